This is an optimization exercise on Yosys and OpenROAD, whose aim is small area, a short achievable clock period and few clock cycles per item, not a production implementation.
Function was checked by simulation only, so behaviour that the tests miss may differ from the original.
The runs stand in the order in which they began. Some may have run side by side, so a run need not build on the results above it, and the first need not be the original design.
Some runs may be left out. An edit can pass the tests and still lose a function that they never use.

### flow/design.v
module time_orderer #(
    parameter NCHAN = 8,    
    parameter DEPTH = 4     
) (
    input  wire         clk,
    input  wire         rst_n,
    input  wire         cmd_valid,
    output wire         cmd_ready,
    input  wire [127:0] cmd,
    output reg          res_valid,
    output reg  [3:0]   res_status,
    output reg          hit_valid,
    input  wire         hit_ready,
    output reg          hit_dir,
    output reg  [14:0]  hit_chan,
    output reg  [63:0]  hit_time,
    output reg  [31:0]  hit_tot,
    output reg  [4:0]   fault
);
    localparam CW = $clog2(NCHAN);
    localparam PW = $clog2(DEPTH);
    localparam HW = 1 + 64 + 32;         
    localparam [3:0] ST_OK         = 4'd0;
    localparam [3:0] ST_CHAN_RANGE = 4'd1;
    localparam [3:0] ST_CAPACITY   = 4'd4;
    localparam [3:0] ST_ILLEGAL    = 4'd5;
    localparam S_IDLE  = 1'b0;
    localparam S_MERGE = 1'b1;
    reg state;
    reg [HW-1:0] store [0:NCHAN*DEPTH-1];
    reg [PW-1:0] rd_ptr [0:NCHAN-1];
    reg [PW-1:0] wr_ptr [0:NCHAN-1];
    reg [PW:0]   count  [0:NCHAN-1];
    wire         cmd_is_add   = (cmd[127:124] == 4'h4) && (cmd[122:111] == 12'd0);
    wire         cmd_is_merge = (cmd == {4'h5, 124'd0});
    wire         add_dir      = cmd[123];
    wire [14:0]  add_chan     = cmd[110:96];
    wire [31:0]  add_tot      = cmd[95:64];
    wire [63:0]  add_time     = cmd[63:0];
    wire         add_in_range = (add_chan < NCHAN);
    wire [CW-1:0] add_c       = add_chan[CW-1:0];
    wire         add_full     = (count[add_c] == DEPTH);
    assign cmd_ready = (state == S_IDLE);
    wire accept = cmd_valid && cmd_ready;
    wire do_write = accept && cmd_is_add && add_in_range && !add_full;
    reg [HW-1:0] head [0:NCHAN-1];
    integer h;
    always @* begin
        for (h = 0; h < NCHAN; h = h + 1)
            head[h] = store[h*DEPTH + rd_ptr[h]];
    end
    reg          best_found;
    reg [CW-1:0] best_c;
    reg [63:0]   best_time;
    integer s;
    always @* begin
        best_found = 1'b0;
        best_c     = {CW{1'b0}};
        best_time  = 64'd0;
        for (s = 0; s < NCHAN; s = s + 1) begin
            if (count[s] != 0 && (!best_found || head[s][95:32] < best_time)) begin
                best_found = 1'b1;
                best_c     = s[CW-1:0];
                best_time  = head[s][95:32];
            end
        end
    end
    wire out_free = !hit_valid || hit_ready;
    always @(posedge clk) begin
        if (rst_n && do_write)
            store[add_c*DEPTH + wr_ptr[add_c]] <= {add_dir, add_time, add_tot};
    end
    integer c;
    always @(posedge clk) begin
        if (!rst_n) begin
            state      <= S_IDLE;
            res_valid  <= 1'b0;
            res_status <= ST_OK;
            hit_valid  <= 1'b0;
            fault      <= 5'd0;
            for (c = 0; c < NCHAN; c = c + 1) begin
                rd_ptr[c] <= {PW{1'b0}};
                wr_ptr[c] <= {PW{1'b0}};
                count[c]  <= {(PW+1){1'b0}};
            end
        end else begin
            res_valid <= 1'b0;
            if (accept) begin
                if (cmd_is_add) begin
                    res_valid <= 1'b1;
                    if (!add_in_range) begin
                        res_status <= ST_CHAN_RANGE;
                        fault[0]   <= 1'b1;
                    end else if (add_full) begin
                        res_status <= ST_CAPACITY;
                        fault[3]   <= 1'b1;
                    end else begin
                        res_status     <= ST_OK;
                        wr_ptr[add_c]  <= wr_ptr[add_c] + 1'b1;
                        count[add_c]   <= count[add_c] + 1'b1;
                    end
                end else if (cmd_is_merge) begin
                    state <= S_MERGE;
                end else begin
                    res_valid  <= 1'b1;
                    res_status <= ST_ILLEGAL;
                    fault[4]   <= 1'b1;
                end
            end
            if (state == S_MERGE && out_free) begin
                if (best_found) begin
                    hit_valid      <= 1'b1;
                    hit_dir        <= head[best_c][96];
                    hit_chan       <= {{(15-CW){1'b0}}, best_c};
                    hit_time       <= head[best_c][95:32];
                    hit_tot        <= head[best_c][31:0];
                    rd_ptr[best_c] <= rd_ptr[best_c] + 1'b1;
                    count[best_c]  <= count[best_c] - 1'b1;
                end else begin
                    hit_valid  <= 1'b0;
                    res_valid  <= 1'b1;
                    res_status <= ST_OK;
                    state      <= S_IDLE;
                end
            end
        end
    end
endmodule
### flow/run.sh
#!/bin/bash
# synth_recipe.tcl (not shown) runs the flow's synth.tcl, then flattens the netlist and writes it again
# the make line also repeats each setting of config.mk as NAME=value (left out here)
make -C /OpenROAD-flow-scripts/flow DESIGN_CONFIG=/design/flow/config.mk WORK_HOME=/design/flow/orfs CLKGATE_MAP_FILE= SYNTH_SCRIPT=/design/flow/synth_recipe.tcl finish
### flow/config.mk
export PLATFORM = sky130hd
export DESIGN_NAME = time_orderer
export DESIGN_NICKNAME = time_orderer
export VERILOG_FILES = /design/flow/design.v
export SDC_FILE = /design/flow/constraint.sdc
export NUM_CORES = 4
export LEC_CHECK = 0
export CAP_MARGIN = 20
export CORE_MARGIN = 2
export CORE_UTILIZATION = 40
export SLEW_MARGIN = 20
export SYNTH_MEMORY_MAX_BITS = 8192
### flow/constraint.sdc
create_clock -name core_clock -period 27.0 [get_ports {clk}]
set_input_delay 5.4000 -clock core_clock [delete_from_list [all_inputs] [get_ports {clk}]]
set_output_delay 5.4000 -clock core_clock [all_outputs]
set_load 0.01 [all_outputs]
==> flow_summary.yaml, run 1 <==
status:
  run_status: "timing/DRC/antenna clean"
routing:
  dr.max_layer_used: "met5"
  wl_um: 498600
  average_detailed_routed_wire_length_per_instance_um: 36.08
  routed_via_density: 6.104
  dr_total_vias: 84360
  drt_first_iter_violations: 11304
  antenna_left: 0
  route.detailed.drc: 0
  met2_wirelength_um: 233800
  detailedRoute.firstPassIterationCount: 7
  wl_met1_um: 200500
  met3RoutedLength_um: 43450
floorplanning:
  initial_utilization: 0.4025
  fp-row-count: 216
  placeableCoreArea_mm2: 0.3465
  top_level_ports: 256
  die_width_um: 594.4
  die_h_um: 594.4
  area_of_the_die_mm2: 0.3534
global_route:
  gr-total-overflow: 0
  groute.usage.overall: 0.2771
  maximum_number_of_pins_on_one_net_before_global_route_repair: 85
  wire_length_of_the_first_global_routing_pass_um: 679700
  grt_pass1_vias: 83167
  antenna_found_initial: 34
synth:
  post_synth_xor_area_fraction: 0.0001794
  synth_compound_gate_area_share: 0.05559
  yosys_most_used_dff: "sky130_fd_sc_hd__edfxtp_1"
  syn_area_per_cell_um2: 17.76
  synth_seq_area_share: 0.7023
  synthMuxAreaShare: 0.1415
  synth_simple_gate_area_share: 0.04199
  synth_warnings: 3
  synthDominantCellAreaShare: 0.6986
  synth_async_sr_flop_share: 0
  postSynthRegisterBits: 3270
  synth-edff-count: 3244
  yosys.area_share.adder: 0.04020
  synth_cell_type_count: 88
  netlist_area_mm2: 0.1394
  synth.area.top_cells: "sky130_fd_sc_hd__edfxtp_1, sky130_fd_sc_hd__mux4_2, sky130_fd_sc_hd__ha_1"
  synth_area_leader_cell: "sky130_fd_sc_hd__edfxtp_1"
  syn-instance-count: 7852
  synth_comb_area_leader: "multiplexers"
job:
  max_cap_viol_count: 0
setup_path:
  critical_path_required_ns: 27.64
  critPathArrivalTime_ns: 27.06
  timing.critical_path.slowest_cell_delay_ns: 0.62
  setup.reg_to_reg.worst_slack_ns: 0.59
  cpLargestDelayFamily: "compound AO/OA/AOI/OAI gates"
  crit_path_capture_type: "flip-flop"
  timing.critical_path.slowest_stage_cell: "sky130_fd_sc_hd__or4b_1"
  crit-reg2reg-capture: "hit_time[44]"
  critical_path_buffers_and_inverters: 30
  type_of_the_worst_setup_path: "reg -> reg"
  timing.critical_path.from_type: "flip-flop"
  origin_of_the_critical_flop_to_flop_path: "rd_ptr[0][0]"
  most_common_cell_type_on_the_critical_path: "sky130_fd_sc_hd__buf_4"
  ff2ff_path_depth: 110
  cp_max_fo: 30
place:
  place.gp.congestion: 0.9931
  half_perimeter_wire_length_of_the_detailed_placement_result_um: 330600
  placement.io_buffers: 241
  post-place-cells: 13151
cts:
  cts_root_buffer: "sky130_fd_sc_hd__clkbuf_16"
  max_root_sink_buffers: 4
  worst_setup_hold_path_clk_slew_ns: 0.06
  worst_skew_pair.late_latency_ns: 0.98
  cts_hold_repair.buffers: 0
  number_of_clock_buffers_inserted_by_tritoncts: 346
  cts_sinks: 3270
  clock_tree_from_tritoncts: "done"
  clock_tree.htree_level_count: 5
sta:
  final_hold_viol_count: 0
  finalClockSkew_ns: 0.07107
  fin_crit_ns: 26.41
  finalMaxSlewViolations: 0
  setup_viol: 0
  fmax_mhz: 37.86
  slew_headroom: 0.2102
  worstMarginPinSlew_ns: 1.185
  period_utilization: 0.9783
min_path:
  min_delay_path_depth: 1
  hold_start: "res_status[3]"
  hold-path-endpoint: "res_status[3]"
  class_of_the_most_critical_hold_timing_path: "reg -> reg"
cells_and_area:
  fillCellCount: 29138
  layout-drive-gt1-share: 0.2513
  finalNonFillerCells: 13820
  area_used_by_multi_input_combinational_logic_mm2: 0.03962
  flow.area_growth_from_synthesis_pct: 18.53
  regArea_mm2: 0.09793
  layout.cells.most_common: "sky130_fd_sc_hd__edfxtp_1"
  finish.net_count: 9516
  mostFrequentLayoutCells: "sky130_fd_sc_hd__edfxtp_1, sky130_fd_sc_hd__buf_4, sky130_fd_sc_hd__mux4_2, sky130_fd_sc_hd__nand2_1, sky130_fd_sc_hd__ha_1"
==> Yosys cell counts, types with 12 or more instances <==
| cell | count |
|---|---|
| sky130_fd_sc_hd__buf_4 | 20 |
| sky130_fd_sc_hd__a31oi_1 | 45 |
| sky130_fd_sc_hd__nor4_1 | 52 |
| sky130_fd_sc_hd__a32o_1 | 13 |
| sky130_fd_sc_hd__dfxtp_1 | 26 |
| sky130_fd_sc_hd__o21a_1 | 42 |
| sky130_fd_sc_hd__and2_1 | 12 |
| sky130_fd_sc_hd__o211ai_1 | 50 |
| sky130_fd_sc_hd__a21oi_1 | 290 |
| sky130_fd_sc_hd__nand2b_1 | 17 |
| sky130_fd_sc_hd__nor2b_1 | 39 |
| sky130_fd_sc_hd__a21o_1 | 85 |
| sky130_fd_sc_hd__a211oi_1 | 59 |
| sky130_fd_sc_hd__nand3_1 | 64 |
| sky130_fd_sc_hd__a221oi_1 | 51 |
| sky130_fd_sc_hd__or3_1 | 12 |
| sky130_fd_sc_hd__nand4_1 | 102 |
| sky130_fd_sc_hd__clkbuf_1 | 265 |
| sky130_fd_sc_hd__buf_2 | 35 |
| sky130_fd_sc_hd__edfxtp_1 | 3244 |
| sky130_fd_sc_hd__nor3_1 | 43 |
| sky130_fd_sc_hd__nor2_1 | 354 |
| sky130_fd_sc_hd__mux2_2 | 41 |
| sky130_fd_sc_hd__a22o_1 | 25 |
| sky130_fd_sc_hd__a2111oi_0 | 17 |
| sky130_fd_sc_hd__ha_1 | 448 |
| sky130_fd_sc_hd__o32a_1 | 40 |
| sky130_fd_sc_hd__mux2i_1 | 170 |
| sky130_fd_sc_hd__inv_1 | 246 |
| sky130_fd_sc_hd__and3_1 | 23 |
| sky130_fd_sc_hd__o221ai_1 | 12 |
| sky130_fd_sc_hd__o21ai_0 | 303 |
| sky130_fd_sc_hd__a22oi_1 | 40 |
| sky130_fd_sc_hd__o21ai_1 | 16 |
| sky130_fd_sc_hd__nand2_1 | 551 |
| sky130_fd_sc_hd__mux4_2 | 780 |
| sky130_fd_sc_hd__buf_1 | 77 |
==> worst max path at each step <==
stage	end	from	slack [ns]	cells past startpoint
after floorplan	count[0][1]	rd_ptr[1][0]	2.61	108
after global placement	hit_tot[13]	rd_ptr[1][0]	-1.76	97
after detailed placement	hit_tot[13]	rd_ptr[1][0]	-1.77	97
after CTS	hit_tot[28]	rd_ptr[0][0]	0.07	105
after global routing	hit_time[44]	rd_ptr[0][0]	-0.01	109
final	hit_time[44]	rd_ptr[0][0]	0.59	110
==> layer usage <==
metal / global-route usage / vias to the layer above
li1: - / 34193
met1: 0.3808 / 44639
met2: 0.4434 / 4624
met3: 0.04684 / 878
met4: 0.1046 / 26
met5: 0 / -
==> worst reg2reg max path, delay by kind of cell, from the launching register on <==
family | cells | cell delay, ns
adders and majority gates | 7 | 1.92
buffers and inverters | 30 | 6.12
DFF | 1 | 0.48
and+or+nand+nor | 30 | 6.91
AOI/OAI and AO/OA | 41 | 9.96
muxes | 2 | 0.72
==> cell type report <==
class,instances,share of cell area
Sequential cell,3270,0.5925
Tap cell,4578,0.03465
Clock buffer,409,0.05425
Multi-Input combinational cell,3950,0.2397
Clock inverter,224,0.01465
Inverter,249,0.005723
Timing Repair Buffer,1119,0.05820
Antenna cell,21,0.0003179
==> logic make-up after synthesis <==
family | Yosys count
fa+ha+maj | 448
compound gates | 1187
other cells | 1
xor+xnor | 2
flops | 3270
simple gates | 1307
mux | 991
buf+inv | 646
==> flip-flops by register name, indices dropped and copies added, names as in the netlist <==
signal      count
hit_dir         1
count          24
hit_tot        32
state           1
fault           3
hit_chan        3
hit_valid       1
res_status      4
store        3104
wr_ptr         16
hit_time       64
rd_ptr         16
res_valid       1
==> per-stage QoR <==
stage / utilization / worst slack (ns) / TNS [ns] / hold WS, ns / cell area, µm²
after global placement: 0.4434 / -1.763 / -209.83 / 0.4520 / 153600
final: 0.4771 / 0.5863 / 0 / 0.4654 / 165300
after floorplan: - / 2.608 / 0 / 0.4563 / 139500
after global routing: 0.4770 / -0.01152 / -0.01152 / 0.4943 / 165300
after CTS: 0.4765 / 0.07359 / 0 / 0.4706 / 165100
after detailed placement: 0.4434 / -1.774 / -219.20 / 0.4464 / 153600
==> what timing repair did <==
action,4_1_cts,5_1_grt
setup endpoints to repair,180,178
gates cloned,0,2
pin swaps,0,6
resized for setup,12,12
setup buffers,0,13
Testbench counts, summed over its fixed seeds: cycles 13,468, commands 6,730.
Power of run 1 is not shown: the default activity estimate is doubtful for this run.
==> inputs of run 2 (changes only) <==
==> flow/design.v (replaced) <==
module time_orderer (
    input  wire         clk,
    input  wire         rst_n,
    input  wire         cmd_valid,
    output wire         cmd_ready,
    input  wire [127:0] cmd,
    output reg          res_valid,
    output reg  [3:0]   res_status,
    output reg          hit_valid,
    input  wire         hit_ready,
    output reg          hit_dir,
    output reg  [14:0]  hit_chan,
    output reg  [63:0]  hit_time,
    output reg  [31:0]  hit_tot,
    output reg  [4:0]   fault
);
    localparam NCHAN = 8;
    localparam DEPTH = 4;
    localparam HW    = 97;               
    integer i, j;
    reg         rdy_q;
    reg         m_v;
    reg [127:0] m_cmd;
    assign cmd_ready = rdy_q;
    wire acc     = cmd_valid & rdy_q;
    wire acc_op5 = acc & (cmd[127:124] == 4'h5);
    reg [HW-1:0] store [0:NCHAN*DEPTH-1];
    reg [1:0]    rd_ptr [0:NCHAN-1];
    reg [1:0]    wr_ptr [0:NCHAN-1];
    reg [2:0]    cnt    [0:NCHAN-1];
    reg [5:0]    total;
    reg          mresp_pend;             
    wire [3:0]  op       = m_cmd[127:124];
    wire        is_op5   = (op == 4'h5);
    wire        is_add   = (op == 4'h4) && (m_cmd[122:111] == 12'd0);
    wire        is_merge = is_op5 && (m_cmd[123:0] == 124'd0);
    wire        in_range = (m_cmd[110:99] == 12'd0);
    wire [2:0]  ac       = m_cmd[98:96];
    wire        full     = (cnt[ac] == 3'd4);
    wire        m_act    = m_v && !mresp_pend;         
    wire        merging  = m_act && is_merge && (total != 6'd0);
    wire        m_done   = m_act && !merging;           
    wire        do_store = m_done && is_add && in_range && !full;
    wire        m_free   = !m_v || m_done || (merging && total == 6'd1 && pop);
    reg [HW-1:0] head [0:NCHAN-1];
    reg [NCHAN-1:0] vld;
    always @* begin
        for (i = 0; i < NCHAN; i = i + 1) begin
            head[i] = store[i*DEPTH + rd_ptr[i]];
            vld[i]  = (cnt[i] != 3'd0);
        end
    end
    reg le [0:NCHAN-1][0:NCHAN-1];
    reg [NCHAN-1:0] win;
    always @* begin
        for (i = 0; i < NCHAN; i = i + 1)
            for (j = 0; j < NCHAN; j = j + 1)
                le[i][j] = 1'b0;
        for (i = 0; i < NCHAN; i = i + 1)
            for (j = i + 1; j < NCHAN; j = j + 1)
                le[i][j] = (head[i][95:32] <= head[j][95:32]);
        for (i = 0; i < NCHAN; i = i + 1) begin
            win[i] = vld[i];
            for (j = 0; j < NCHAN; j = j + 1) begin
                if (j < i) win[i] = win[i] & (!vld[j] | !le[j][i]);
                if (j > i) win[i] = win[i] & (!vld[j] |  le[i][j]);
            end
        end
    end
    reg [HW-1:0] sel_hit;
    reg [2:0]    sel_c;
    always @* begin
        sel_hit = {HW{1'b0}};
        sel_c   = 3'd0;
        for (i = 0; i < NCHAN; i = i + 1) begin
            sel_hit = sel_hit | ({HW{win[i]}} & head[i]);
            sel_c   = sel_c | ({3{win[i]}} & i[2:0]);
        end
    end
    wire taken    = hit_valid && hit_ready;
    wire out_free = !hit_valid || hit_ready;
    wire pop      = merging && out_free;
    wire last_pop = pop && (total == 6'd1);
    always @(posedge clk) begin
        if (do_store)
            store[{ac, wr_ptr[ac]}] <= {m_cmd[123], m_cmd[63:0], m_cmd[95:64]};
    end
    always @(posedge clk) begin
        if (m_free) m_cmd <= cmd;
    end
    always @(posedge clk) begin
        if (pop) begin
            hit_dir  <= sel_hit[96];
            hit_time <= sel_hit[95:32];
            hit_tot  <= sel_hit[31:0];
            hit_chan <= {12'd0, sel_c};
        end
    end
    always @(posedge clk) begin
        if (!rst_n) begin
            rdy_q      <= 1'b1;
            m_v        <= 1'b0;
            hit_valid  <= 1'b0;
            res_valid  <= 1'b0;
            res_status <= 4'd0;
            fault      <= 5'd0;
            total      <= 6'd0;
            mresp_pend <= 1'b0;
            for (i = 0; i < NCHAN; i = i + 1) begin
                rd_ptr[i] <= 2'd0;
                wr_ptr[i] <= 2'd0;
                cnt[i]    <= 3'd0;
            end
        end else begin
            if (m_free) m_v <= acc;
            rdy_q <= !((m_free ? acc_op5 : (m_v && is_op5)) || (mresp_pend && !taken));
            for (i = 0; i < NCHAN; i = i + 1) begin
                if (do_store && ac == i) begin
                    wr_ptr[i] <= wr_ptr[i] + 2'd1;
                    cnt[i]    <= cnt[i] + 3'd1;
                end
                if (pop && win[i]) begin
                    rd_ptr[i] <= rd_ptr[i] + 2'd1;
                    cnt[i]    <= cnt[i] - 3'd1;
                end
            end
            if (do_store)  total <= total + 6'd1;
            else if (pop)  total <= total - 6'd1;
            if (out_free) hit_valid <= pop;
            if (last_pop)   mresp_pend <= 1'b1;
            else if (taken) mresp_pend <= 1'b0;
            res_valid <= 1'b0;
            if (mresp_pend && taken) begin
                res_valid  <= 1'b1;
                res_status <= 4'd0;
            end else if (m_done) begin
                res_valid <= 1'b1;
                if (is_add) begin
                    if (!in_range) begin
                        res_status <= 4'd1;
                        fault[0]   <= 1'b1;
                    end else if (full) begin
                        res_status <= 4'd4;
                        fault[3]   <= 1'b1;
                    end else
                        res_status <= 4'd0;
                end else if (is_merge) begin
                    res_status <= 4'd0;
                end else begin
                    res_status <= 4'd5;
                    fault[4]   <= 1'b1;
                end
            end
        end
    end
endmodule
==> flow_summary.yaml, run 2 <==
sta:
  rsz0062_at_grt: "false"
  final_hold_viol_count: 0
  period_utilization: 0.3600
  slew_headroom: 0.1025
  fmax_mhz: 102.9
  worstMarginPinSlew_ns: 1.335
  setup-tns-final_ns: 0
  setup_viol: 0
  fin_crit_ns: 9.719
  finalMaxSlewViolations: 0
  finalClockSkew_ns: 0.1181
place:
  cell_area_reported_after_detailed_placement_mm2: 0.1807
  post-place-cells: 16826
  half_perimeter_wire_length_of_the_detailed_placement_result_um: 521700
  place.gp.congestion: 1.016
  placement.io_buffers: 239
routing:
  met2_wirelength_um: 333900
  drt_first_iter_violations: 17790
  wl_um: 747100
  antenna_left: 0
  dr.max_layer_used: "met5"
  route.detailed.drc: 0
  average_detailed_routed_wire_length_per_instance_um: 42.63
  detailedRoute.firstPassIterationCount: 9
  dr_total_vias: 115112
  met3RoutedLength_um: 71060
  wl_met1_um: 299800
  routed_via_density: 6.569
global_route:
  antenna_found_initial: 80
  grt_pass1_vias: 109745
  wire_length_of_the_first_global_routing_pass_um: 986600
  maximum_number_of_pins_on_one_net_before_global_route_repair: 79
  groute.usage.overall: 0.3443
  gr-total-overflow: 0
synth:
  synthDominantCellAreaShare: 0.5946
  syn-instance-count: 10928
  synth-edff-count: 3332
  synth_cell_type_count: 78
  synth_seq_area_share: 0.6034
  synth.area.top_cells: "sky130_fd_sc_hd__edfxtp_1, sky130_fd_sc_hd__ha_1, sky130_fd_sc_hd__mux4_2"
  netlist_area_mm2: 0.1683
  synth_common_cells: "sky130_fd_sc_hd__edfxtp_1, sky130_fd_sc_hd__ha_1, sky130_fd_sc_hd__a21oi_1"
  synth_most_common_cell: "sky130_fd_sc_hd__edfxtp_1"
  syn_area_per_cell_um2: 15.40
  synth_area_leader_cell: "sky130_fd_sc_hd__edfxtp_1"
  yosys_most_used_dff: "sky130_fd_sc_hd__edfxtp_1"
  synth_async_sr_flop_share: 0
  synth_warnings: 6
  postSynthRegisterBits: 3406
cts:
  cts_hold_repair.buffers: 0
  clock_tree.htree_level_count: 5
  clock_tree_from_tritoncts: "done"
  cts_root_buffer: "sky130_fd_sc_hd__clkbuf_16"
  max_root_sink_buffers: 4
  number_of_clock_buffers_inserted_by_tritoncts: 362
  cts_sinks: 3406
  worst_setup_hold_path_clk_slew_ns: 0.06
  worst_skew_pair.late_latency_ns: 1.05
  postCtsResizedCells: 0
  cts_post_setup_buffers_inserted: 0
status:
  run_status: "timing/DRC/antenna clean"
setup_path:
  critical_path_required_ns: 27.81
  timing.critical_path.slowest_stage_cell: "sky130_fd_sc_hd__nor4b_1"
  crit-reg2reg-capture: "hit_time[55]"
  timing.critical_path.slowest_cell_delay_ns: 1.04
  critPathArrivalTime_ns: 10.53
  setup.reg_to_reg.worst_slack_ns: 17.28
  ff2ff_path_depth: 14
  timing.critical_path.from_type: "flip-flop"
  crit_path_capture_type: "flip-flop"
  cp_max_fo: 61
  type_of_the_worst_setup_path: "reg -> reg"
  critical_path.cell_chain: "buf_12, mux4_2, ha_1, nand4_1, nor4_1, nand3_1, nor4b_1, a211oi_1, a311oi_1, and3_4, buf_4, buf_4, a22oi_1, nand3_1"
min_path:
  hold-path-endpoint: "fault[4]"
  min_delay_path_depth: 2
  class_of_the_most_critical_hold_timing_path: "reg -> reg"
  hold_start: "fault[4]"
cells_and_area:
  layout-drive-gt1-share: 0.1606
  mostFrequentLayoutCells: "sky130_fd_sc_hd__edfxtp_1, sky130_fd_sc_hd__ha_1, sky130_fd_sc_hd__a21oi_1, sky130_fd_sc_hd__mux4_2, sky130_fd_sc_hd__nand2_1"
  finalNonFillerCells: 17524
  largest_register_ff_count: 3104
  layout.cells.most_common: "sky130_fd_sc_hd__edfxtp_1"
  finish.net_count: 13611
  flow.area_growth_from_synthesis_pct: 14.46
  post-route-cell-area_mm2: 0.1926
  final_core_area_utilization: 0.4591
floorplanning:
  fp-row-count: 238
  top_level_ports: 256
  die_width_um: 652.6
  initial_utilization: 0.4011
  die_h_um: 652.6
  area_of_the_die_mm2: 0.4259
  placeableCoreArea_mm2: 0.4196
job:
  max_cap_viol_count: 0
==> run 2: cell families after synthesis <==
kind of cell | synth area share
xor+xnor | 0.0009888
simple gates | 0.06580
other cells | 0.00002228
mux | 0.1047
compound gates | 0.07210
buf+inv | 0.01857
flops | 0.6034
fa+ha+maj | 0.1345
==> run 2: how the worst max path moves through the flow <==
stage	startpoint	to	slack, ns	cells after the start
finish	flip-flop	hit_time[55]	17.28	14
global route	flip-flop	hit_time[54]	17.31	14
floorplan	hit_ready	cnt[3][2]	16.69	9
CTS	flip-flop	hit_time[48]	17.67	14
detailed placement	hit_ready	cnt[3][2]	17.63	10
global placement	hit_ready	rd_ptr[3][0]	17.55	6
==> run 2: cell type report <==
cell class                 instances  area, µm²
multi-input combinational       6732      64450
inverter                         469       1768
clock buffer                     440       9478
tap                             5520       6907
sequential                      3406     101600
timing repair buffer             704       6062
antenna                           27      67.56
fill                           35915     227000
clock inverter                   226       2296
==> run 2: per-stage QoR <==
stage	hold slack, ns	setup slack [ns]
CTS	0.4520	17.67
floorplan	0.4489	16.69
detailed placement	0.4411	17.63
finish	0.4523	17.28
global placement	0.4466	17.55
global route	0.4849	17.31
==> run 2: worst max-delay path, delay by kind of cell, from the launching register on <==
kind,cells,cell delay (ns)
buf+inv,3,2.04
flops,1,0.69
compound gates,3,1.23
mux,1,0.83
fa+ha+maj,1,0.42
simple gates,6,3.92
==> run 2: layer usage <==
layer,vias up,track usage
li1,46453,-
met1,60030,0.4677
met2,7170,0.5321
met3,1425,0.07049
met4,34,0.1584
met5,-,0
Testbench counts for the RTL of run 2, summed over its fixed seeds: cycles 13,092, commands 6,730.
Power of run 2 is not shown: the default activity estimate is doubtful for this run.
==> inputs of run 3 (changes only) <==
==> flow/design.v (replaced) <==
module time_orderer (
    input  wire         clk,
    input  wire         rst_n,
    input  wire         cmd_valid,
    output wire         cmd_ready,
    input  wire [127:0] cmd,
    output reg          res_valid,
    output reg  [3:0]   res_status,
    output reg          hit_valid,
    input  wire         hit_ready,
    output reg          hit_dir,
    output reg  [14:0]  hit_chan,
    output reg  [63:0]  hit_time,
    output reg  [31:0]  hit_tot,
    output reg  [4:0]   fault
);
    localparam NCHAN = 8;
    localparam DEPTH = 4;
    localparam HW    = 97;               
    integer i, j, k;
    reg         rdy_q;
    reg         m_v;
    reg [127:0] m_cmd;
    assign cmd_ready = rdy_q;
    wire acc     = cmd_valid & rdy_q;
    wire acc_op5 = acc & (cmd[127:124] == 4'h5);
    reg [HW-1:0] slot [0:NCHAN-1][0:DEPTH-1];
    reg [DEPTH-1:0] sv [0:NCHAN-1];      
    reg [5:0]    total;
    reg          mresp_pend;             
    reg [NCHAN-1:0] stale;               
    reg          bef [0:NCHAN-1][0:NCHAN-1];
    wire [3:0]  op       = m_cmd[127:124];
    wire        is_op5   = (op == 4'h5);
    wire        is_add   = (op == 4'h4) && (m_cmd[122:111] == 12'd0);
    wire        is_merge = is_op5 && (m_cmd[123:0] == 124'd0);
    wire        in_range = (m_cmd[110:99] == 12'd0);
    wire [2:0]  ac       = m_cmd[98:96];
    wire [DEPTH-1:0] asv = sv[ac];
    wire        full     = asv[DEPTH-1];
    wire        m_act    = m_v && !mresp_pend;
    wire        merging  = m_act && is_merge && (total != 6'd0);
    wire        m_done   = m_act && !merging;
    wire        do_store = m_done && is_add && in_range && !full;
    wire        m_load   = !m_v || m_done;
    reg [NCHAN-1:0] vld;
    always @* begin
        for (i = 0; i < NCHAN; i = i + 1)
            vld[i] = sv[i][0];
    end
    reg [63:0]      st_t;
    reg [NCHAN-1:0] below;
    reg [NCHAN-1:0] goes_first;          
    always @* begin
        st_t = 64'd0;
        for (i = 0; i < NCHAN; i = i + 1)
            st_t = st_t | ({64{stale[i]}} & slot[i][0][95:32]);
        for (j = 0; j < NCHAN; j = j + 1) begin
            below[j] = 1'b0;
            for (i = 0; i < j; i = i + 1)
                below[j] = below[j] | stale[i];
            goes_first[j] = (st_t < slot[j][0][95:32]) |
                            ((st_t == slot[j][0][95:32]) & below[j]);
        end
    end
    reg befn [0:NCHAN-1][0:NCHAN-1];
    reg [NCHAN-1:0] win;
    always @* begin
        for (i = 0; i < NCHAN; i = i + 1)
            for (j = 0; j < NCHAN; j = j + 1)
                befn[i][j] = 1'b0;
        for (i = 0; i < NCHAN; i = i + 1)
            for (j = i + 1; j < NCHAN; j = j + 1)
                befn[i][j] = stale[i] ? goes_first[j] : (stale[j] ? !goes_first[i] : bef[i][j]);
        for (i = 0; i < NCHAN; i = i + 1) begin
            win[i] = vld[i];
            for (j = 0; j < NCHAN; j = j + 1) begin
                if (j < i) win[i] = win[i] & (!vld[j] | !befn[j][i]);
                if (j > i) win[i] = win[i] & (!vld[j] |  befn[i][j]);
            end
        end
    end
    reg [HW-1:0] sel_hit;
    reg [2:0]    sel_c;
    always @* begin
        sel_hit = {HW{1'b0}};
        sel_c   = 3'd0;
        for (i = 0; i < NCHAN; i = i + 1) begin
            sel_hit = sel_hit | ({HW{win[i]}} & slot[i][0]);
            sel_c   = sel_c | ({3{win[i]}} & i[2:0]);
        end
    end
    wire taken    = hit_valid && hit_ready;
    wire out_free = !hit_valid || hit_ready;
    wire pop      = merging && out_free;
    wire last_pop = pop && (total == 6'd1);
    wire [HW-1:0] wdata = {m_cmd[123], m_cmd[63:0], m_cmd[95:64]};
    always @(posedge clk) begin
        for (i = 0; i < NCHAN; i = i + 1)
            for (k = 0; k < DEPTH; k = k + 1) begin
                if (merging) begin
                    if (pop && win[i] && k < DEPTH - 1)
                        slot[i][k] <= slot[i][(k + 1) % DEPTH];
                end else begin
                    if (do_store && ac == i && !sv[i][k] && (k == 0 || sv[i][(k + DEPTH - 1) % DEPTH]))
                        slot[i][k] <= wdata;
                end
            end
    end
    always @(posedge clk) begin
        if (m_load) m_cmd <= cmd;
    end
    always @(posedge clk) begin
        if (pop) begin
            hit_dir  <= sel_hit[96];
            hit_time <= sel_hit[95:32];
            hit_tot  <= sel_hit[31:0];
            hit_chan <= {12'd0, sel_c};
        end
        for (i = 0; i < NCHAN; i = i + 1)
            for (j = i + 1; j < NCHAN; j = j + 1)
                bef[i][j] <= befn[i][j];
    end
    always @(posedge clk) begin
        if (!rst_n) begin
            rdy_q      <= 1'b1;
            m_v        <= 1'b0;
            hit_valid  <= 1'b0;
            res_valid  <= 1'b0;
            res_status <= 4'd0;
            fault      <= 5'd0;
            total      <= 6'd0;
            mresp_pend <= 1'b0;
            stale      <= {NCHAN{1'b0}};
            for (i = 0; i < NCHAN; i = i + 1)
                sv[i] <= {DEPTH{1'b0}};
        end else begin
            if (m_load)        m_v <= acc;
            else if (last_pop) m_v <= 1'b0;
            rdy_q <= !((m_load ? acc_op5 : (m_v && is_op5 && !last_pop)) ||
                       (mresp_pend && !taken));
            for (i = 0; i < NCHAN; i = i + 1) begin
                if (do_store && ac == i)
                    sv[i] <= {sv[i][DEPTH-2:0], 1'b1};
                if (pop && win[i])
                    sv[i] <= {1'b0, sv[i][DEPTH-1:1]};
                stale[i] <= (pop && win[i] && sv[i][1]) ||
                            (do_store && ac == i && !sv[i][0]);
            end
            if (do_store)  total <= total + 6'd1;
            else if (pop)  total <= total - 6'd1;
            if (out_free) hit_valid <= pop;
            if (last_pop)   mresp_pend <= 1'b1;
            else if (taken) mresp_pend <= 1'b0;
            res_valid <= 1'b0;
            if (mresp_pend && taken) begin
                res_valid  <= 1'b1;
                res_status <= 4'd0;
            end else if (m_done) begin
                res_valid <= 1'b1;
                if (is_add) begin
                    if (!in_range) begin
                        res_status <= 4'd1;
                        fault[0]   <= 1'b1;
                    end else if (full) begin
                        res_status <= 4'd4;
                        fault[3]   <= 1'b1;
                    end else
                        res_status <= 4'd0;
                end else if (is_merge) begin
                    res_status <= 4'd0;
                end else begin
                    res_status <= 4'd5;
                    fault[4]   <= 1'b1;
                end
            end
        end
    end
endmodule
==> flow_summary.yaml, run 3 <==
routing:
  antenna_left: 0
  routed_via_density: 6.001
  wl_um: 481500
  route.detailed.drc: 0
  average_detailed_routed_wire_length_per_instance_um: 31.32
  dr_total_vias: 92244
  detailedRoute.firstPassIterationCount: 9
  drt_first_iter_violations: 12526
cts:
  number_of_clock_buffers_inserted_by_tritoncts: 364
  cts_root_buffer: "sky130_fd_sc_hd__clkbuf_16"
  clock_tree_from_tritoncts: "done"
  cts_hold_repair.buffers: 0
  cts_sinks: 3416
  worst_setup_hold_path_clk_slew_ns: 0.07
  cts_post_setup_buffers_inserted: 0
  max_root_sink_buffers: 4
  postCtsResizedCells: 0
  worst_skew_pair.late_latency_ns: 1.00
  clock_tree.htree_level_count: 5
cells_and_area:
  flow.area_growth_from_synthesis_pct: 13.35
  largest_register_ff_count: 3104
  layout.cells.most_common: "sky130_fd_sc_hd__edfxtp_1"
  finish.net_count: 10903
  fillCellCount: 31812
  layout-drive-gt1-share: 0.08266
  mostFrequentLayoutCells: "sky130_fd_sc_hd__edfxtp_1, sky130_fd_sc_hd__a21o_1, sky130_fd_sc_hd__inv_1, sky130_fd_sc_hd__ha_1, sky130_fd_sc_hd__clkbuf_16"
setup_path:
  ff2ff_path_depth: 18
  critical_path_required_ns: 27.53
  timing.critical_path.from_type: "flip-flop"
  origin_of_the_critical_flop_to_flop_path: "stale[6]"
  type_of_the_worst_setup_path: "reg -> reg"
  cp_max_fo: 50
  critPathArrivalTime_ns: 10.36
  timing.critical_path.from: "stale[6]"
  crit_path_capture_type: "flip-flop"
synth:
  synth_common_cells: "sky130_fd_sc_hd__edfxtp_1, sky130_fd_sc_hd__a21o_1, sky130_fd_sc_hd__clkbuf_1"
  syn_area_per_cell_um2: 14.43
  synth_async_sr_flop_share: 0
  synth-edff-count: 3332
  synth.area.top_cells: "sky130_fd_sc_hd__edfxtp_1, sky130_fd_sc_hd__a21o_1, sky130_fd_sc_hd__ha_1"
  syn-instance-count: 10155
  yosys.area_share.adder: 0.04396
  synth_comb_area_leader: "compound AO/OA/AOI/OAI gates"
  synth_compound_gate_area_share: 0.1735
  synth_most_common_cell: "sky130_fd_sc_hd__edfxtp_1"
  post_synth_xor_area_fraction: 0.0002390
  synth_simple_gate_area_share: 0.04957
  synth_area_leader_cell: "sky130_fd_sc_hd__edfxtp_1"
  synth_seq_area_share: 0.6940
  netlist_area_mm2: 0.1466
  synthMuxAreaShare: 0.001562
  postSynthRegisterBits: 3416
  synthDominantCellAreaShare: 0.6826
  yosys_most_used_dff: "sky130_fd_sc_hd__edfxtp_1"
  synth_warnings: 5
  synth_cell_type_count: 84
job:
  max_cap_viol_count: 0
place:
  place.gp.congestion: 0.9532
  placement.io_buffers: 239
  half_perimeter_wire_length_of_the_detailed_placement_result_um: 298200
sta:
  period_utilization: 0.3639
  slew_headroom: 0.1682
  fmax_mhz: 101.8
  final_hold_viol_count: 0
  worstMarginPinSlew_ns: 1.236
  finalMaxSlewViolations: 0
  fin_crit_ns: 9.826
  finalClockSkew_ns: 0.09497
  setup_viol: 0
  rsz0062_at_grt: "false"
  setup-tns-final_ns: 0
min_path:
  min_delay_path_depth: 2
  class_of_the_most_critical_hold_timing_path: "reg -> reg"
  hold_start: "sv[4][1]"
floorplanning:
  placeableCoreArea_mm2: 0.3653
  die_width_um: 609.4
  area_of_the_die_mm2: 0.3713
  fp-row-count: 222
  top_level_ports: 256
  die_h_um: 609.4
  initial_utilization: 0.4013
global_route:
  gr-total-overflow: 0
  antenna_found_initial: 20
  grt_pass1_vias: 89951
  groute.usage.overall: 0.2529
  wire_length_of_the_first_global_routing_pass_um: 680200
  maximum_number_of_pins_on_one_net_before_global_route_repair: 223
status:
  run_status: "timing/DRC/antenna clean"
==> run 3: critical path, stage by stage (launching register included) <==
cell                       delay [ns]
sky130_fd_sc_hd__dfxtp_4         0.83
sky130_fd_sc_hd__buf_4           0.73
sky130_fd_sc_hd__a22oi_1         0.20
sky130_fd_sc_hd__nand4_1         0.46
sky130_fd_sc_hd__ha_1            0.23
sky130_fd_sc_hd__nand4_1         0.25
sky130_fd_sc_hd__nor4_2          0.76
sky130_fd_sc_hd__buf_4           0.22
sky130_fd_sc_hd__nand4_1         0.40
sky130_fd_sc_hd__nor4_2          0.40
sky130_fd_sc_hd__buf_4           0.22
sky130_fd_sc_hd__nor2_1          0.12
sky130_fd_sc_hd__a221o_1         0.36
sky130_fd_sc_hd__a2111o_2        0.80
sky130_fd_sc_hd__nor2_4          0.22
sky130_fd_sc_hd__buf_4           0.63
sky130_fd_sc_hd__nand2_1         0.38
sky130_fd_sc_hd__nand2_4         0.93
sky130_fd_sc_hd__buf_4           0.93
==> run 3: layer usage <==
| metal | vias up | global-route usage | wire length (µm) |
|---|---|---|---|
| li1 | 39370 | - | - |
| met3 | 859 | 0.03923 | 39590 |
| met5 | - | 0 | 63 |
| met4 | 10 | 0.09221 | 19400 |
| met1 | 47477 | 0.3613 | 205200 |
| met2 | 4528 | 0.3906 | 217200 |
==> run 3: stage by stage <==
step	instances	utilization	setup slack [ns]	cell area, µm²	hold WS, ns
finish	15372	0.4549	17.17	166100	0.4194
detailed placement	14704	0.4234	16.79	154700	0.4491
floorplan	10170	-	13.57	146600	0.4319
global route	15366	0.4548	17.11	166100	0.4331
global placement	14696	0.4230	16.76	154500	0.4522
CTS	15363	0.4547	17.48	166100	0.4204
==> run 3: layout make-up <==
class	count	area, µm²	area share
Timing Repair Buffer	516	4619	0.02780
Tap cell	4816	6026	0.03627
Inverter	611	2298	0.01383
Clock buffer	457	9617	0.05788
Clock inverter	202	1804	0.01086
Sequential cell	3416	101800	0.6125
Multi-Input combinational cell	5347	40000	0.2407
Antenna cell	7	17.52	0.0001054
==> run 3: worst paths after layout <==
path	slack [ns]	to
worst min register to register	0.42	sv[4][2]
worst min-delay path	0.42	sv[4][2]
worst max register to register	17.17	slot[30][63]
worst max-delay path	17.17	slot[30][63]
==> run 3: cells by family after synthesis <==
logic type / Yosys count
simple gates: 1332
other cells: 1
flops: 3416
xor+xnor: 4
mux: 22
buf+inv: 1407
fa+ha+maj: 515
compound gates: 3458
Testbench counts for the RTL of run 3, summed over its fixed seeds: cycles 13,092, commands 6,730.
Power of run 3 is not shown: the default activity estimate is doubtful for this run.
==> inputs of run 4 (changes only) <==
--- a/flow/design.v
+++ b/flow/design.v
@@ -24,8 +24,9 @@
     assign cmd_ready = rdy_q;
     wire acc     = cmd_valid & rdy_q;
     wire acc_op5 = acc & (cmd[127:124] == 4'h5);
-    reg [HW-1:0] slot [0:NCHAN-1][0:DEPTH-1];
+    reg [HW-1:0] slot [0:NCHAN-1][0:DEPTH-1];    
     reg [DEPTH-1:0] sv [0:NCHAN-1];      
+    reg [1:0]    bp [0:NCHAN-1];         
     reg [5:0]    total;
     reg          mresp_pend;             
     reg [NCHAN-1:0] stale;               
@@ -95,17 +96,22 @@
     wire pop      = merging && out_free;
     wire last_pop = pop && (total == 6'd1);
     wire [HW-1:0] wdata = {m_cmd[123], m_cmd[63:0], m_cmd[95:64]};
+    wire [HW-1:0] wdata_g = {HW{!merging}} & wdata;
+    reg  [HW-1:0] head_d [0:NCHAN-1];
+    always @* begin
+        for (i = 0; i < NCHAN; i = i + 1)
+            head_d[i] = ({HW{merging && bp[i] == 2'd0}} & slot[i][1]) |
+                        ({HW{merging && bp[i] == 2'd1}} & slot[i][2]) |
+                        ({HW{merging && bp[i] == 2'd2}} & slot[i][3]) | wdata_g;
+    end
     always @(posedge clk) begin
-        for (i = 0; i < NCHAN; i = i + 1)
-            for (k = 0; k < DEPTH; k = k + 1) begin
-                if (merging) begin
-                    if (pop && win[i] && k < DEPTH - 1)
-                        slot[i][k] <= slot[i][(k + 1) % DEPTH];
-                end else begin
-                    if (do_store && ac == i && !sv[i][k] && (k == 0 || sv[i][(k + DEPTH - 1) % DEPTH]))
-                        slot[i][k] <= wdata;
-                end
-            end
+        for (i = 0; i < NCHAN; i = i + 1) begin
+            if ((merging && pop && win[i]) || (do_store && ac == i && !sv[i][0]))
+                slot[i][0] <= head_d[i];
+            for (k = 1; k < DEPTH; k = k + 1)
+                if (do_store && ac == i && !sv[i][k] && sv[i][k-1])
+                    slot[i][k] <= wdata;
+        end
     end
     always @(posedge clk) begin
         if (m_load) m_cmd <= cmd;
@@ -132,8 +138,10 @@
             total      <= 6'd0;
             mresp_pend <= 1'b0;
             stale      <= {NCHAN{1'b0}};
-            for (i = 0; i < NCHAN; i = i + 1)
+            for (i = 0; i < NCHAN; i = i + 1) begin
                 sv[i] <= {DEPTH{1'b0}};
+                bp[i] <= 2'd0;
+            end
         end else begin
             if (m_load)        m_v <= acc;
             else if (last_pop) m_v <= 1'b0;
@@ -142,8 +150,12 @@
             for (i = 0; i < NCHAN; i = i + 1) begin
                 if (do_store && ac == i)
                     sv[i] <= {sv[i][DEPTH-2:0], 1'b1};
-                if (pop && win[i])
+                if (pop && win[i]) begin
                     sv[i] <= {1'b0, sv[i][DEPTH-1:1]};
+                    bp[i] <= bp[i] + 2'd1;
+                end
+                if (do_store && ac == i && !sv[i][0])
+                    bp[i] <= 2'd0;
                 stale[i] <= (pop && win[i] && sv[i][1]) ||
                             (do_store && ac == i && !sv[i][0]);
             end
==> flow/config.mk (replaced) <==
export PLATFORM = sky130hd
export DESIGN_NAME = time_orderer
export DESIGN_NICKNAME = time_orderer
export VERILOG_FILES = /design/flow/design.v
export SDC_FILE = /design/flow/constraint.sdc
export NUM_CORES = 4
export LEC_CHECK = 0
export CAP_MARGIN = 75
export CORE_MARGIN = 2
export CORE_UTILIZATION = 60
export CTS_CLUSTER_DIAMETER = 200
export CTS_CLUSTER_SIZE = 30
export SLEW_MARGIN = 90
export SYNTH_MEMORY_MAX_BITS = 8192
==> flow_summary.yaml, run 4 <==
synth:
  synth_area_leader_cell: "sky130_fd_sc_hd__edfxtp_1"
  synth_seq_area_share: 0.7250
  synth_cell_type_count: 99
  synth_common_cells: "sky130_fd_sc_hd__edfxtp_1, sky130_fd_sc_hd__a22oi_1, sky130_fd_sc_hd__a21oi_1"
  synthDominantCellAreaShare: 0.7107
  postSynthRegisterBits: 3432
  synth_most_common_cell: "sky130_fd_sc_hd__edfxtp_1"
  synth-edff-count: 3332
  synth_async_sr_flop_share: 0
  syn-instance-count: 9782
  syn_area_per_cell_um2: 14.39
  synth.area.top_cells: "sky130_fd_sc_hd__edfxtp_1, sky130_fd_sc_hd__a22oi_1, sky130_fd_sc_hd__ha_1"
  netlist_area_mm2: 0.1408
  yosys_most_used_dff: "sky130_fd_sc_hd__edfxtp_1"
  synth_warnings: 7
status:
  firstError: "[ERROR DPL-0038] Utilization greater than 100%, impossible to legalize"
  haltStage: "global routing"
  run_status: "did not finish"
place:
  place.gp.congestion: 1.030
  cell_area_reported_after_detailed_placement_mm2: 0.2076
  placement.io_buffers: 239
  half_perimeter_wire_length_of_the_detailed_placement_result_um: 502600
cts:
  cts_sinks: 3432
  number_of_clock_buffers_inserted_by_tritoncts: 132
  cts_root_buffer: "sky130_fd_sc_hd__clkbuf_16"
  clock_tree.htree_level_count: 4
  cts_hold_repair.buffers: 0
  max_root_sink_buffers: 3
floorplanning:
  initial_utilization: 0.6043
  die_h_um: 488.4
  fp-row-count: 177
  die_width_um: 488.4
  top_level_ports: 256
global_route:
  maximum_number_of_pins_on_one_net_before_global_route_repair: 32
[run 4: cell count changes after synthesis, sizes merged, moves of 112 or more]
cell / change
a21o: -2312
a21oi: +800
a22oi: +743
nand2: +728
clkbuf: -287
nor3: -254
nand3: +112
[run 4: stage by stage]
step                      hold slack [ns]  setup slack (ns)  instances  utilization
after floorplan                    0.4418             15.94       9797            -
after global placement             0.4604             17.54      12865       0.6322
after detailed placement           0.4626            -28.96      18687       0.8910
after CTS                          0.4983            -9.831      18751       0.9048
[run 4: logic make-up after synthesis]
group,share of synthesized area
buf+inv,0.03362
other cells,0.00002664
flops,0.7250
simple gates,0.05774
compound gates,0.1342
xor+xnor,0.0006222
fa+ha+maj,0.04790
mux,0.0009332
[run 4: repair_timing]
item | in CTS
cloned | 0
setup buffers | 107
endpoints found under the setup margin | 942
pin swaps | 29
gates resized for setup | 274
[run 4: worst max-delay path by stage]
| stage | from | end | slack [ns] | depth (start not counted) |
|---|---|---|---|---|
| 3_5_place_dp | stale[5] | hit_time[63] | -28.96 | 182 |
| 4_1_cts | stale[1] | hit_time[63] | -9.83 | 125 |
| 3_3_place_gp | hit_ready | slot[4][52] | 17.54 | 8 |
| 2_1_floorplan | hit_ready | slot[12][0] | 15.94 | 7 |
Testbench counts for the RTL of run 4, summed over its fixed seeds: cycles 13,092, commands 6,730.
==> inputs of run 5 (changes only) <==
--- a/flow/design.v
+++ b/flow/design.v
@@ -30,6 +30,7 @@
     reg [5:0]    total;
     reg          mresp_pend;             
     reg [NCHAN-1:0] stale;               
+    reg [NCHAN-1:0] stale_n;             
     reg          bef [0:NCHAN-1][0:NCHAN-1];
     wire [3:0]  op       = m_cmd[127:124];
     wire        is_op5   = (op == 4'h5);
@@ -54,8 +55,10 @@
     reg [NCHAN-1:0] goes_first;          
     always @* begin
         st_t = 64'd0;
-        for (i = 0; i < NCHAN; i = i + 1)
-            st_t = st_t | ({64{stale[i]}} & slot[i][0][95:32]);
+        for (i = 0; i < NCHAN; i = i + 1) begin
+            st_t[31:0]  = st_t[31:0]  | ({32{stale[i]}}    & slot[i][0][63:32]);
+            st_t[63:32] = st_t[63:32] | ({32{!stale_n[i]}} & slot[i][0][95:64]);
+        end
         for (j = 0; j < NCHAN; j = j + 1) begin
             below[j] = 1'b0;
             for (i = 0; i < j; i = i + 1)
@@ -138,6 +141,7 @@
             total      <= 6'd0;
             mresp_pend <= 1'b0;
             stale      <= {NCHAN{1'b0}};
+            stale_n    <= {NCHAN{1'b1}};
             for (i = 0; i < NCHAN; i = i + 1) begin
                 sv[i] <= {DEPTH{1'b0}};
                 bp[i] <= 2'd0;
@@ -156,8 +160,10 @@
                 end
                 if (do_store && ac == i && !sv[i][0])
                     bp[i] <= 2'd0;
-                stale[i] <= (pop && win[i] && sv[i][1]) ||
-                            (do_store && ac == i && !sv[i][0]);
+                stale[i]   <= (pop && win[i] && sv[i][1]) ||
+                              (do_store && ac == i && !sv[i][0]);
+                stale_n[i] <= !((pop && win[i] && sv[i][1]) ||
+                                (do_store && ac == i && !sv[i][0]));
             end
             if (do_store)  total <= total + 6'd1;
             else if (pop)  total <= total - 6'd1;
==> flow/config.mk (replaced) <==
export PLATFORM = sky130hd
export DESIGN_NAME = time_orderer
export DESIGN_NICKNAME = time_orderer
export VERILOG_FILES = /design/flow/design.v
export SDC_FILE = /design/flow/constraint.sdc
export NUM_CORES = 4
export LEC_CHECK = 0
export CAP_MARGIN = 50
export CORE_MARGIN = 2
export CORE_UTILIZATION = 60
export CTS_CLUSTER_DIAMETER = 100
export CTS_CLUSTER_SIZE = 20
export SLEW_MARGIN = 75
export SYNTH_MEMORY_MAX_BITS = 8192
==> flow_summary.yaml, run 5 <==
global_route:
  maximum_number_of_pins_on_one_net_before_global_route_repair: 42
  grt_pass1_vias: 91792
  groute.usage.overall: 0.4139
  wire_length_of_the_first_global_routing_pass_um: 688700
  antenna_found_initial: 9
  gr-total-overflow: 0
cells_and_area:
  finalNonFillerCells: 13472
  fillCellCount: 14789
  flow.area_growth_from_synthesis_pct: 16.73
  mostFrequentLayoutCells: "sky130_fd_sc_hd__edfxtp_1, sky130_fd_sc_hd__a22oi_1, sky130_fd_sc_hd__a21oi_1, sky130_fd_sc_hd__nand2_1, sky130_fd_sc_hd__inv_1"
  layout.cells.most_common: "sky130_fd_sc_hd__edfxtp_1"
  final_core_area_utilization: 0.7031
  finish.net_count: 11021
  largest_register_ff_count: 3104
  layout-drive-gt1-share: 0.1275
setup_path:
  critPathArrivalTime_ns: 8.91
  critical_path_buffers_and_inverters: 8
  cp_max_fo: 40
  critical_path_required_ns: 27.57
  type_of_the_worst_setup_path: "in -> reg"
  origin_of_the_critical_flop_to_flop_path: "stale_n[0]"
  timing.critical_path.slowest_cell_delay_ns: 0.52
  timing.critical_path.slowest_stage_cell: "sky130_fd_sc_hd__clkdlybuf4s50_1"
  timing.critical_path.from_type: "primary input"
  crit_end: "slot[16][67]"
  setup.reg_to_reg.worst_slack_ns: 18.73
  crit-reg2reg-capture: "hit_time[41]"
  critical_path.cell_chain: "clkdlybuf4s50_1, nor2b_2, or3_4, inv_12, nand4_1, clkdlybuf4s18_2, o21ai_4, buf_2, buf_8, buf_12, buf_8, buf_12"
  cpLargestDelayFamily: "buffers and inverters"
  ff2ff_path_depth: 28
  timing.critical_path.from: "hit_ready"
  crit_path_capture_type: "flip-flop"
  crit_cells: 12
cts:
  worst_setup_hold_path_clk_slew_ns: 0.08
  clock_tree.htree_level_count: 4
  max_root_sink_buffers: 3
  cts_post_setup_buffers_inserted: 0
  cts_hold_repair.buffers: 0
  number_of_clock_buffers_inserted_by_tritoncts: 196
  cts_sinks: 3440
  worst_skew_pair.late_latency_ns: 0.92
  postCtsResizedCells: 0
  cts_root_buffer: "sky130_fd_sc_hd__clkbuf_16"
  clock_tree_from_tritoncts: "done"
floorplanning:
  placeableCoreArea_mm2: 0.2321
  fp-row-count: 177
  die_width_um: 486.7
  area_of_the_die_mm2: 0.2369
  initial_utilization: 0.6024
  die_h_um: 486.7
  top_level_ports: 256
sta:
  final_ws_setup_ns: 18.65
  finalClockSkew_ns: 0.08218
  rsz0062_at_grt: "false"
  fin_crit_ns: 8.347
  setup_viol: 0
  final_hold_viol_count: 0
  period_utilization: 0.3091
  fmax_mhz: 119.8
  finalMaxSlewViolations: 0
  setup-tns-final_ns: 0
routing:
  dr_total_vias: 95995
  antenna_left: 0
  wl_met1_um: 182200
  route.detailed.drc: 0
  routed_via_density: 7.126
  met3RoutedLength_um: 69410
  met2_wirelength_um: 218700
  wl_um: 497500
  detailedRoute.firstPassIterationCount: 12
  drt_first_iter_violations: 17397
  dr.max_layer_used: "met5"
  average_detailed_routed_wire_length_per_instance_um: 36.93
synth:
  synth_most_common_cell: "sky130_fd_sc_hd__edfxtp_1"
  synth_warnings: 7
  synth.area.top_cells: "sky130_fd_sc_hd__edfxtp_1, sky130_fd_sc_hd__a22oi_1, sky130_fd_sc_hd__ha_1"
  synth_area_leader_cell: "sky130_fd_sc_hd__edfxtp_1"
  synth_seq_area_share: 0.7312
  synth_async_sr_flop_share: 0
  synthDominantCellAreaShare: 0.7157
  syn_area_per_cell_um2: 14.60
  syn-instance-count: 9573
  synth_common_cells: "sky130_fd_sc_hd__edfxtp_1, sky130_fd_sc_hd__a22oi_1, sky130_fd_sc_hd__a21oi_1"
  yosys_most_used_dff: "sky130_fd_sc_hd__edfxtp_1"
  netlist_area_mm2: 0.1398
  synth-edff-count: 3332
  postSynthRegisterBits: 3440
  synth_cell_type_count: 90
status:
  run_status: "timing/DRC/antenna clean"
min_path:
  class_of_the_most_critical_hold_timing_path: "reg -> reg"
place:
  post-place-cells: 13175
  place.gp.congestion: 0.9821
  placement.io_buffers: 239
  half_perimeter_wire_length_of_the_detailed_placement_result_um: 350500
  place_ws_ns: 17.85
job:
  max_cap_viol_count: 0
## run 5: cell count changes after synthesis, sizes merged, moves of 63 or more
cell,before,now
a222oi,34,196
o22ai,67,140
a221oi,119,20
buf,200,137
a22oi,1106,1010
a32oi,104,6
## run 5: logic make-up (layout without fill, tap and decap cells)
kind of cell	Yosys count	count (layout)	synth area share
AO/OA/AOI/OAI	2727	2727	0.1304
XOR/XNOR	13	13	0.0008144
buffers and inverters	1132	1970	0.03151
adder cells (fa/ha/maj)	539	539	0.04824
other	1	19	0.00002682
AND/OR/NAND/NOR	1708	1708	0.05680
multiplexers	13	13	0.001047
flip-flops	3440	3440	0.7312
## run 5: layout make-up
type	count	area, µm²	share of cell area
repair buffers	1125	14360	0.08802
flip-flops and latches	3440	102300	0.6266
multi-input cells	5016	34940	0.2141
clock inverters	30	525.5	0.003220
well taps	3043	3807	0.02333
diodes	3	7.507	0.00004600
inverters	571	2157	0.01322
clock buffers	244	5127	0.03142
## run 5: per-layer routing
metal,track usage,vias to the layer above
li1,-,38909
met1,0.5804,47362
met2,0.6163,8223
met3,0.1050,1497
met4,0.1864,4
met5,0,-
## run 5: worst min-delay path by stage
stage | startpoint | endpoint | slack [ns] | cells after the start
after global placement | fault[3] | fault[3] | 0.44 | 2
after detailed placement | fault[0] | fault[0] | 0.44 | 2
after global routing | fault[3] | fault[3] | 0.49 | 2
after CTS | fault[0] | fault[0] | 0.45 | 2
final | fault[0] | fault[0] | 0.45 | 2
after floorplan | bp[0][1] | bp[0][1] | 0.45 | 2
## run 5: worst reg2reg max path, delay by kind of cell (launching register included)
family,cells,cell delay [ns]
and+or+nand+nor,6,1.93
AOI/OAI and AO/OA,7,1.63
DFF,1,0.37
buffers and inverters,14,3.88
adders and majority gates,1,0.34
## run 5: stage by stage
step                      hold slack, ns  area [µm²]
after floorplan                   0.4486      139900
after global placement            0.4413      146200
after detailed placement          0.4408      156900
after CTS                         0.4547      162600
after global routing              0.4942      163200
final                             0.4530      163200
Testbench counts for the RTL of run 5, summed over its fixed seeds: cycles 13,092, commands 6,730.
Power of run 5 is not shown: the default activity estimate is doubtful for this run.
==> inputs of run 6 (changes only) <==
--- a/flow/config.mk
+++ b/flow/config.mk
@@ -8,7 +8,5 @@
 export CAP_MARGIN = 50
 export CORE_MARGIN = 2
 export CORE_UTILIZATION = 60
-export CTS_CLUSTER_DIAMETER = 100
-export CTS_CLUSTER_SIZE = 20
 export SLEW_MARGIN = 75
 export SYNTH_MEMORY_MAX_BITS = 8192
==> flow_summary.yaml, run 6 <==
synth:
  synth_async_sr_flop_share: 0
  postSynthRegisterBits: 3440
  synthDominantCellAreaShare: 0.7157
  yosys_most_used_dff: "sky130_fd_sc_hd__edfxtp_1"
  synth_area_leader_cell: "sky130_fd_sc_hd__edfxtp_1"
  synth_most_common_cell: "sky130_fd_sc_hd__edfxtp_1"
  syn-instance-count: 9573
  synth_warnings: 7
  synth_cell_type_count: 90
  netlist_area_mm2: 0.1398
  synth.area.top_cells: "sky130_fd_sc_hd__edfxtp_1, sky130_fd_sc_hd__a22oi_1, sky130_fd_sc_hd__ha_1"
  synth_common_cells: "sky130_fd_sc_hd__edfxtp_1, sky130_fd_sc_hd__a22oi_1, sky130_fd_sc_hd__a21oi_1"
  syn_area_per_cell_um2: 14.60
  synth-edff-count: 3332
  synth_seq_area_share: 0.7312
cells_and_area:
  finish.net_count: 11176
  area_used_by_multi_input_combinational_logic_mm2: 0.03494
  fillCellCount: 14134
  largest_register_ff_count: 3104
  regArea_mm2: 0.1023
  layout.cells.most_common: "sky130_fd_sc_hd__edfxtp_1"
  flow.area_growth_from_synthesis_pct: 20.45
  mostFrequentLayoutCells: "sky130_fd_sc_hd__edfxtp_1, sky130_fd_sc_hd__a22oi_1, sky130_fd_sc_hd__a21oi_1, sky130_fd_sc_hd__nand2_1, sky130_fd_sc_hd__inv_1"
  layout-drive-gt1-share: 0.1474
place:
  half_perimeter_wire_length_of_the_detailed_placement_result_um: 350500
  place.gp.congestion: 0.9821
  placement.io_buffers: 239
cts:
  clock_tree_from_tritoncts: "done"
  number_of_clock_buffers_inserted_by_tritoncts: 352
  cts_post_setup_buffers_inserted: 0
  cts_hold_repair.buffers: 0
  clock_tree.htree_level_count: 5
  worst_skew_pair.late_latency_ns: 1.01
  worst_setup_hold_path_clk_slew_ns: 0.06
  max_root_sink_buffers: 4
  postCtsResizedCells: 0
  cts_sinks: 3440
  cts_root_buffer: "sky130_fd_sc_hd__clkbuf_16"
setup_path:
  timing.critical_path.from_type: "flip-flop"
  type_of_the_worst_setup_path: "reg -> reg"
  timing.critical_path.slowest_stage_cell: "sky130_fd_sc_hd__or4_2"
  critPathArrivalTime_ns: 9.14
  origin_of_the_critical_flop_to_flop_path: "stale_n[0]"
  most_common_cell_type_on_the_critical_path: "sky130_fd_sc_hd__buf_8"
  timing.critical_path.slowest_cell_delay_ns: 0.83
  crit-reg2reg-capture: "hit_time[39]"
  timing.critical_path.from: "stale_n[0]"
  ff2ff_path_depth: 28
  setup.reg_to_reg.worst_slack_ns: 18.64
  crit_path_capture_type: "flip-flop"
  cp_max_fo: 22
  critical_path_required_ns: 27.78
job:
  max_cap_viol_count: 0
global_route:
  antenna_found_initial: 6
  busiest_grt_layer: "met2"
  grt_met1_usage: 0.5824
  groute.usage.overall: 0.4218
  globalRouteMet2Util: 0.6236
  gr-total-overflow: 0
  wire_length_of_the_first_global_routing_pass_um: 702700
  grt_pass1_vias: 94438
  met3_usage: 0.1139
  maximum_number_of_pins_on_one_net_before_global_route_repair: 42
sta:
  final_hold_viol_count: 0
  finalClockSkew_ns: 0.1135
  setup_viol: 0
  period_utilization: 0.3096
  setup-tns-final_ns: 0
  fmax_mhz: 119.6
  fin_crit_ns: 8.359
  hold_slack_ns: 0.4489
  rsz0062_at_grt: "false"
  finalMaxSlewViolations: 0
floorplanning:
  die_h_um: 486.7
  initial_utilization: 0.6024
  die_width_um: 486.7
  fp-row-count: 177
  placeableCoreArea_mm2: 0.2321
  top_level_ports: 256
  area_of_the_die_mm2: 0.2369
min_path:
  min_delay_path_depth: 2
  hold_start: "fault[0]"
  hold-path-endpoint: "fault[0]"
  class_of_the_most_critical_hold_timing_path: "reg -> reg"
status:
  run_status: "timing/DRC/antenna clean"
routing:
  drt_first_iter_violations: 17626
  average_detailed_routed_wire_length_per_instance_um: 36.72
  routed_via_density: 7.105
  antenna_left: 0
  route.detailed.drc: 0
  dr_total_vias: 98130
  wl_um: 507200
  detailedRoute.firstPassIterationCount: 8
-- run 6: worst max path at each step --
| stage | to | slack [ns] | depth (start not counted) |
|---|---|---|---|
| floorplan | slot[0][0] | 16.03 | 8 |
| global placement | slot[16][76] | 16.91 | 8 |
| detailed placement | slot[16][74] | 17.85 | 12 |
| CTS | slot[16][67] | 18.82 | 12 |
| global route | hit_time[39] | 18.69 | 28 |
| finish | hit_time[39] | 18.64 | 28 |
-- run 6: cells by family after synthesis --
family | share of synthesized area
flops | 0.7312
compound gates | 0.1304
simple gates | 0.05680
buf+inv | 0.03151
fa+ha+maj | 0.04824
xor+xnor | 0.0008144
mux | 0.001047
other cells | 0.00002682
-- run 6: layout make-up --
class,count,share of cell area
Sequential cell,3440,0.6072
Tap cell,3043,0.02261
Clock buffer,424,0.05465
Inverter,571,0.01281
Timing Repair Buffer,1124,0.08531
Multi-Input combinational cell,5016,0.2075
Antenna cell,4,0.00005944
Clock inverter,190,0.009837
-- run 6: per-stage QoR --
step	setup slack [ns]	utilization	std cells	cell area (µm²)
2_1_floorplan	16.03	-	9588	139900
3_3_place_gp	16.91	0.6301	12572	146200
3_5_place_dp	17.85	0.6760	13175	156900
4_1_cts	18.82	0.7228	13789	167800
5_1_grt	18.69	0.7255	13810	168400
6_report	18.64	0.7256	13812	168400
-- run 6: per-layer routing --
layer,up-vias,wire length [µm]
met5,-,28
met4,6,30240
met3,1711,72630
met2,8734,221800
met1,48219,182400
li1,39460,-
-- run 6: worst max-delay path: cells and delay by family, from the launching register on --
kind	cells	cell delay, ns
compound gates	7	1.54
simple gates	6	1.97
flops	1	0.36
fa+ha+maj	1	0.34
buf+inv	14	3.84
Power of run 6 is not shown: the default activity estimate is doubtful for this run.
==> inputs of run 7 (changes only) <==
--- a/flow/config.mk
+++ b/flow/config.mk
@@ -7,6 +7,6 @@
 export LEC_CHECK = 0
 export CAP_MARGIN = 50
 export CORE_MARGIN = 2
-export CORE_UTILIZATION = 60
+export CORE_UTILIZATION = 45
 export SLEW_MARGIN = 75
 export SYNTH_MEMORY_MAX_BITS = 8192
==> flow_summary.yaml, run 7 <==
status:
  run_status: "timing/DRC/antenna clean"
cts:
  cts_post_setup_buffers_inserted: 0
  clock_tree_from_tritoncts: "done"
  number_of_clock_buffers_inserted_by_tritoncts: 358
  clock_tree.htree_level_count: 5
  cts_sinks: 3440
  worst_skew_pair.late_latency_ns: 0.97
  max_root_sink_buffers: 4
  cts_hold_repair.buffers: 0
  postCtsResizedCells: 0
  cts_root_buffer: "sky130_fd_sc_hd__clkbuf_16"
  worst_setup_hold_path_clk_slew_ns: 0.06
cells_and_area:
  regArea_mm2: 0.1022
  finish.net_count: 11259
  area_used_by_multi_input_combinational_logic_mm2: 0.03497
  fillCellCount: 24272
  layout-drive-gt1-share: 0.1521
  largest_register_ff_count: 3104
  mostFrequentLayoutCells: "sky130_fd_sc_hd__edfxtp_1, sky130_fd_sc_hd__a22oi_1, sky130_fd_sc_hd__a21oi_1, sky130_fd_sc_hd__nand2_1, sky130_fd_sc_hd__inv_1"
  flow.area_growth_from_synthesis_pct: 22.36
  layout.cells.most_common: "sky130_fd_sc_hd__edfxtp_1"
  post-route-cell-area_mm2: 0.1711
routing:
  routed_via_density: 6.384
  dr_total_vias: 95808
  route.detailed.drc: 0
  average_detailed_routed_wire_length_per_instance_um: 34.79
  drt_first_iter_violations: 15144
  antenna_left: 0
  wl_um: 522100
  detailedRoute.firstPassIterationCount: 11
floorplanning:
  top_level_ports: 256
  area_of_the_die_mm2: 0.3151
  die_width_um: 561.4
  initial_utilization: 0.4523
  fp-row-count: 204
  die_h_um: 561.4
  placeableCoreArea_mm2: 0.3091
synth:
  synth.area.top_cells: "sky130_fd_sc_hd__edfxtp_1, sky130_fd_sc_hd__a22oi_1, sky130_fd_sc_hd__ha_1"
  synth-edff-count: 3332
  synth_seq_area_share: 0.7312
  synth_cell_type_count: 90
  syn-instance-count: 9573
  synth_async_sr_flop_share: 0
  postSynthRegisterBits: 3440
  synth_warnings: 7
  netlist_area_mm2: 0.1398
  synth_area_leader_cell: "sky130_fd_sc_hd__edfxtp_1"
  synthDominantCellAreaShare: 0.7157
  yosys_most_used_dff: "sky130_fd_sc_hd__edfxtp_1"
  synth_most_common_cell: "sky130_fd_sc_hd__edfxtp_1"
  synth_common_cells: "sky130_fd_sc_hd__edfxtp_1, sky130_fd_sc_hd__a22oi_1, sky130_fd_sc_hd__a21oi_1"
  syn_area_per_cell_um2: 14.60
setup_path:
  critPathArrivalTime_ns: 8.62
  timing.critical_path.from_type: "primary input"
  timing.critical_path.slowest_cell_delay_ns: 0.54
  crit_path_capture_type: "flip-flop"
  critical_path_required_ns: 27.61
  type_of_the_worst_setup_path: "in -> reg"
  most_common_cell_type_on_the_critical_path: "sky130_fd_sc_hd__buf_12"
  critical_path.cell_chain: "clkdlybuf4s50_1, nor2b_2, or3_4, inv_16, buf_16, nand4_1, buf_2, o21ai_4, buf_8, buf_12, buf_8, buf_12, buf_12"
  timing.critical_path.slowest_stage_cell: "sky130_fd_sc_hd__clkdlybuf4s50_1"
  cp_max_fo: 30
sta:
  rsz0062_at_grt: "false"
  fin_crit_ns: 8.013
  final_ws_setup_ns: 18.99
  fmax_mhz: 124.8
  setup-tns-final_ns: 0
  finalClockSkew_ns: 0.06821
  final_hold_viol_count: 0
  period_utilization: 0.2968
  finalMaxSlewViolations: 0
  setup_viol: 0
global_route:
  wire_length_of_the_first_global_routing_pass_um: 719600
  groute.usage.overall: 0.3237
  grt_pass1_vias: 91730
  gr-total-overflow: 0
  antenna_found_initial: 15
  maximum_number_of_pins_on_one_net_before_global_route_repair: 38
place:
  half_perimeter_wire_length_of_the_detailed_placement_result_um: 370200
  place_ws_ns: 18.16
  place.gp.congestion: 0.9569
  placement.io_buffers: 239
  cell_area_reported_after_detailed_placement_mm2: 0.1589
min_path:
  class_of_the_most_critical_hold_timing_path: "reg -> reg"
job:
  max_cap_viol_count: 0
[run 7: cell counts after synthesis]
No cell type changed its count.
[run 7: layer usage]
metal	vias up	part of all wire	global-route usage
li1	39681	-	-
met1	48587	0.40	0.4510
met2	6401	0.45	0.4998
met3	1131	0.11	0.06625
met4	8	0.045	0.1265
met5	-	0.00010	0
[run 7: cells by family (layout without fill, tap and decap cells)]
kind of cell / count (synthesis) / in the layout / synth area share
xor gates and xnor gates: 13 / 13 / 0.0008144
buffers and inverters: 1132 / 2422 / 0.03151
adders and majority gates: 539 / 539 / 0.04824
muxes: 13 / 13 / 0.001047
and+or+nand+nor: 1708 / 1708 / 0.05680
other: 1 / 25 / 0.00002682
DFF: 3440 / 3440 / 0.7312
AOI/OAI and AO/OA: 2727 / 2727 / 0.1304
[run 7: path summary, 6_finish.rpt]
path	from	slack [ns]	cells past startpoint	to
worst min-delay path	fault[0]	0.47	2	fault[0]
worst min register to register	fault[0]	0.47	2	fault[0]
worst max register to register	stale_n[1]	19.01	26	hit_time[42]
worst max-delay path	hit_ready	18.99	13	slot[16][82]
[run 7: layout make-up]
| type | count | share of cell area |
|---|---|---|
| Antenna cell | 9 | 0.0001317 |
| Clock buffer | 429 | 0.05436 |
| Sequential cell | 3440 | 0.5977 |
| Clock inverter | 221 | 0.01333 |
| Tap cell | 4120 | 0.03013 |
| Inverter | 571 | 0.01263 |
| Timing Repair Buffer | 1201 | 0.08722 |
| Multi-Input combinational cell | 5016 | 0.2045 |
[run 7: critical path: cells and delay by family]
| family | cells | cell delay, ns |
|---|---|---|
| AO/OA/AOI/OAI | 1 | 0.11 |
| buffers and inverters | 9 | 2.15 |
| AND/OR/NAND/NOR | 3 | 0.83 |
[run 7: through the flow]
stage / utilization / std cells / hold WS (ns)
final: 0.5534 / 15007 / 0.4729
after global placement: 0.4778 / 13673 / 0.4505
after floorplan: - / 9588 / 0.4486
after CTS: 0.5515 / 14977 / 0.4704
after detailed placement: 0.5141 / 14327 / 0.4565
after global routing: 0.5534 / 14999 / 0.5024
Power of run 7 is not shown: the default activity estimate is doubtful for this run.
==> inputs of run 8 (changes only) <==
--- a/flow/config.mk
+++ b/flow/config.mk
@@ -7,6 +7,8 @@
 export LEC_CHECK = 0
 export CAP_MARGIN = 50
 export CORE_MARGIN = 2
-export CORE_UTILIZATION = 45
+export CORE_UTILIZATION = 60
+export CTS_CLUSTER_DIAMETER = 110
+export CTS_CLUSTER_SIZE = 24
 export SLEW_MARGIN = 75
 export SYNTH_MEMORY_MAX_BITS = 8192
==> flow_summary.yaml, run 8 <==
sta:
  setup_viol: 0
  period_utilization: 0.3099
  finalClockSkew_ns: 0.06442
  fmax_mhz: 119.5
  setup-tns-final_ns: 0
  rsz0062_at_grt: "false"
  finalMaxSlewViolations: 0
  hold_slack_ns: 0.4518
  final_hold_viol_count: 0
  fin_crit_ns: 8.367
synth:
  synth_async_sr_flop_share: 0
  synth.area.top_cells: "sky130_fd_sc_hd__edfxtp_1, sky130_fd_sc_hd__a22oi_1, sky130_fd_sc_hd__ha_1"
  synth_most_common_cell: "sky130_fd_sc_hd__edfxtp_1"
  synth_simple_gate_area_share: 0.05680
  yosys_most_used_dff: "sky130_fd_sc_hd__edfxtp_1"
  synth_warnings: 7
  synth-edff-count: 3332
  synth_compound_gate_area_share: 0.1304
  syn-instance-count: 9573
  synth_area_leader_cell: "sky130_fd_sc_hd__edfxtp_1"
  synth_cell_type_count: 90
  syn_area_per_cell_um2: 14.60
  synth_seq_area_share: 0.7312
  post_synth_xor_area_fraction: 0.0008144
  synthDominantCellAreaShare: 0.7157
  synth_comb_area_leader: "compound AO/OA/AOI/OAI gates"
  yosys.area_share.adder: 0.04824
  synthMuxAreaShare: 0.001047
  postSynthRegisterBits: 3440
  synth_common_cells: "sky130_fd_sc_hd__edfxtp_1, sky130_fd_sc_hd__a22oi_1, sky130_fd_sc_hd__a21oi_1"
  netlist_area_mm2: 0.1398
setup_path:
  cp_max_fo: 40
  critical_path_required_ns: 27.55
  timing.critical_path.from_type: "primary input"
  timing.critical_path.slowest_cell_delay_ns: 0.53
  critPathArrivalTime_ns: 8.92
  critical_path.cell_chain: "clkdlybuf4s50_1, nor2b_2, or3_4, inv_12, nand4_1, clkdlybuf4s18_2, o21ai_4, buf_2, buf_8, buf_12, buf_8, buf_12"
  crit_path_capture_type: "flip-flop"
  setup.reg_to_reg.worst_slack_ns: 18.65
  timing.critical_path.slowest_stage_cell: "sky130_fd_sc_hd__clkdlybuf4s50_1"
  type_of_the_worst_setup_path: "in -> reg"
cts:
  number_of_clock_buffers_inserted_by_tritoncts: 165
  cts_root_buffer: "sky130_fd_sc_hd__clkbuf_16"
  cts_sinks: 3440
  clock_tree.htree_level_count: 4
  cts_hold_repair.buffers: 0
  max_root_sink_buffers: 3
  worst_skew_pair.late_latency_ns: 0.89
  clock_tree_from_tritoncts: "done"
  cts_post_setup_buffers_inserted: 0
  postCtsResizedCells: 0
  worst_setup_hold_path_clk_slew_ns: 0.09
cells_and_area:
  mostFrequentLayoutCells: "sky130_fd_sc_hd__edfxtp_1, sky130_fd_sc_hd__a22oi_1, sky130_fd_sc_hd__a21oi_1, sky130_fd_sc_hd__nand2_1, sky130_fd_sc_hd__inv_1"
  flow.area_growth_from_synthesis_pct: 16.11
  layout.cells.most_common: "sky130_fd_sc_hd__edfxtp_1"
  finish.net_count: 10989
  layout-drive-gt1-share: 0.1246
  finalNonFillerCells: 13427
  final_core_area_utilization: 0.6994
  largest_register_ff_count: 3104
routing:
  detailedRoute.firstPassIterationCount: 10
  antenna_left: 0
  dr_total_vias: 95946
  drt_first_iter_violations: 17152
  routed_via_density: 7.146
  average_detailed_routed_wire_length_per_instance_um: 36.94
  wl_um: 496000
  route.detailed.drc: 0
min_path:
  class_of_the_most_critical_hold_timing_path: "reg -> reg"
global_route:
  antenna_found_initial: 11
  busiest_grt_layer: "met2"
  grt_met1_usage: 0.5781
  wire_length_of_the_first_global_routing_pass_um: 684600
  maximum_number_of_pins_on_one_net_before_global_route_repair: 42
  globalRouteMet2Util: 0.6128
  gr-total-overflow: 0
  groute.usage.overall: 0.4119
  met3_usage: 0.1052
  grt_pass1_vias: 91089
floorplanning:
  top_level_ports: 256
  placeableCoreArea_mm2: 0.2321
  die_h_um: 486.7
  initial_utilization: 0.6024
  area_of_the_die_mm2: 0.2369
  fp-row-count: 177
  die_width_um: 486.7
job:
  max_cap_viol_count: 0
place:
  placement.io_buffers: 239
  post-place-cells: 13175
  place.gp.congestion: 0.9821
  half_perimeter_wire_length_of_the_detailed_placement_result_um: 350500
status:
  run_status: "timing/DRC/antenna clean"
run 8: changes by cell type in the layout (fill, tap and decap cells not counted), sizes merged, moves of 5 or more:
cell | before | now
clkbuf | 441 | 213
clkinv | 159 | 14
buf | 889 | 818
bufinv | 34 | 1
clkinvlp | 15 | 0
diode | 9 | 2
clkdlybuf4s18 | 15 | 9
clkdlybuf4s50 | 265 | 270
run 8: routing by layer:
layer / vias up / wire length, µm / share of wire
met5: - / 122 / 0.00025
met4: 18 / 27020 / 0.054
met3: 1462 / 68110 / 0.14
met2: 8116 / 217800 / 0.44
met1: 47519 / 182900 / 0.37
li1: 38831 / - / -
run 8: path summary, 6_finish.rpt:
kind / from / to / depth (start not counted)
setup / recovery: hit_ready / slot[16][67] / 12
hold / removal: fault[0] / fault[0] / 2
setup reg to reg: stale_n[0] / hit_time[41] / 28
hold reg to reg: fault[0] / fault[0] / 2
run 8: logic make-up after synthesis:
family | after synthesis
AOI/OAI and AO/OA | 2727
other | 1
buffers and inverters | 1132
xor gates and xnor gates | 13
adders and majority gates | 539
DFF | 3440
and+or+nand+nor | 1708
muxes | 13
run 8: metrics by stage:
stage                     cell area [µm²]  setup slack (ns)
final                              162300             18.63
after global routing               162300             18.69
after CTS                          161700             18.78
after detailed placement           156900             17.85
after global placement             146200             16.91
after floorplan                    139900             16.03
run 8: critical path: cells and delay by family:
family | cells | cell delay (ns)
AOI/OAI and AO/OA | 1 | 0.13
and+or+nand+nor | 3 | 0.91
buffers and inverters | 8 | 2.30
run 8: area by class of cell:
class / instances / area, µm²
Clock buffer: 207 / 4350
Tap cell: 3043 / 3807
Fill cell: 14958 / 69780
Multi-Input combinational cell: 5016 / 34930
Sequential cell: 3440 / 102300
Antenna cell: 2 / 5.005
Timing Repair Buffer: 1124 / 14370
Clock inverter: 24 / 437.9
Inverter: 571 / 2157
Power of run 8 is not shown: the default activity estimate is doubtful for this run.

[separate check: timing with driven ports]
No port has a modelled driver above. Below, the same layouts with a new extraction and two added sets of constraints. Step 1, drivers: a clkbuf_16 drives clk and a buf_2 each remaining input, both assumed. Step 2, shift: input delay + t, output delay - t, t = (earliest + latest rising clock arrival at the registers) / 2. This alone moves slack from input paths to output paths. a / b / c = ideal ports / drivers / drivers and shift; a / b = the first two.
run	t, ns	setup slack, ns	hold WS [ns]	worst register clock-pin slew, ns	cell pins on the clock port's net
run 1	1.046	0.586 / 0.586 / 0.586	0.465 / 0.465 / 0.465	0.08 / 0.08	1
run 2	1.102	17.281 / 17.281 / 17.281	0.452 / 0.452 / 0.452	0.07 / 0.07	1
run 3	1.055	17.174 / 17.174 / 16.587	0.419 / 0.419 / 0.419	0.07 / 0.07	1
run 5	0.977	18.653 / 18.729 / 17.753	0.453 / 0.453 / 0.453	0.10 / 0.10	1
run 6	1.052	18.641 / 18.641 / 17.697	0.449 / 0.449 / 0.449	0.08 / 0.08	1
run 7	1.044	18.988 / 19.007 / 18.000	0.473 / 0.473 / 0.473	0.07 / 0.07	1
run 8	0.957	18.633 / 18.653 / 17.755	0.452 / 0.452 / 0.452	0.11 / 0.11	1
After both steps setup and hold are still met in every run listed. The setup slack of run 7, which loses most, moves by +0.019 ns with the drivers and by -0.988 ns with both steps.
